This design comes from an exercise in tuning for small area on the open sky130 flow, not from production work. The RTL was checked by simulation tests, not by an equivalence proof against the original design. Order is by start time. A run may have started before the one above it ended, and the first run may already hold edits. Not every run is shown, and edits may drop behaviour that the tests do not exercise.

$ cat flow/config.mk
export PLATFORM = sky130hd
export DESIGN_NAME = ppm_core
export DESIGN_NICKNAME = ppm_core
export VERILOG_FILES = /design/flow/design.v
export SDC_FILE = /design/flow/constraint.sdc
export NUM_CORES = 4
export LEC_CHECK = 0
export CAP_MARGIN = 20
export CORE_MARGIN = 2
export CORE_UTILIZATION = 40
export SLEW_MARGIN = 20
$ cat flow/constraint.sdc
create_clock -name core_clock -period 20.0 [get_ports {clk}]
set_input_delay 4.0000 -clock core_clock [delete_from_list [all_inputs] [get_ports {clk}]]
set_output_delay 4.0000 -clock core_clock [all_outputs]
set_load 0.01 [all_outputs]
$ cat flow/design.v
module ppm_dec #(
    parameter integer CPU      = 10,    
    parameter integer Q_IN_CAP = 4,     
    parameter integer Q_OUT_CAP = 4     
) (
    input  wire         clk,
    input  wire         rst,           
    input  wire         pin,           
    input  wire         ready_set,     
    input  wire         kick_set,      
    input  wire         msg_valid,     
    input  wire [31:0]  msg_src,
    output wire         msg_ready,
    output wire         out_valid,     
    output wire [31:0]  out_dst,
    output wire [191:0] out_data,
    input  wire         out_pop,
    output reg          malformed
);
    localparam [31:0] CYC_MAX     = 32'hFFFF_FFFF;
    localparam [31:0] MAX_GAP_C   = 1720 * CPU;
    localparam [31:0] MAX_PULSE_C = 320 * CPU;
    reg        run;               
    reg        ready;
    reg [31:0] cyc;
    reg        kick;
    reg        last;
    reg [3:0]  idx;
    reg [15:0] frame [0:11];
    reg [31:0] peer;
    reg [31:0] inq_src [0:Q_IN_CAP-1];
    reg [2:0]  in_cnt;
    reg [31:0]  outq_dst  [0:Q_OUT_CAP-1];
    reg [191:0] outq_data [0:Q_OUT_CAP-1];
    reg [1:0]   out_head;
    reg [1:0]   out_tail;
    reg [2:0]   out_cnt;
    wire [3:0]  idx_w   = (idx >= 4'd12) ? 4'd0 : idx;    
    wire        rise    = ~last &  pin;
    wire        fall    =  last & ~pin;
    wire        is_gap  = rise & (cyc > MAX_GAP_C);
    wire        is_chan = rise & ~is_gap;
    wire        is_long = fall & (cyc > MAX_PULSE_C);
    wire        edge_seen = rise | fall;
    wire [15:0] width_us = ({1'b0, cyc[14:0]} / CPU) + 16'd300;
    wire [15:0] width_cl = (width_us < 16'd1000) ? 16'd1000 :
                           (width_us > 16'd2000) ? 16'd2000 : width_us;
    wire        service  = run & kick;
    wire [31:0] peer_new = (in_cnt != 3'd0) ? inq_src[in_cnt - 3'd1] : peer;
    wire [191:0] reply_data;
    genvar g;
    generate
        for (g = 0; g < 12; g = g + 1) begin : g_pack
            assign reply_data[16*g +: 16] =
                (run && is_chan && idx_w == g) ? width_cl : frame[g];
        end
    endgenerate
    wire push_reply = service && (out_cnt < Q_OUT_CAP);
    wire pop_reply  = out_pop && (out_cnt != 3'd0);
    assign msg_ready = (in_cnt < Q_IN_CAP);
    assign out_valid = (out_cnt != 3'd0);
    assign out_dst   = outq_dst[out_head];
    assign out_data  = outq_data[out_head];
    wire       accept_msg  = msg_valid && msg_ready;
    wire [2:0] in_cnt_left = service ? 3'd0 : in_cnt;
    integer i;
    always @(posedge clk) begin
        if (rst) begin
            run       <= 1'b0;
            ready     <= 1'b0;
            cyc       <= 32'd0;
            kick      <= 1'b0;
            last      <= 1'b0;
            idx       <= 4'd0;
            peer      <= 32'd0;
            malformed <= 1'b0;
            in_cnt    <= 3'd0;
            out_head  <= 2'd0;
            out_tail  <= 2'd0;
            out_cnt   <= 3'd0;
            for (i = 0; i < 12; i = i + 1)
                frame[i] <= 16'd1000;
        end else begin
            malformed <= 1'b0;
            if (!run) begin
                if (ready) begin
                    run <= 1'b1;
                    cyc <= 32'd0;
                end
            end else begin
                if (is_gap)
                    idx <= 4'd0;
                else if (is_chan) begin
                    frame[idx_w] <= width_cl;
                    idx <= idx_w + 4'd1;
                end else
                    idx <= idx_w;
                if (is_long)
                    malformed <= 1'b1;
                last <= pin;
                if (service) begin
                    kick <= 1'b0;
                    peer <= peer_new;
                end
                if (edge_seen)
                    cyc <= 32'd1;
                else if (cyc != CYC_MAX)
                    cyc <= cyc + 32'd1;
            end
            if (ready_set)
                ready <= 1'b1;
            if (kick_set)
                kick <= 1'b1;
            if (accept_msg)
                inq_src[in_cnt_left[1:0]] <= msg_src;
            in_cnt <= in_cnt_left + {2'b00, accept_msg};
            if (push_reply) begin
                outq_dst[out_tail]  <= peer_new;
                outq_data[out_tail] <= reply_data;
                out_tail <= out_tail + 2'd1;
            end
            if (pop_reply)
                out_head <= out_head + 2'd1;
            out_cnt <= out_cnt + {2'b00, push_reply} - {2'b00, pop_reply};
        end
    end
endmodule
module ppm_enc #(
    parameter integer CPU      = 10,    
    parameter integer Q_IN_CAP = 4      
) (
    input  wire         clk,
    input  wire         rst,           
    input  wire         ready_set,     
    input  wire         kick_set,      
    input  wire         msg_valid,     
    input  wire [8:0]   msg_len,
    input  wire [191:0] msg_data,
    output wire         msg_ready,
    output wire         ppm_out
);
    localparam [31:0] PULSE_C  = 300 * CPU;
    localparam [32:0] FRAME_C  = 22500 * CPU;
    reg        run;               
    reg        ready;
    reg [31:0] cyc;
    reg        kick;
    reg        level;
    reg [3:0]  idx;
    reg [31:0] acc;
    reg [31:0] deadline;
    reg [15:0] frame [0:11];
    reg [8:0]   inq_len  [0:Q_IN_CAP-1];
    reg [191:0] inq_data [0:Q_IN_CAP-1];
    reg [2:0]   in_cnt;
    assign ppm_out = level;
    wire [31:0] e   = cyc;
    wire        hit = (e >= deadline);
    wire [31:0] o   = e - deadline;                   
    wire [32:0] acc_sum = {1'b0, acc} + {1'b0, e};
    wire [31:0] acc_add = acc_sum[32] ? 32'hFFFF_FFFF : acc_sum[31:0];
    wire [3:0]  ch      = (idx >= 4'd12) ? 4'd0 : idx;
    wire [15:0] ch_val  = frame[ch];
    wire [15:0] ch_cl   = (ch_val < 16'd1000) ? 16'd1000 :
                          (ch_val > 16'd2000) ? 16'd2000 : ch_val;
    wire [31:0] rest_nom = ch_cl * CPU - PULSE_C;
    wire [31:0] rest_dl  = (o >= rest_nom) ? 32'd0 : rest_nom - o;
    wire [31:0] pulse_dl = (o >= PULSE_C) ? 32'd0 : PULSE_C - o;
    wire [32:0] pad_used = {1'b0, acc_add} + {1'b0, o};
    wire [32:0] pad_diff = FRAME_C - pad_used;
    wire [31:0] pad_dl   = (pad_used >= FRAME_C) ? 32'd0 : pad_diff[31:0];
    wire service = run & kick;
    reg         upd;
    reg [191:0] upd_data;
    integer j;
    always @* begin
        upd      = 1'b0;
        upd_data = inq_data[0];
        for (j = 0; j < Q_IN_CAP; j = j + 1) begin
            if (j < in_cnt && inq_len[j] == 9'd24) begin
                upd      = 1'b1;
                upd_data = inq_data[j];
            end
        end
    end
    assign msg_ready = (in_cnt < Q_IN_CAP);
    wire       accept_msg  = msg_valid && msg_ready;
    wire [2:0] in_cnt_left = service ? 3'd0 : in_cnt;
    integer i;
    always @(posedge clk) begin
        if (rst) begin
            run      <= 1'b0;
            ready    <= 1'b0;
            cyc      <= 32'd0;
            kick     <= 1'b0;
            level    <= 1'b0;
            idx      <= 4'd0;
            acc      <= 32'd0;
            deadline <= 32'd0;
            in_cnt   <= 3'd0;
            for (i = 0; i < 12; i = i + 1)
                frame[i] <= 16'd1000;
        end else begin
            if (!run) begin
                if (ready) begin
                    run <= 1'b1;
                    cyc <= 32'd0;
                end
            end else begin
                if (hit) begin
                    level <= ~level;
                    if (!level) begin
                        acc      <= acc_add;
                        deadline <= pulse_dl;
                    end else if (idx == 4'd0) begin
                        acc      <= e;
                        deadline <= rest_dl;
                        idx      <= 4'd1;
                    end else if (idx >= 4'd12) begin
                        acc      <= acc_add;
                        deadline <= pad_dl;
                        idx      <= 4'd0;
                    end else begin
                        acc      <= acc_add;
                        deadline <= rest_dl;
                        idx      <= idx + 4'd1;
                    end
                    cyc <= 32'd1;
                end else if (cyc != 32'hFFFF_FFFF) begin
                    cyc <= cyc + 32'd1;
                end
                if (service) begin
                    kick <= 1'b0;
                    if (upd)
                        for (i = 0; i < 12; i = i + 1)
                            frame[i] <= upd_data[16*i +: 16];
                end
            end
            if (ready_set)
                ready <= 1'b1;
            if (kick_set)
                kick <= 1'b1;
            if (accept_msg) begin
                inq_len[in_cnt_left[1:0]]  <= msg_len;
                inq_data[in_cnt_left[1:0]] <= msg_data;
            end
            in_cnt <= in_cnt_left + {2'b00, accept_msg};
        end
    end
endmodule
module ppm_core (
    input  wire         clk,
    input  wire         rst,             
    input  wire         dec_reset,       
    input  wire         dec_ready,       
    input  wire         dec_kick,        
    input  wire         ppm_in,          
    input  wire         dec_msg_valid,   
    input  wire [31:0]  dec_msg_src,
    output wire         dec_msg_ready,
    output wire         dec_out_valid,   
    output wire [31:0]  dec_out_dst,
    output wire [191:0] dec_out_data,
    input  wire         dec_out_pop,
    output wire         dec_malformed,
    input  wire         enc_reset,       
    input  wire         enc_ready,       
    input  wire         enc_kick,        
    input  wire         enc_msg_valid,   
    input  wire [8:0]   enc_msg_len,
    input  wire [191:0] enc_msg_data,
    output wire         enc_msg_ready,
    output wire         ppm_out          
);
    localparam integer CPU = 10;         
    ppm_dec #(.CPU(CPU), .Q_IN_CAP(4), .Q_OUT_CAP(4)) u_dec (
        .clk       (clk),
        .rst       (rst | dec_reset),
        .pin       (ppm_in),
        .ready_set (dec_ready),
        .kick_set  (dec_kick),
        .msg_valid (dec_msg_valid),
        .msg_src   (dec_msg_src),
        .msg_ready (dec_msg_ready),
        .out_valid (dec_out_valid),
        .out_dst   (dec_out_dst),
        .out_data  (dec_out_data),
        .out_pop   (dec_out_pop),
        .malformed (dec_malformed)
    );
    ppm_enc #(.CPU(CPU), .Q_IN_CAP(4)) u_enc (
        .clk       (clk),
        .rst       (rst | enc_reset),
        .ready_set (enc_ready),
        .kick_set  (enc_kick),
        .msg_valid (enc_msg_valid),
        .msg_len   (enc_msg_len),
        .msg_data  (enc_msg_data),
        .msg_ready (enc_msg_ready),
        .ppm_out   (ppm_out)
    );
endmodule
$ cat flow/run.sh
#!/bin/bash
# synth_recipe.tcl (not shown) runs the flow's synth.tcl, then flattens the netlist and writes it again
# the make line also repeats each setting of config.mk as NAME=value (left out here)
make -C /OpenROAD-flow-scripts/flow DESIGN_CONFIG=/design/flow/config.mk WORK_HOME=/design/flow/orfs CLKGATE_MAP_FILE= SYNTH_SCRIPT=/design/flow/synth_recipe.tcl finish
==> results of run 1 <==
## final cells by class
class	count	area [um^2]
diodes	8	20.0
clock buffers	290	6130
clock inverters	142	1800
fillers	20760	126000
inverters	216	811
multi-input cells	4276	30400
flip-flops and latches	2224	62900
well taps	3167	3960
repair buffers	540	5240
## stage by stage
stage | cells | worst slack (ps) | hold slack, ps | cell area, um^2 | utilization [%]
after detailed placement | 10422 | 8180 | 459 | 103000 | 43.5
after CTS | 10854 | 8060 | 475 | 111000 | 46.8
after global placement | 10420 | 8360 | 458 | 103000 | 43.5
final | 10863 | 7930 | 470 | 111000 | 46.8
after floorplan | 7146 | 692 | 439 | 95800 | -
after global routing | 10856 | 6780 | 488 | 111000 | 46.8
## state kept, by name (all words and copies together) (netlist names), 2 cells and up, named ones only
name             count
u_dec.cyc           32
u_dec.frame        156
u_dec.idx            4
u_dec.in_cnt         3
u_dec.inq_src      128
u_dec.out_cnt        3
u_dec.out_head       2
u_dec.out_tail       2
u_dec.outq_data    624
u_dec.outq_dst     128
u_dec.peer          32
u_enc.acc           32
u_enc.cyc           32
u_enc.deadline      32
u_enc.frame        192
u_enc.idx            4
u_enc.in_cnt         3
u_enc.inq_data     768
u_enc.inq_len       36
## logic make-up after synthesis
logic type      synth area share, %
compound gates                 9.62
xor+xnor                       1.98
fa+ha+maj                      2.68
buf+inv                        2.78
flops                          65.9
mux                            7.93
other cells                 0.00393
simple gates                   9.11
## final timing paths
check / from / endpoint / slack [ps] / cells past startpoint
max: u_dec.cyc[12]$_SDFFE_PP0P_ / u_dec.outq_data[1][145]$_DFFE_PP_ / 7930 / 36
max reg2reg: u_dec.cyc[12]$_SDFFE_PP0P_ / u_dec.outq_data[1][145]$_DFFE_PP_ / 7930 / 36
min reg2reg: u_enc.ready$_SDFFE_PP0P_ / u_enc.ready$_SDFFE_PP0P_ / 470 / 2
min: u_enc.ready$_SDFFE_PP0P_ / u_enc.ready$_SDFFE_PP0P_ / 470 / 2
## cells in the final DEF (no fill, tap or decap), types with 40 or more instances in the layout
master | synthesis | routed
mux4_2 | 220 | 220
o21ai_0 | 349 | 346
ha_1 | 193 | 192
mux2i_1 | 203 | 203
inv_1 | 212 | 212
nor2b_1 | 45 | 44
a21oi_1 | 224 | 223
conb_1 | 1 | 69
nand2_1 | 472 | 471
nor3_1 | 188 | 181
mux2_2 | 40 | 40
edfxtp_1 | 1840 | 1840
nand4_1 | 64 | 64
a22oi_1 | 41 | 41
clkdlybuf4s50_1 | 0 | 437
xor2_1 | 78 | 78
clkbuf_16 | 0 | 228
nand3_1 | 92 | 91
buf_4 | 45 | 94
xnor2_1 | 129 | 129
nor2_1 | 804 | 797
a211oi_1 | 408 | 408
and2_1 | 60 | 57
and3_1 | 41 | 41
clkbuf_1 | 315 | 43
dfxtp_1 | 384 | 381
a21o_1 | 44 | 44
## tightest hold or removal path, stage by stage (launching register included)
cell	delay, ps
dfxtp_1	330
nor2_1	50
nor2_1	70
## layer usage
layer | GRT usage [%] | share of wire, % | vias to the layer above
li1 | - | - | 27599
met1 | 27.2 | 42 | 30029
met2 | 33.4 | 48 | 1815
met3 | 4.35 | 6.8 | 414
met4 | 6.12 | 2.8 | 64
met5 | 0 | 0.16 | -
==> results.json, run 1 <==
{
  "numPortBuffers": 437,
  "syn2layout_area_growth_pct": 16.5,
  "period_needed_ps": 12070,
  "ys_ff_latch": 2224,
  "grt_max_degree": 150,
  "start_util_pct": 40.2,
  "die_area_um2": 243000,
  "grt_pass1_wl_mm": 375,
  "first_iter_violations": 5241,
  "hold_viol_final": 0,
  "die_y_um": 493,
  "critical_path.slowest_cell": "o2bb2ai_1",
  "maxSlewViolCount": 0,
  "routedWlPerCell_um": 23.4,
  "async_flop_share_pct": 0,
  "hold_buffers": 0,
  "cp_top_family": "compound AO/OA/AOI/OAI gates",
  "status": "no timing/DRC/antenna violations",
  "clock_sinks": 2224,
  "clk_pin_slew_ps": 70,
  "synth_edf_count": 1840,
  "yosys-top-cells-area": "edfxtp_1 58%, dfxtp_1 8.0%, mux4_2 5.2%",
  "fmax_mhz": 82.9,
  "nets": 7927,
  "worstPathMaxFanout": 26,
  "grt_pass1_vias": 58200,
  "cts-buffers-inserted": 225,
  "wl_mm": 254,
  "rsz0062_at_grt": "no",
  "yosys_warnings": 3,
  "crit_arrival_ps": 12580,
  "slowest_delay_ps": 760,
  "yosysTopAreaCellShare_pct": 57.8,
  "synth_top_cell_by_area": "edfxtp_1",
  "insertion_delay_ps": 910,
  "ant_nets": 0,
  "slew_headroom_pct": 21.5,
  "place.gp.congestion": 0.859,
  "post_cts_resized": 0,
  "vias": 59921,
  "post_cts_buffers": 0,
  "synth_seq_area_share_pct": 65.9,
  "worstSetupPathType": "flip-flop to flip-flop",
  "clock_path_buffers": 3,
  "die_w_um": 493,
  "route.detailed.drc": 0,
  "cts_tree": "done",
  "finalSetupTns_ps": 0,
  "setup_viol": 0,
  "synthTopCellsByCount": "1,840 x edfxtp_1, 804 x nor2_1, 472 x nand2_1, 408 x a211oi_1, 384 x dfxtp_1",
  "first_pass_iters": 6,
  "crit_buf_inv": 3,
  "hp-class": "flip-flop to flip-flop",
  "syn_area_per_cell_um2": 13.5,
  "synth_cell_type_count": 107,
  "fp.coreArea_um2": 238000,
  "syn_inst": 7078,
  "grtUsageTotal_pct": 20.4,
  "syn_area_um2": 95500,
  "min_period_over_period_pct": 60.3,
  "post-dp-hpwl_mm": 165,
  "cts_max_level": 4,
  "synthFlopType": "edfxtp_1",
  "ctsRootBufferMaster": "clkbuf_16",
  "cp-start-kind": "flip-flop",
  "drv_cap": 0,
  "crit_required_ps": 20510,
  "endpoint_kind": "flip-flop",
  "fp-row-count": 179,
  "drive_gt1_share_pct": 10.7,
  "tightest_slew_ps": 1170,
  "vias_per_cell": 5.52,
  "grt-ovfl-total": 0,
  "yosysMostFrequentCell": "edfxtp_1",
  "io_pins": 474,
  "antenna_found_initial": 47,
  "finClkSkew_ps": 110
}
Power of run 1 is not shown: the default activity estimate is doubtful for this run.
==> run 2: changes to the inputs <==
==> flow/design.v (replaced) <==
module ppm_dec #(
    parameter integer CPU      = 10,    
    parameter integer Q_IN_CAP = 4,     
    parameter integer Q_OUT_CAP = 4     
) (
    input  wire         clk,
    input  wire         rst,           
    input  wire         pin,           
    input  wire         ready_set,     
    input  wire         kick_set,      
    input  wire         msg_valid,     
    input  wire [31:0]  msg_src,
    output wire         msg_ready,
    output wire         out_valid,     
    output wire [31:0]  out_dst,
    output wire [191:0] out_data,
    input  wire         out_pop,
    output reg          malformed
);
    reg        run;               
    reg        ready;
    reg [3:0]  r;                 
    reg [10:0] q;                 
    reg        kick;
    reg        last;
    reg [3:0]  idx;
    reg [9:0]  frame [0:11];
    reg [31:0] peer;
    reg [31:0] in_src;            
    reg [2:0]  in_cnt;
    reg [31:0]  outq_dst  [0:3];
    reg [119:0] outq_data [0:3];
    reg [1:0]   out_head;
    reg [2:0]   out_cnt;
    wire [3:0]  idx_w   = (idx >= 4'd12) ? 4'd0 : idx;    
    wire        rise    = ~last &  pin;
    wire        fall    =  last & ~pin;
    wire        r_nz    = (r != 4'd0);
    wire        e_gap   = (q > 11'd2020) | ((q == 11'd2020) & r_nz);
    wire        e_long  = (q > 11'd620)  | ((q == 11'd620)  & r_nz);
    wire        is_gap  = rise & e_gap;
    wire        is_chan = rise & ~e_gap;
    wire        is_long = fall & e_long;
    wire        edge_seen = rise | fall;
    wire [9:0]  width_w = (q < 11'd1000) ? 10'd1000 :
                          (q > 11'd2000) ? 10'd976  : q[9:0];
    wire        service  = run & kick;
    wire [31:0] peer_new = (in_cnt != 3'd0) ? in_src : peer;
    wire [119:0] reply_w;
    genvar g;
    generate
        for (g = 0; g < 12; g = g + 1) begin : g_pack
            assign reply_w[10*g +: 10] =
                (run && is_chan && idx_w == g) ? width_w : frame[g];
        end
    endgenerate
    wire push_reply = service && (out_cnt != 3'd4);
    wire pop_reply  = out_pop && (out_cnt != 3'd0);
    wire [1:0] out_tail = out_head + out_cnt[1:0];
    assign msg_ready = (in_cnt != 3'd4);
    assign out_valid = (out_cnt != 3'd0);
    assign out_dst   = outq_dst[out_head];
    wire [119:0] head_w = outq_data[out_head];
    generate
        for (g = 0; g < 12; g = g + 1) begin : g_out
            wire [9:0] w = head_w[10*g +: 10];
            assign out_data[16*g +: 16] =
                {5'd0, ~(w[9:5] == 5'b11111 && w[4:3] != 2'b00), w};
        end
    endgenerate
    wire       accept_msg  = msg_valid && msg_ready;
    wire [2:0] in_cnt_left = service ? 3'd0 : in_cnt;
    integer i;
    always @(posedge clk) begin
        if (rst) begin
            run       <= 1'b0;
            ready     <= 1'b0;
            r         <= 4'd0;
            q         <= 11'd300;
            kick      <= 1'b0;
            last      <= 1'b0;
            idx       <= 4'd0;
            peer      <= 32'd0;
            malformed <= 1'b0;
            in_cnt    <= 3'd0;
            out_head  <= 2'd0;
            out_cnt   <= 3'd0;
            for (i = 0; i < 12; i = i + 1)
                frame[i] <= 10'd1000;
        end else begin
            malformed <= 1'b0;
            if (!run) begin
                if (ready) begin
                    run <= 1'b1;
                    r   <= 4'd0;
                    q   <= 11'd300;
                end
            end else begin
                if (is_gap)
                    idx <= 4'd0;
                else if (is_chan) begin
                    frame[idx_w] <= width_w;
                    idx <= idx_w + 4'd1;
                end else
                    idx <= idx_w;
                if (is_long)
                    malformed <= 1'b1;
                last <= pin;
                if (service) begin
                    kick <= 1'b0;
                    peer <= peer_new;
                end
                if (edge_seen) begin
                    r <= 4'd1;
                    q <= 11'd300;
                end else if (r == 4'd9) begin
                    r <= 4'd0;
                    if (q != 11'h7FF)
                        q <= q + 11'd1;
                end else
                    r <= r + 4'd1;
            end
            if (ready_set)
                ready <= 1'b1;
            if (kick_set)
                kick <= 1'b1;
            if (accept_msg)
                in_src <= msg_src;
            in_cnt <= in_cnt_left + {2'b00, accept_msg};
            if (push_reply) begin
                outq_dst[out_tail]  <= peer_new;
                outq_data[out_tail] <= reply_w;
            end
            if (pop_reply)
                out_head <= out_head + 2'd1;
            out_cnt <= out_cnt + {2'b00, push_reply} - {2'b00, pop_reply};
        end
    end
endmodule
module ppm_enc #(
    parameter integer CPU      = 10,    
    parameter integer Q_IN_CAP = 4      
) (
    input  wire         clk,
    input  wire         rst,           
    input  wire         ready_set,     
    input  wire         kick_set,      
    input  wire         msg_valid,     
    input  wire [8:0]   msg_len,
    input  wire [191:0] msg_data,
    output wire         msg_ready,
    output wire         ppm_out
);
    reg        run;               
    reg        ready;
    reg        kick;
    reg        level;
    reg [3:0]  idx;
    reg        phase;             
    reg [3:0]  fr;                
    reg [14:0] fq;                
    reg [10:0] c;
    reg [9:0]  frame [0:11];
    reg [9:0]  upd [0:11];        
    reg        upd_v;
    reg [2:0]  in_cnt;
    assign ppm_out = level;
    wire        wait_pad = ~level & (idx == 4'd0);
    wire        f_end    = (fq >= 15'd22500);
    wire        on_phase = phase ? (fr == 4'd9) : (fr == 4'd0);
    wire        hit      = wait_pad ? f_end : (on_phase & (c == 11'd301));
    wire [9:0]  ch_w  = frame[idx];
    wire [10:0] ch_v  = {~(ch_w[9:5] == 5'b11111 && ch_w[4:3] != 2'b00), ch_w};
    wire service = run & kick;
    assign msg_ready = (in_cnt != 3'd4);
    wire       accept_msg  = msg_valid && msg_ready;
    wire       accept_upd  = accept_msg && (msg_len == 9'd24);
    wire [2:0] in_cnt_left = service ? 3'd0 : in_cnt;
    wire [9:0] msg_w [0:11];
    genvar g;
    generate
        for (g = 0; g < 12; g = g + 1) begin : g_clamp
            wire [15:0] v = msg_data[16*g +: 16];
            assign msg_w[g] = (v < 16'd1000) ? 10'd1000 :
                              (v > 16'd2000) ? 10'd976  : v[9:0];
        end
    endgenerate
    integer i;
    always @(posedge clk) begin
        if (rst) begin
            run      <= 1'b0;
            ready    <= 1'b0;
            kick     <= 1'b0;
            level    <= 1'b0;
            idx      <= 4'd0;
            phase    <= 1'b0;
            fr       <= 4'd0;
            fq       <= 15'd22500;
            c        <= 11'd0;
            upd_v    <= 1'b0;
            in_cnt   <= 3'd0;
            for (i = 0; i < 12; i = i + 1)
                frame[i] <= 10'd1000;
        end else begin
            if (!run) begin
                if (ready)
                    run <= 1'b1;
            end else begin
                if (fr == 4'd9) begin
                    fr <= 4'd0;
                    fq <= fq + 15'd1;
                end else
                    fr <= fr + 4'd1;
                if (hit) begin
                    level <= ~level;
                    if (!level) begin
                        c <= 11'd600;
                        if (idx == 4'd0) begin
                            phase <= ~(fq == 15'd22500 && fr == 4'd0);
                            fr    <= 4'd1;
                            fq    <= 15'd0;
                        end
                    end else if (idx == 4'd12) begin
                        idx <= 4'd0;
                    end else begin
                        c   <= ch_v;
                        idx <= idx + 4'd1;
                    end
                end else if (on_phase) begin
                    c <= c - 11'd1;
                end
                if (service) begin
                    kick <= 1'b0;
                    if (upd_v)
                        for (i = 0; i < 12; i = i + 1)
                            frame[i] <= upd[i];
                end
            end
            if (ready_set)
                ready <= 1'b1;
            if (kick_set)
                kick <= 1'b1;
            if (accept_upd)
                for (i = 0; i < 12; i = i + 1)
                    upd[i] <= msg_w[i];
            if (service || accept_upd)
                upd_v <= accept_upd;
            in_cnt <= in_cnt_left + {2'b00, accept_msg};
        end
    end
endmodule
module ppm_core (
    input  wire         clk,
    input  wire         rst,             
    input  wire         dec_reset,       
    input  wire         dec_ready,       
    input  wire         dec_kick,        
    input  wire         ppm_in,          
    input  wire         dec_msg_valid,   
    input  wire [31:0]  dec_msg_src,
    output wire         dec_msg_ready,
    output wire         dec_out_valid,   
    output wire [31:0]  dec_out_dst,
    output wire [191:0] dec_out_data,
    input  wire         dec_out_pop,
    output wire         dec_malformed,
    input  wire         enc_reset,       
    input  wire         enc_ready,       
    input  wire         enc_kick,        
    input  wire         enc_msg_valid,   
    input  wire [8:0]   enc_msg_len,
    input  wire [191:0] enc_msg_data,
    output wire         enc_msg_ready,
    output wire         ppm_out          
);
    localparam integer CPU = 10;         
    ppm_dec #(.CPU(CPU), .Q_IN_CAP(4), .Q_OUT_CAP(4)) u_dec (
        .clk       (clk),
        .rst       (rst | dec_reset),
        .pin       (ppm_in),
        .ready_set (dec_ready),
        .kick_set  (dec_kick),
        .msg_valid (dec_msg_valid),
        .msg_src   (dec_msg_src),
        .msg_ready (dec_msg_ready),
        .out_valid (dec_out_valid),
        .out_dst   (dec_out_dst),
        .out_data  (dec_out_data),
        .out_pop   (dec_out_pop),
        .malformed (dec_malformed)
    );
    ppm_enc #(.CPU(CPU), .Q_IN_CAP(4)) u_enc (
        .clk       (clk),
        .rst       (rst | enc_reset),
        .ready_set (enc_ready),
        .kick_set  (enc_kick),
        .msg_valid (enc_msg_valid),
        .msg_len   (enc_msg_len),
        .msg_data  (enc_msg_data),
        .msg_ready (enc_msg_ready),
        .ppm_out   (ppm_out)
    );
endmodule
==> run 2 against run 1 <==
  * Non-clock buffer count decreased by 85
  * Final area decreased by 51%
  * Critical endpoint is now dec_out_data[10]
  * Die area decreased by 52%
  * Register-to-register slack improved by 7900 ps
==> results.json, run 2 <==
{
  "status": "no timing/DRC/antenna violations",
  "syn2layout_area_growth_pct": 19.7,
  "first_pass_iters": 5,
  "syn_inst": 3173,
  "ctsRootBufferMaster": "clkbuf_16",
  "fp.coreArea_um2": 114000,
  "grt_pass1_vias": 26866,
  "synthTopCellsByCount": "880 x edfxtp_1, 393 x nand2_1, 234 x nor2_1, 229 x dfxtp_1, 152 x mux4_2",
  "ys_ff_latch": 1109,
  "yosysMostFrequentCell": "edfxtp_1",
  "start_util_pct": 40.1,
  "die_area_um2": 117000,
  "synth_cell_type_count": 86,
  "most-common-layout-cells": "880 x edfxtp_1, 413 x clkdlybuf4s50_1, 392 x nand2_1",
  "post-dp-hpwl_mm": 72.5,
  "crit_arrival_ps": 4600,
  "post_cts_resized": 0,
  "routedWlPerCell_um": 21.3,
  "drive_gt1_share_pct": 16.5,
  "nets": 3835,
  "cp_top_family": "buffers and inverters",
  "cts_tree": "done",
  "fp-row-count": 124,
  "vias": 26910,
  "grtUsageTotal_pct": 18.5,
  "tightest_slew_ps": 1100,
  "drv_cap": 0,
  "min_period_over_period_pct": 43.0,
  "finish.utilization_pct": 48.0,
  "insertion_delay_ps": 700,
  "clock_path_buffers": 3,
  "synth_edf_count": 880,
  "place_area_um2": 51000,
  "place.gp.congestion": 0.811,
  "finClkSkew_ps": 26.7,
  "grt-ovfl-total": 0,
  "crit_required_ps": 16000,
  "cts-buffers-inserted": 111,
  "critical_path.slowest_cell": "buf_4",
  "async_flop_share_pct": 0,
  "worstPathMaxFanout": 44,
  "largest_register_ffs": 480,
  "antenna_found_initial": 1,
  "crit_buf_inv": 3,
  "synthFlopType": "edfxtp_1",
  "yosysTopAreaCellShare_pct": 57.8,
  "synth_seq_area_share_pct": 67.8,
  "first_iter_violations": 1983,
  "syn_area_um2": 45700,
  "final_common_cell": "edfxtp_1",
  "grt_pass1_wl_mm": 166,
  "layout_setup_ws_ps": 11400,
  "syn_area_per_cell_um2": 14.4,
  "yosys-top-cells-area": "edfxtp_1 58%, dfxtp_1 10%, mux4_2 7.5%",
  "ant_nets": 0,
  "die_w_um": 342,
  "fmax_mhz": 116,
  "die_y_um": 342,
  "io_pins": 474,
  "slew_headroom_pct": 26.8,
  "cp-start-kind": "flip-flop",
  "post_cts_buffers": 0,
  "vias_per_cell": 5.21,
  "cts_max_level": 3,
  "slowest_delay_ps": 820,
  "grt_max_degree": 100,
  "maxSlewViolCount": 0,
  "hp-class": "flip-flop to flip-flop",
  "yosys_warnings": 4,
  "hold_buffers": 0,
  "final_area_um2": 54700,
  "path_cells": "buf_4 -> buf_4 -> mux4_2 -> o211a_1 -> nand4_1 -> clkdlybuf4s50_1",
  "clk_pin_slew_ps": 60,
  "worstSetupPathType": "flip-flop to output port",
  "clock_sinks": 1109,
  "wl_mm": 110,
  "route.detailed.drc": 0,
  "worst_path_most_repeated_cell": "buf_4",
  "synth_top_cell_by_area": "edfxtp_1",
  "endpoint_kind": "output port",
  "diodes": 0,
  "period_needed_ps": 8600,
  "hold_viol_final": 0,
  "numPortBuffers": 413,
  "finalSetupTns_ps": 0,
  "dp_slack_ps": 11890,
  "setup_viol": 0,
  "rsz0062_at_grt": "no"
}
[run 2: metrics by stage]
stage	hold slack [ps]	cells
after floorplan	433	3232
after global placement	438	4958
after detailed placement	442	4958
after CTS	450	5165
after global routing	471	5165
final	442	5165
[run 2: path summary, 6_finish.rpt]
check / slack (ps) / start / endpoint / cells after the start
setup / recovery: 11400 / flip-flop / dec_out_data[10] / 6
hold / removal: 440 / u_enc.upd[2][3]$_SDFFCE_PP1P_ / u_enc.frame[2][3]$_SDFFE_PP1P_ / 2
setup reg to reg: 15860 / u_enc.idx[0]$_SDFFE_PP0P_ / u_enc.c[7]$_SDFFE_PP0P_ / 8
hold reg to reg: 440 / u_enc.upd[2][3]$_SDFFCE_PP1P_ / u_enc.frame[2][3]$_SDFFE_PP1P_ / 2
[run 2: layout make-up]
| cell class | count | area (um^2) |
|---|---|---|
| clock inverters | 62 | 569 |
| repair buffers | 455 | 4450 |
| inverters | 81 | 304 |
| clock buffers | 145 | 3100 |
| multi-input cells | 1801 | 13400 |
| flip-flops and latches | 1109 | 31000 |
| fillers | 9869 | 59200 |
| well taps | 1512 | 1890 |
[run 2: worst register-to-register path: cells and delay by family (launching register included)]
kind | cells | cell delay, ps
buf+inv | 2 | 410
compound gates | 3 | 1920
fa+ha+maj | 1 | 700
simple gates | 2 | 620
flops | 1 | 350
[run 2: kinds of logic after synthesis]
family | after synthesis | share of synthesized area [%]
AOI/OAI and AO/OA | 328 | 4.88
xor gates and xnor gates | 27 | 0.517
adders and majority gates | 31 | 0.865
buffers and inverters | 322 | 3.59
DFF | 1109 | 67.8
muxes | 320 | 11.7
other | 1 | 0.00820
and+or+nand+nor | 1035 | 10.6
[run 2: per-layer routing]
layer	routed length [um]	track usage [%]
met1	47300	24.8
met2	54100	31.3
met3	6110	3.15
met4	2420	4.82
met5	0	0
Power of run 2 is not shown: the default activity estimate is doubtful for this run.
==> run 3: changes to the inputs <==
--- a/flow/design.v
+++ b/flow/design.v
@@ -26,4 +26,3 @@
     reg [3:0]  idx;
-    reg [9:0]  frame [0:11];
-    reg [31:0] peer;
+    reg [119:0] frame;            
     reg [31:0] in_src;            
@@ -47,4 +46,3 @@
     wire        service  = run & kick;
-    wire [31:0] peer_new = (in_cnt != 3'd0) ? in_src : peer;
-    wire [119:0] reply_w;
+    wire [119:0] frame_nx;
     genvar g;
@@ -52,4 +50,5 @@
         for (g = 0; g < 12; g = g + 1) begin : g_pack
-            assign reply_w[10*g +: 10] =
-                (run && is_chan && idx_w == g) ? width_w : frame[g];
+            wire st = run & is_chan & (idx_w == g);
+            assign frame_nx[10*g +: 10] =
+                ({10{st}} & width_w) | ({10{~st}} & frame[10*g +: 10]);
         end
@@ -72,3 +71,2 @@
     wire [2:0] in_cnt_left = service ? 3'd0 : in_cnt;
-    integer i;
     always @(posedge clk) begin
@@ -82,3 +80,3 @@
             idx       <= 4'd0;
-            peer      <= 32'd0;
+            in_src    <= 32'd0;
             malformed <= 1'b0;
@@ -87,5 +85,5 @@
             out_cnt   <= 3'd0;
-            for (i = 0; i < 12; i = i + 1)
-                frame[i] <= 10'd1000;
+            frame     <= {12{10'd1000}};
         end else begin
+            frame <= frame_nx;
             malformed <= 1'b0;
@@ -100,6 +98,5 @@
                     idx <= 4'd0;
-                else if (is_chan) begin
-                    frame[idx_w] <= width_w;
+                else if (is_chan)
                     idx <= idx_w + 4'd1;
-                end else
+                else
                     idx <= idx_w;
@@ -108,6 +105,4 @@
                 last <= pin;
-                if (service) begin
+                if (service)
                     kick <= 1'b0;
-                    peer <= peer_new;
-                end
                 if (edge_seen) begin
@@ -130,4 +125,4 @@
             if (push_reply) begin
-                outq_dst[out_tail]  <= peer_new;
-                outq_data[out_tail] <= reply_w;
+                outq_dst[out_tail]  <= in_src;
+                outq_data[out_tail] <= frame_nx;
             end
@@ -162,3 +157,4 @@
     reg [10:0] c;
-    reg [9:0]  frame [0:11];
+    reg [9:0]  frame [0:11];      
+    reg        fdef;              
     reg [9:0]  upd [0:11];        
@@ -171,3 +167,3 @@
     wire        hit      = wait_pad ? f_end : (on_phase & (c == 11'd301));
-    wire [9:0]  ch_w  = frame[idx];
+    wire [9:0]  ch_w  = fdef ? 10'd1000 : frame[idx];
     wire [10:0] ch_v  = {~(ch_w[9:5] == 5'b11111 && ch_w[4:3] != 2'b00), ch_w};
@@ -188,2 +184,6 @@
     integer i;
+    always @(posedge clk)
+        if (!rst && service && upd_v)
+            for (i = 0; i < 12; i = i + 1)
+                frame[i] <= upd[i];
     always @(posedge clk) begin
@@ -201,4 +201,3 @@
             in_cnt   <= 3'd0;
-            for (i = 0; i < 12; i = i + 1)
-                frame[i] <= 10'd1000;
+            fdef     <= 1'b1;
         end else begin
@@ -234,4 +233,3 @@
                     if (upd_v)
-                        for (i = 0; i < 12; i = i + 1)
-                            frame[i] <= upd[i];
+                        fdef <= 1'b0;
                 end
==> run 3 against run 2 <==
  * Still clean
  * Synthesized area shrank 6.4%
  * Die area fell by 6.3%
  * Register-to-register slack worse by 380 ps
  * Critical endpoint is now dec_out_data[186]
  * Largest cell class unchanged
==> results.json, run 3 <==
{
  "status": "no timing/DRC/antenna violations",
  "min_from": "u_enc.upd[11][6]$_SDFFCE_PP1P_",
  "grt-ovfl-total": 0,
  "layout_setup_ws_ps": 11490,
  "grtUsageTotal_pct": 17.5,
  "vias_per_cell": 5.26,
  "place.gp.congestion": 0.838,
  "fmax_mhz": 117,
  "reg2reg_to": "u_dec.outq_data[1][118]$_DFFE_PP_",
  "start_util_pct": 40.5,
  "setup_viol": 0,
  "nets": 3467,
  "finalSetupTns_ps": 0,
  "die_y_um": 331,
  "syn_area_um2": 42800,
  "post_cts_resized": 0,
  "regArea_um2": 30100,
  "synthFlopType": "edfxtp_1",
  "cts_max_level": 3,
  "yosys_warnings": 4,
  "syn_area_per_cell_um2": 15.5,
  "ant_nets": 0,
  "most-common-layout-cells": "848 x edfxtp_1, 413 x clkdlybuf4s50_1, 235 x nand2_1",
  "first_iter_violations": 1501,
  "wl_mm": 98.0,
  "fp-row-count": 119,
  "die_w_um": 331,
  "multi_input_area_um2": 11600,
  "die_area_um2": 110000,
  "cp-start-kind": "flip-flop",
  "syn_inst": 2763,
  "tightest_slew_ps": 1140,
  "route.detailed.drc": 0,
  "insertion_delay_ps": 720,
  "r2r-start": "u_dec.run$_SDFF_PP0_",
  "synth_edf_count": 848,
  "synthTopCellsByCount": "848 x edfxtp_1, 235 x nand2_1, 230 x dfxtp_1, 152 x mux4_2, 132 x nor2_1",
  "clock_path_buffers": 3,
  "rsz0062_at_grt": "no",
  "antenna_found_initial": 4,
  "dp_slack_ps": 11540,
  "synth_top_cell_by_area": "edfxtp_1",
  "period_needed_ps": 8510,
  "r2r_cells": 6,
  "worstPathMaxFanout": 50,
  "post-dp-hpwl_mm": 62.4,
  "hold_viol_final": 0,
  "ys_ff_latch": 1078,
  "drv_cap": 0,
  "hold-path-endpoint": "u_enc.frame[11][6]$_DFFE_PP_",
  "hp-class": "flip-flop to flip-flop",
  "grt_pass1_wl_mm": 147,
  "async_flop_share_pct": 0,
  "first_pass_iters": 5,
  "hold_buffers": 0,
  "slew_headroom_pct": 24.0,
  "synth_seq_area_share_pct": 70.3,
  "reg2reg_slack_ps": 15480,
  "finClkSkew_ps": 70.3,
  "ctsRootBufferMaster": "clkbuf_16",
  "whs_path_depth": 0,
  "crit_required_ps": 16000,
  "yosysMostFrequentCell": "edfxtp_1",
  "yosysTopAreaCellShare_pct": 59.5,
  "syn2layout_area_growth_pct": 21.2,
  "maxSlewViolCount": 0,
  "clk_pin_slew_ps": 60,
  "post_cts_buffers": 0,
  "vias": 24589,
  "cts_tree": "done",
  "crit_arrival_ps": 4510,
  "io_pins": 474,
  "largest_register_ffs": 480,
  "min_period_over_period_pct": 42.6,
  "drive_gt1_share_pct": 15.8,
  "grt_max_degree": 132,
  "fp.coreArea_um2": 106000,
  "final_common_cell": "edfxtp_1",
  "cts-buffers-inserted": 108,
  "yosys-top-cells-area": "edfxtp_1 60%, dfxtp_1 11%, mux4_2 8.0%",
  "nFillCells": 8936,
  "worstSetupPathType": "flip-flop to output port",
  "numPortBuffers": 413,
  "synth_cell_type_count": 91,
  "endpoint_kind": "output port",
  "routedWlPerCell_um": 20.9,
  "clock_sinks": 1078,
  "grt_pass1_vias": 25176
}
run 3: worst max path at each step:
stage | from | to | slack [ps] | cells past startpoint
2_1_floorplan | rst | u_enc.upd[0][0]$_SDFFCE_PP0P_ | 2230 | 4
3_3_place_gp | rst | u_dec.outq_dst[1][10]$_DFFE_PP_ | 11540 | 7
3_5_place_dp | rst | u_dec.outq_dst[1][6]$_DFFE_PP_ | 11540 | 7
4_1_cts | flip-flop | dec_out_data[186] | 10950 | 6
5_1_grt | flip-flop | dec_out_data[186] | 11070 | 6
6_report | flip-flop | dec_out_data[186] | 11490 | 6
run 3: cell type report:
type,instances,share of cell area [%]
timing repair buffer,458,8.75
multi-input combinational,1463,22.3
clock inverter,62,1.28
clock buffer,143,5.68
antenna,1,0.00483
tap,1391,3.36
inverter,82,0.594
sequential,1078,58.0
run 3: worst max-delay path: stages (launching register included):
cell and delay, ps:
dfxtp_4 620, buf_4 770, buf_6 670, mux4_2 610, o211a_1 290, nand4_1 160, clkdlybuf4s50_1 560
run 3: per-stage QoR:
stage	instance area, um^2	hold WS (ps)	std cells	util [%]
2_1_floorplan	43000	400	2822	-
3_5_place_dp	48200	405	4469	45.6
5_1_grt	51800	418	4677	49.0
4_1_cts	51800	411	4674	49.0
6_report	51800	413	4678	49.0
3_3_place_gp	48200	405	4467	45.6
run 3: kinds of logic (layout without fill, tap and decap cells):
| group | count (synthesis) | after routing | synth area share, % |
|---|---|---|---|
| AO/OA/AOI/OAI | 467 | 467 | 7.47 |
| other | 1 | 61 | 0.00877 |
| multiplexers | 197 | 197 | 9.30 |
| flip-flops | 1078 | 1078 | 70.3 |
| adder cells (fa/ha/maj) | 31 | 31 | 0.924 |
| AND/OR/NAND/NOR | 679 | 679 | 8.06 |
| XOR/XNOR | 29 | 29 | 0.594 |
| buffers and inverters | 281 | 745 | 3.36 |
run 3: layer usage:
| layer | vias up | track usage, % | wire (um) |
|---|---|---|---|
| met5 | - | 0 | 10 |
| met4 | 2 | 6.57 | 3100 |
| met3 | 167 | 2.93 | 5180 |
| met2 | 807 | 30.6 | 49500 |
| met1 | 12237 | 21.9 | 40200 |
| li1 | 11376 | - | - |
Power of run 3 is not shown: the default activity estimate is doubtful for this run.
==> run 4: changes to the inputs <==
==> flow/flow/run.sh (new file) <==
#!/bin/bash
# The standard layout (standard.sh, synthesis unchanged) with two changes:
# port buffers are buf_1 cells, and CTS clusters up to 25 sinks within
# 100 um per leaf buffer and inserts no dummy loads.
set -euo pipefail
bash standard.sh \
  'BUFFER_PORTS_ARGS=-buffer_cell sky130_fd_sc_hd__buf_1' \
  'CTS_ARGS=-sink_clustering_enable -repair_clock_nets -sink_clustering_size 25 -sink_clustering_max_diameter 100 -dont_use_dummy_load' \
  finish > standard_flow.log 2>&1
==> flow/standard.sh (new file) <==
#!/bin/bash
# synth_recipe.tcl (not shown) runs the flow's synth.tcl, then flattens the netlist and writes it again
# the make line also repeats each setting of config.mk as NAME=value (left out here)
make -C /OpenROAD-flow-scripts/flow DESIGN_CONFIG=/design/flow/config.mk WORK_HOME=/design/flow/orfs CLKGATE_MAP_FILE= SYNTH_SCRIPT=/design/flow/synth_recipe.tcl "${@:-finish}"
removed: flow/run.sh
==> run 4 against run 3 <==
  * Flip-flop and latch count unchanged
  * Utilization decreased by 4.6 points
  * Setup slack improved by 1100 ps
  * Fmax increased by 14%
  * Highest routed layer unchanged
  * Non-clock buffer count increased by 4
  * Still clean on timing, DRC and antenna
  * Count of clock-buffer cells in the layout decreased by 91
==> results.json, run 4 <==
{
  "status": "no timing/DRC/antenna violations",
  "min_from": "u_enc.upd[0][3]$_SDFFCE_PP1P_",
  "min_period_over_period_pct": 37.2,
  "die_w_um": 331,
  "io_pins": 474,
  "cts_max_level": 2,
  "most-common-layout-cells": "848 x edfxtp_1, 413 x buf_1, 235 x nand2_1",
  "async_flop_share_pct": 0,
  "hp-class": "flip-flop to flip-flop",
  "clk_pin_slew_ps": 100,
  "numPortBuffers": 413,
  "syn_inst": 2763,
  "synth_cell_type_count": 91,
  "whs_path_depth": 0,
  "yosysTopAreaCellShare_pct": 59.5,
  "endpoint_kind": "output port",
  "dp_slack_ps": 12410,
  "insertion_delay_ps": 690,
  "fp.coreArea_um2": 106000,
  "drive_gt1_share_pct": 12.8,
  "wl_mm": 93.5,
  "ant_nets": 0,
  "path_cells": "buf_4 -> mux4_2 -> o211a_1 -> nand4_1 -> buf_1",
  "syn_area_per_cell_um2": 15.5,
  "cts-buffers-inserted": 52,
  "reg2reg_to": "u_dec.outq_dst[3][27]$_DFFE_PP_",
  "hold-path-endpoint": "u_enc.frame[0][3]$_DFFE_PP_",
  "crit_arrival_ps": 3430,
  "worstSetupPathType": "flip-flop to output port",
  "critical_path.slowest_cell": "buf_4",
  "nets": 3415,
  "period_needed_ps": 7430,
  "reg2reg_slack_ps": 16310,
  "largest_register_ffs": 480,
  "first_pass_iters": 5,
  "fmax_mhz": 135,
  "yosys_warnings": 4,
  "slowest_delay_ps": 790,
  "crit_required_ps": 16000,
  "ctsRootBufferMaster": "clkbuf_16",
  "finalSetupTns_ps": 0,
  "rsz0062_at_grt": "no",
  "synth_edf_count": 848,
  "yosys-top-cells-area": "edfxtp_1 60%, dfxtp_1 11%, mux4_2 8.0%",
  "cts_tree": "done",
  "layout_setup_ws_ps": 12570,
  "synthTopCellsByCount": "848 x edfxtp_1, 235 x nand2_1, 230 x dfxtp_1, 152 x mux4_2, 132 x nor2_1",
  "vias": 23683,
  "route.detailed.drc": 0,
  "syn2layout_area_growth_pct": 9.78,
  "synthFlopType": "edfxtp_1",
  "maxSlewViolCount": 0,
  "vias_per_cell": 5.23,
  "antenna_found_initial": 5,
  "clock_sinks": 1078,
  "place.gp.congestion": 0.795,
  "finish.utilization_pct": 44.4,
  "final_area_um2": 47000,
  "place_area_um2": 45600,
  "synth_top_cell_by_area": "edfxtp_1",
  "post_cts_resized": 0,
  "grt-ovfl-total": 0,
  "drv_cap": 0,
  "hold_buffers": 0,
  "grtUsageTotal_pct": 16.7,
  "post_cts_buffers": 0,
  "grt_max_degree": 89,
  "setup_viol": 0,
  "routedWlPerCell_um": 20.6,
  "cp-start-kind": "flip-flop",
  "start_util_pct": 40.5,
  "crit_buf_inv": 2,
  "fp-row-count": 119,
  "die_y_um": 331,
  "post-dp-hpwl_mm": 59.9,
  "cp_top_family": "buffers and inverters",
  "first_iter_violations": 1876,
  "r2r-start": "u_dec.run$_SDFF_PP0_",
  "synth_seq_area_share_pct": 70.3,
  "ys_ff_latch": 1078,
  "finClkSkew_ps": 110,
  "clock_path_buffers": 3,
  "worstPathMaxFanout": 40,
  "final_common_cell": "edfxtp_1",
  "r2r_cells": 5,
  "grt_pass1_wl_mm": 139,
  "hold_viol_final": 0,
  "grt_pass1_vias": 22805,
  "syn_area_um2": 42800,
  "die_area_um2": 110000,
  "slew_headroom_pct": 24.7,
  "tightest_slew_ps": 1130,
  "yosysMostFrequentCell": "edfxtp_1"
}
## run 4: changes by cell type in the layout (fill, tap and decap cells not counted), sizes merged
cell | previous run | this run
clkinvlp | 6 | 0
inv | 85 | 81
clkdlybuf4s50 | 413 | 0
bufinv | 7 | 0
clkinv | 46 | 1
clkbuf | 143 | 52
buf | 45 | 462
## run 4: final cells by class
type / instances / area [um^2]
Antenna cell: 1 / 2.50
Clock buffer: 52 / 1300
Fill cell: 9423 / 58800
Inverter: 82 / 308
Multi-Input combinational cell: 1463 / 11600
Sequential cell: 1078 / 30100
Tap cell: 1391 / 1740
Timing Repair Buffer: 462 / 1950
## run 4: how the worst max path moves through the flow
stage	from	to	slack (ps)	cells past startpoint
after floorplan	rst	u_enc.upd[0][0]$_SDFFCE_PP0P_	2230	4
after global placement	rst	u_dec.outq_dst[3][27]$_DFFE_PP_	12450	6
after detailed placement	rst	u_dec.outq_dst[3][29]$_DFFE_PP_	12410	6
after CTS	flip-flop	dec_out_data[186]	12360	5
after global routing	flip-flop	dec_out_data[186]	12200	5
final	flip-flop	dec_out_data[186]	12570	5
## run 4: worst register-to-register path, delay by kind of cell (launching register included)
family / cells / cell delay [ps]
AO/OA/AOI/OAI: 1 / 320
buffers and inverters: 1 / 920
flip-flops: 1 / 600
AND/OR/NAND/NOR: 3 / 1400
## run 4: kinds of logic after synthesis
| family | Yosys count | synth area share [%] |
|---|---|---|
| buffers and inverters | 281 | 3.36 |
| multiplexers | 197 | 9.30 |
| other | 1 | 0.00877 |
| flip-flops | 1078 | 70.3 |
| AND/OR/NAND/NOR | 679 | 8.06 |
| AO/OA/AOI/OAI | 467 | 7.47 |
| adder cells (fa/ha/maj) | 31 | 0.924 |
| XOR/XNOR | 29 | 0.594 |
## run 4: routing by layer
layer  share of wire, %  wire length, um  track usage (%)
met5              0.029               27                0
met3                4.9             4560             2.66
met2                 50            46700             28.6
met4                2.2             2080             4.02
met1                 43            40100             22.5
## run 4: per-stage QoR
step / hold WS, ps / std cells
floorplan: 400 / 2822
global placement: 401 / 4471
detailed placement: 405 / 4472
CTS: 417 / 4524
global route: 423 / 4528
finish: 411 / 4529
Power of run 4 is not shown: the default activity estimate is doubtful for this run.
==> run 5: changes to the inputs <==
--- a/flow/design.v
+++ b/flow/design.v
@@ -31,3 +31,3 @@
     reg [119:0] outq_data [0:3];
-    reg [1:0]   out_head;
+    reg [3:0]   out_head;         
     reg [2:0]   out_cnt;
@@ -46,2 +46,3 @@
     wire        service  = run & kick;
+    wire [9:0]   st_w = rst ? 10'd1000 : width_w;
     wire [119:0] frame_nx;
@@ -50,5 +51,5 @@
         for (g = 0; g < 12; g = g + 1) begin : g_pack
-            wire st = run & is_chan & (idx_w == g);
+            wire st = rst | (run & is_chan & (idx_w == g));
             assign frame_nx[10*g +: 10] =
-                ({10{st}} & width_w) | ({10{~st}} & frame[10*g +: 10]);
+                ({10{st}} & st_w) | ({10{~st}} & frame[10*g +: 10]);
         end
@@ -57,7 +58,16 @@
     wire pop_reply  = out_pop && (out_cnt != 3'd0);
-    wire [1:0] out_tail = out_head + out_cnt[1:0];
+    wire [3:0] out_tail = (out_cnt[1:0] == 2'd0) ? out_head :
+                          (out_cnt[1:0] == 2'd1) ? {out_head[2:0], out_head[3]} :
+                          (out_cnt[1:0] == 2'd2) ? {out_head[1:0], out_head[3:2]} :
+                                                   {out_head[0], out_head[3:1]};
     assign msg_ready = (in_cnt != 3'd4);
     assign out_valid = (out_cnt != 3'd0);
-    assign out_dst   = outq_dst[out_head];
-    wire [119:0] head_w = outq_data[out_head];
+    assign out_dst   = ({32{out_head[0]}} & outq_dst[0]) |
+                       ({32{out_head[1]}} & outq_dst[1]) |
+                       ({32{out_head[2]}} & outq_dst[2]) |
+                       ({32{out_head[3]}} & outq_dst[3]);
+    wire [119:0] head_w = ({120{out_head[0]}} & outq_data[0]) |
+                          ({120{out_head[1]}} & outq_data[1]) |
+                          ({120{out_head[2]}} & outq_data[2]) |
+                          ({120{out_head[3]}} & outq_data[3]);
     generate
@@ -71,2 +81,5 @@
     wire [2:0] in_cnt_left = service ? 3'd0 : in_cnt;
+    always @(posedge clk)
+        frame <= frame_nx;
+    integer i;
     always @(posedge clk) begin
@@ -83,7 +96,5 @@
             in_cnt    <= 3'd0;
-            out_head  <= 2'd0;
+            out_head  <= 4'b0001;
             out_cnt   <= 3'd0;
-            frame     <= {12{10'd1000}};
         end else begin
-            frame <= frame_nx;
             malformed <= 1'b0;
@@ -124,8 +135,9 @@
             in_cnt <= in_cnt_left + {2'b00, accept_msg};
-            if (push_reply) begin
-                outq_dst[out_tail]  <= in_src;
-                outq_data[out_tail] <= frame_nx;
-            end
+            for (i = 0; i < 4; i = i + 1)
+                if (push_reply && out_tail[i]) begin
+                    outq_dst[i]  <= in_src;
+                    outq_data[i] <= frame_nx;
+                end
             if (pop_reply)
-                out_head <= out_head + 2'd1;
+                out_head <= {out_head[2:0], out_head[3]};
             out_cnt <= out_cnt + {2'b00, push_reply} - {2'b00, pop_reply};
==> flow/flow/run.sh (replaced) <==
#!/bin/bash
# The standard layout (standard.sh, synthesis unchanged) with three changes:
# port buffers are buf_1 cells; CTS clusters up to 25 sinks within 100 um
# per leaf buffer and inserts no dummy loads; after global routing the
# resizer downsizes cells on all paths with slack to spare (RECOVER_POWER).
set -euo pipefail
bash standard.sh \
  'BUFFER_PORTS_ARGS=-buffer_cell sky130_fd_sc_hd__buf_1' \
  'CTS_ARGS=-sink_clustering_enable -repair_clock_nets -sink_clustering_size 25 -sink_clustering_max_diameter 100 -dont_use_dummy_load' \
  'RECOVER_POWER=100' \
  finish > standard_flow.log 2>&1
==> run 5 against run 4 <==
  * First-iteration DRC count up 22%
  * The layout now fails its checks (capacitance limit, slew limit)
  * Die area down 2.2%
  * Global-route usage up 2.4 points
  * Critical endpoint unchanged
  * Critical path depth up 2
  * Sequential share of layout area up 1.8 points
==> results.json, run 5 <==
{
  "grtUsageTotal_pct": 19.1,
  "crit_required_ps": 16000,
  "ctsRootBufferMaster": "clkbuf_16",
  "wl_mm": 106,
  "die_y_um": 327,
  "cts_max_level": 2,
  "final_common_cell": "edfxtp_1",
  "drv_cap": 25,
  "setup_viol": 0,
  "cts_tree": "done",
  "tightest_slew_ps": 4700,
  "slowest_delay_ps": 2650,
  "synth_seq_area_share_pct": 71.9,
  "clk_pin_slew_ps": 90,
  "die_area_um2": 107000,
  "post-dp-hpwl_mm": 66.2,
  "clock_sinks": 1078,
  "hold_buffers": 0,
  "crit_arrival_ps": 8770,
  "largest_register_ffs": 480,
  "clock_path_buffers": 3,
  "vias": 25367,
  "maxSlewViolCount": 1310,
  "yosysMostFrequentCell": "edfxtp_1",
  "fmax_mhz": 78.3,
  "status": "complete, but fails checks",
  "grt_max_degree": 126,
  "ys_ff_latch": 1078,
  "worst_path_most_repeated_cell": "clkbuf_1",
  "drive_gt1_share_pct": 4.40,
  "hold_viol_final": 0,
  "place.gp.congestion": 0.825,
  "post_cts_resized": 0,
  "yosys_warnings": 6,
  "ant_nets": 0,
  "finClkSkew_ps": 95.5,
  "routedWlPerCell_um": 22.3,
  "route.detailed.drc": 0,
  "first_iter_violations": 2293,
  "syn_area_per_cell_um2": 13.8,
  "slew_headroom_pct": -214,
  "grt_pass1_wl_mm": 154,
  "post_cts_buffers": 0,
  "nets": 3639,
  "regArea_um2": 30100,
  "grt-ovfl-total": 0,
  "hp-class": "flip-flop to flip-flop",
  "start_util_pct": 40.3,
  "vias_per_cell": 5.35,
  "cp_top_family": "buffers and inverters",
  "syn2layout_area_growth_pct": 9.29,
  "crit_buf_inv": 3,
  "syn_area_um2": 41800,
  "grt_pass1_vias": 23971,
  "endpoint_kind": "output port",
  "synthTopCellsByCount": "848 x edfxtp_1, 359 x nand2_1, 317 x a22oi_1, 230 x dfxtp_1, 196 x nor2_1",
  "insertion_delay_ps": 670,
  "antenna_found_initial": 8,
  "failed_checks": "capacitance limit, slew limit",
  "first_pass_iters": 7,
  "fp.coreArea_um2": 104000,
  "worstPathMaxFanout": 63,
  "critical_path.slowest_cell": "clkbuf_1",
  "cp-start-kind": "flip-flop",
  "syn_inst": 3021,
  "worstSetupPathType": "flip-flop to output port",
  "finalSetupTns_ps": 0,
  "die_w_um": 327,
  "diodes": 0,
  "numPortBuffers": 413,
  "synth_top_cell_by_area": "edfxtp_1",
  "period_needed_ps": 12770,
  "cts-buffers-inserted": 50,
  "yosys-top-cells-area": "edfxtp_1 61%, dfxtp_1 11%, a22oi_1 5.7%",
  "rsz0062_at_grt": "no",
  "fp-row-count": 118,
  "min_period_over_period_pct": 63.9,
  "synthFlopType": "edfxtp_1",
  "synth_edf_count": 848,
  "synth_cell_type_count": 82,
  "most-common-layout-cells": "848 x edfxtp_1, 393 x buf_1, 359 x nand2_1",
  "multi_input_area_um2": 10500,
  "io_pins": 474,
  "path_cells": "clkbuf_1 -> clkbuf_1 -> a22oi_1 -> nand2_1 -> o21ai_0 -> nand4bb_1 -> buf_1",
  "nFillCells": 9395,
  "async_flop_share_pct": 0,
  "yosysTopAreaCellShare_pct": 60.9
}
-- run 5: cell types whose count changed in the layout (fill, tap and decap cells not counted), moves of 62 or more --
cell,previous run,this run
a22oi_1,27,317
mux2i_1,8,124
mux4_2,152,4
nand2_1,235,359
nor2_1,124,196
o211ai_1,65,3
-- run 5: kinds of logic after synthesis --
family                     Yosys count  share of synthesized area (%)
other                                1                        0.00897
AOI/OAI and AO/OA                  620                           10.7
xor gates and xnor gates            20                          0.419
and+or+nand+nor                    832                           9.30
DFF                               1078                           71.9
muxes                              133                           3.32
adders and majority gates           30                          0.916
buffers and inverters              307                           3.44
-- run 5: per-stage QoR --
stage,hold slack (ps),cells,utilization [%],area [um^2],worst slack [ps]
final,383,4742,44.1,45700,7230
after detailed placement,405,4692,43.0,44600,12440
after CTS,400,4742,44.2,45800,11760
after floorplan,400,3080,-,42000,2120
after global routing,396,4742,44.1,45700,6740
after global placement,401,4691,43.0,44600,12480
-- run 5: final timing paths --
check,from,slack (ps),cells after the start,to
worst max-delay path,u_dec.out_head[1]$_SDFFE_PN0P_,7230,7,dec_out_data[186]
worst min-delay path,u_enc.upd[1][6]$_SDFFCE_PP1P_,380,0,u_enc.frame[1][6]$_DFFE_PP_
worst min register to register,u_enc.upd[1][6]$_SDFFCE_PP1P_,380,0,u_enc.frame[1][6]$_DFFE_PP_
worst max register to register,u_dec.out_head[3]$_SDFFE_PN0P_,9210,4,u_dec.outq_data[3][30]$_DFFE_PP_
-- run 5: metal layers --
layer	up-vias	track usage [%]	part of all wire, %
met5	-	0	0.022
met4	4	4.87	2.5
met3	117	3.17	6.2
met2	824	31.0	47
met1	12595	26.8	44
li1	11827	-	-
-- run 5: worst reg2reg max path, delay by kind of cell, from the launching register on --
kind	cells	cell delay (ps)
flip-flops	1	1360
multiplexers	1	750
AND/OR/NAND/NOR	1	2570
buffers and inverters	2	5610
-- run 5: layout make-up --
| class | count | share of cell area, % |
|---|---|---|
| repair buffers | 454 | 3.93 |
| well taps | 1380 | 3.78 |
| clock buffers | 50 | 2.74 |
| inverters | 85 | 0.698 |
| flip-flops and latches | 1078 | 65.8 |
| multi-input cells | 1695 | 23.0 |
Power of run 5 is not shown: the default activity estimate is doubtful for this run.
==> run 6: changes to the inputs <==
--- a/flow/design.v
+++ b/flow/design.v
@@ -179,3 +179,9 @@
     wire        hit      = wait_pad ? f_end : (on_phase & (c == 11'd301));
-    wire [9:0]  ch_w  = fdef ? 10'd1000 : frame[idx];
+    reg  [9:0]  ch_w;
+    integer k;
+    always @* begin
+        ch_w = fdef ? 10'd1000 : 10'd0;
+        for (k = 0; k < 12; k = k + 1)
+            ch_w = ch_w | ({10{~fdef && idx == k}} & frame[k]);
+    end
     wire [10:0] ch_v  = {~(ch_w[9:5] == 5'b11111 && ch_w[4:3] != 2'b00), ch_w};
==> flow/flow/run.sh (replaced) <==
#!/bin/bash
# The standard layout (standard.sh, synthesis unchanged) with two changes:
# port buffers are buf_1 cells, and CTS clusters up to 25 sinks within
# 100 um per leaf buffer and inserts no dummy loads.
set -euo pipefail
bash standard.sh \
  'BUFFER_PORTS_ARGS=-buffer_cell sky130_fd_sc_hd__buf_1' \
  'CTS_ARGS=-sink_clustering_enable -repair_clock_nets -sink_clustering_size 25 -sink_clustering_max_diameter 100 -dont_use_dummy_load' \
  finish > standard_flow.log 2>&1
==> run 6 against run 5 <==
  * The run now finishes clean
  * Die area fell by 0.20%
  * Count of clock-buffer cells in the layout rose by 2
  * Largest cell class unchanged
  * Hold slack improved by 12 ps
  * Sequential share of layout area barely moved
  * Synthesized cell count fell by 0.20%
  * Highest routed layer unchanged
  * Setup slack improved by 4700 ps
  * Final cell count fell by 0.15%
  * Via count fell by 1.1%
  * Critical path depth did not move
==> results.json, run 6 <==
{
  "numPortBuffers": 413,
  "worstSetupPathType": "flip-flop to output port",
  "post_cts_buffers": 0,
  "hold_viol_final": 0,
  "nFillCells": 9417,
  "post-dp-hpwl_mm": 65.2,
  "grt_pass1_vias": 24144,
  "finClkSkew_ps": 52.8,
  "grt_max_degree": 80,
  "yosys-top-cells-area": "edfxtp_1 61%, dfxtp_1 11%, a22oi_1 5.9%",
  "die_area_um2": 107000,
  "grt-ovfl-total": 0,
  "hold_buffers": 0,
  "setup_viol": 0,
  "synthFlopType": "edfxtp_1",
  "final_common_cell": "edfxtp_1",
  "ant_nets": 0,
  "finalSetupTns_ps": 0,
  "tightest_slew_ps": 1020,
  "drv_cap": 0,
  "met1_usage_pct": 24.8,
  "crit_required_ps": 16000,
  "syn_inst": 3015,
  "fp-row-count": 118,
  "first_iter_violations": 2463,
  "yosysTopAreaCellShare_pct": 61.0,
  "synthTopCellsByCount": "848 x edfxtp_1, 329 x a22oi_1, 312 x nand2_1, 230 x dfxtp_1, 181 x nor2_1",
  "die_w_um": 327,
  "routedWlPerCell_um": 21.7,
  "synth_seq_area_share_pct": 72.1,
  "status": "no timing/DRC/antenna violations",
  "syn2layout_area_growth_pct": 9.55,
  "grt_pass1_wl_mm": 152,
  "route.detailed.drc": 0,
  "regArea_um2": 30100,
  "worstPathMaxFanout": 62,
  "synth_cell_type_count": 82,
  "rsz0062_at_grt": "no",
  "fp.coreArea_um2": 103000,
  "vias_per_cell": 5.30,
  "grtUsageMet2_pct": 30.5,
  "globalRoute.busiestLayer": "met2",
  "clock_path_buffers": 3,
  "multi_input_area_um2": 10400,
  "maxSlewViolCount": 0,
  "ctsRootBufferMaster": "clkbuf_16",
  "grtUsageMet3_pct": 4.72,
  "clock_sinks": 1078,
  "fmax_mhz": 125,
  "wl_mm": 103,
  "post_cts_resized": 0,
  "vias": 25090,
  "crit_arrival_ps": 4020,
  "grtUsageTotal_pct": 18.7,
  "nets": 3631,
  "endpoint_kind": "output port",
  "synth_edf_count": 848,
  "ys_ff_latch": 1078,
  "cts-buffers-inserted": 52,
  "syn_area_um2": 41700,
  "async_flop_share_pct": 0,
  "cts_tree": "done",
  "place.gp.congestion": 0.789,
  "yosys_warnings": 6,
  "antenna_found_initial": 6,
  "min_period_over_period_pct": 40.1,
  "most-common-layout-cells": "848 x edfxtp_1, 413 x buf_1, 329 x a22oi_1",
  "syn_area_per_cell_um2": 13.8,
  "yosysMostFrequentCell": "edfxtp_1",
  "start_util_pct": 40.3,
  "io_pins": 474,
  "slew_headroom_pct": 32.0,
  "period_needed_ps": 8020,
  "cts_max_level": 2,
  "drive_gt1_share_pct": 6.20,
  "hp-class": "flip-flop to flip-flop",
  "clk_pin_slew_ps": 90,
  "first_pass_iters": 6,
  "insertion_delay_ps": 660,
  "die_y_um": 327,
  "cp-start-kind": "flip-flop",
  "largest_register_ffs": 480,
  "synth_top_cell_by_area": "edfxtp_1"
}
[run 6: cell types whose count changed after synthesis, moves of 12 or more]
cell	previous run	this run
o21ai_0	50	70
nand3_1	41	73
mux2i_1	124	39
nor2_1	196	181
a21oi_1	95	116
a22oi_1	317	329
nand2_1	359	312
nor3_1	44	64
clkbuf_1	134	113
o21ai_1	0	24
[run 6: through the flow]
stage	instances	area (um^2)	util [%]	worst slack (ps)	hold slack, ps
finish	4735	45700	44.2	11980	395
global route	4735	45700	44.2	11760	406
CTS	4734	45700	44.2	11920	399
detailed placement	4682	44400	42.9	12620	405
global placement	4682	44400	42.9	12660	401
floorplan	3074	41900	-	2110	400
[run 6: logic make-up after synthesis]
family	synth area share, %
buffers and inverters	3.57
adders and majority gates	0.918
and+or+nand+nor	10.3
AOI/OAI and AO/OA	11.2
other	0.00899
muxes	1.45
DFF	72.1
xor gates and xnor gates	0.525
[run 6: final timing paths]
check        slack [ps]                          endpoint                            from  depth (start not counted)
min reg2reg         400       u_enc.frame[9][4]$_DFFE_PP_   u_enc.upd[9][4]$_SDFFCE_PP0P_                          0
max reg2reg       15350  u_dec.outq_data[1][45]$_DFFE_PP_  u_dec.out_head[0]$_SDFFE_PN1P_                          5
min                 400       u_enc.frame[9][4]$_DFFE_PP_   u_enc.upd[9][4]$_SDFFCE_PP0P_                          0
max               11980                 dec_out_data[186]  u_dec.out_head[3]$_SDFFE_PN0P_                          7
[run 6: critical path, stage by stage (launching register included)]
cell	delay, ps
dfxtp_4	680
buf_4	730
buf_4	790
a22oi_1	150
nand2_1	230
o21ai_0	150
nand4bb_1	370
buf_1	220
[run 6: cell type report]
type	instances	area share, %
Multi-Input combinational cell	1690	22.9
Sequential cell	1078	65.8
Antenna cell	1	0.00548
Timing Repair Buffer	450	4.00
Tap cell	1380	3.78
Clock buffer	52	2.85
Inverter	84	0.690
[run 6: metal layers]
metal / routed length (um) / share of wire (%) / vias up
li1: - / - / 11870
met1: 43500 / 42 / 12270
met2: 48600 / 47 / 817
met3: 7850 / 7.6 / 129
met4: 2910 / 2.8 / 4
met5: 22 / 0.021 / -
Power of run 6 is not shown: the default activity estimate is doubtful for this run.
==> run 7: changes to the inputs <==
--- a/flow/design.v
+++ b/flow/design.v
@@ -168,2 +168,5 @@
     reg [14:0] fq;                
+    reg        fpast;             
+    localparam [14:0] F0     = 15'h0001;    
+    localparam [14:0] F22500 = 15'h3538;    
     reg [10:0] c;
@@ -176,3 +179,4 @@
     wire        wait_pad = ~level & (idx == 4'd0);
-    wire        f_end    = (fq >= 15'd22500);
+    wire        fq_eq    = (fq == F22500);
+    wire        f_end    = fq_eq | fpast;
     wire        on_phase = phase ? (fr == 4'd9) : (fr == 4'd0);
@@ -215,3 +219,4 @@
             fr       <= 4'd0;
-            fq       <= 15'd22500;
+            fq       <= F22500;
+            fpast    <= 1'b0;
             c        <= 11'd0;
@@ -227,3 +232,5 @@
                     fr <= 4'd0;
-                    fq <= fq + 15'd1;
+                    fq <= {fq[13:0], fq[14] ^ fq[13]};
+                    if (fq_eq)
+                        fpast <= 1'b1;
                 end else
@@ -235,5 +242,6 @@
                         if (idx == 4'd0) begin
-                            phase <= ~(fq == 15'd22500 && fr == 4'd0);
+                            phase <= fpast | ~(fq_eq && fr == 4'd0);
                             fr    <= 4'd1;
-                            fq    <= 15'd0;
+                            fq    <= F0;
+                            fpast <= 1'b0;
                         end
==> run 7 against run 6 <==
  * Setup slack improved by 13 ps
  * Flip-flop and latch count rose by 1
  * Sequential share of layout area rose by 0.22 points
  * Critical endpoint is now dec_out_data[42]
  * Largest cell class unchanged
  * Highest routed layer is now met4
==> results.json, run 7 <==
{
  "slowest_delay_ps": 730,
  "crit_buf_inv": 3,
  "grtUsageTotal_pct": 18.4,
  "grt-ovfl-total": 0,
  "setup_viol": 0,
  "fp.coreArea_um2": 103000,
  "drive_gt1_share_pct": 5.63,
  "die_w_um": 326,
  "synth_cell_type_count": 77,
  "ant_nets": 0,
  "post_cts_resized": 0,
  "cp-start-kind": "flip-flop",
  "path_cells": "buf_4 -> buf_4 -> a22oi_1 -> nand2_1 -> o21ai_0 -> nand4bb_1 -> buf_1",
  "hold_buffers": 0,
  "clock_path_buffers": 3,
  "yosysTopAreaCellShare_pct": 61.2,
  "synth_seq_area_share_pct": 72.4,
  "fmax_mhz": 125,
  "syn2layout_area_growth_pct": 9.63,
  "clk_pin_slew_ps": 90,
  "route.detailed.drc": 0,
  "first_iter_violations": 1910,
  "min_period_over_period_pct": 40.0,
  "diodes": 0,
  "synth_edf_count": 848,
  "routedWlPerCell_um": 21.6,
  "die_area_um2": 107000,
  "vias": 24528,
  "most-common-layout-cells": "848 x edfxtp_1, 413 x buf_1, 359 x nand2_1",
  "place.gp.congestion": 0.803,
  "synth_top_cell_by_area": "edfxtp_1",
  "hp-class": "flip-flop to flip-flop",
  "cts_max_level": 2,
  "largest_register_ffs": 480,
  "vias_per_cell": 5.24,
  "nFillCells": 9299,
  "finalSetupTns_ps": 0,
  "synthFlopType": "edfxtp_1",
  "rsz0062_at_grt": "no",
  "critical_path.slowest_cell": "buf_4",
  "crit_required_ps": 16000,
  "yosys-top-cells-area": "edfxtp_1 61%, dfxtp_1 11%, a22oi_1 5.9%",
  "syn_area_um2": 41600,
  "period_needed_ps": 8010,
  "crit_arrival_ps": 4010,
  "tightest_slew_ps": 1140,
  "nets": 3577,
  "yosys_warnings": 6,
  "async_flop_share_pct": 0,
  "post_cts_buffers": 0,
  "fp-row-count": 118,
  "grt_max_degree": 114,
  "ctsRootBufferMaster": "clkbuf_16",
  "worstPathMaxFanout": 64,
  "worst_path_most_repeated_cell": "buf_4",
  "slew_headroom_pct": 22.6,
  "status": "no timing/DRC/antenna violations",
  "grt_pass1_wl_mm": 149,
  "wl_mm": 101,
  "finClkSkew_ps": 90.9,
  "worstSetupPathType": "flip-flop to output port",
  "drv_cap": 0,
  "clock_sinks": 1079,
  "syn_area_per_cell_um2": 14.0,
  "synthTopCellsByCount": "848 x edfxtp_1, 359 x nand2_1, 325 x a22oi_1, 231 x dfxtp_1, 185 x nor2_1",
  "syn_inst": 2962,
  "cts_tree": "done",
  "maxSlewViolCount": 0,
  "endpoint_kind": "output port",
  "antenna_found_initial": 4,
  "die_y_um": 326,
  "io_pins": 474,
  "grt_pass1_vias": 23452,
  "post-dp-hpwl_mm": 64.3,
  "final_common_cell": "edfxtp_1",
  "ys_ff_latch": 1079,
  "yosysMostFrequentCell": "edfxtp_1",
  "start_util_pct": 40.2,
  "hold_viol_final": 0,
  "insertion_delay_ps": 670,
  "first_pass_iters": 5,
  "numPortBuffers": 413,
  "cp_top_family": "buffers and inverters",
  "cts-buffers-inserted": 50
}
run 7: cell count changes after synthesis, sizes merged, moves of 8 or more:
| cell | previous run | this run |
|---|---|---|
| nand2 | 312 | 359 |
| a21oi | 116 | 86 |
| o21ai | 97 | 43 |
| nand4 | 23 | 15 |
| nor3 | 64 | 44 |
| and4bb | 9 | 1 |
| nand3 | 73 | 26 |
| mux2i | 39 | 136 |
run 7: cells by family after synthesis:
group / synth area share (%)
AO/OA/AOI/OAI: 10.1
XOR/XNOR: 0.379
adder cells (fa/ha/maj): 0.861
buffers and inverters: 3.47
flip-flops: 72.4
multiplexers: 3.60
other: 0.00902
AND/OR/NAND/NOR: 9.19
run 7: path summary, 6_finish.rpt:
check,end,from,slack [ps],depth (start not counted)
min reg2reg,u_enc.fq[7]$_SDFFE_PP0P_,u_enc.fq[6]$_SDFFE_PP0P_,380,2
max reg2reg,u_dec.outq_data[2][53]$_DFFE_PP_,u_dec.out_head[1]$_SDFFE_PN0P_,15280,5
max,dec_out_data[42],u_dec.out_head[0]$_SDFFE_PN1P_,11990,7
min,u_enc.fq[7]$_SDFFE_PP0P_,u_enc.fq[6]$_SDFFE_PP0P_,380,2
run 7: metal layers:
layer | GRT usage, % | vias up | wire length, um
met2 | 31.0 | 741 | 49000
met3 | 2.99 | 94 | 5650
li1 | - | 11583 | -
met5 | 0 | - | 0
met1 | 25.3 | 12110 | 44300
met4 | 3.81 | 0 | 1910
run 7: stage by stage:
stage / cell area (um^2) / util [%] / hold WS, ps / instances / setup WS [ps]
finish: 45600 / 44.1 / 381 / 4682 / 11990
global route: 45600 / 44.1 / 415 / 4682 / 11780
CTS: 45600 / 44.1 / 384 / 4681 / 11960
detailed placement: 44300 / 42.9 / 405 / 4631 / 12570
global placement: 44300 / 42.9 / 402 / 4630 / 12600
floorplan: 41800 / - / 400 / 3021 / 2110
run 7: worst register-to-register path: stages, from the launching register on:
cell and delay, ps:
dfxtp_4 720, buf_4 750, mux4_2 420, and3_4 740, buf_4 860, buf_4 810
run 7: final cells by class:
cell class                 count  area [um^2]  area share, %
multi-input combinational   1646        10300           22.7
clock buffer                  50         1250           2.75
timing repair buffer         449         1870           4.09
sequential                  1079        30100           66.0
tap                         1380         1730           3.79
inverter                      78          293          0.642
Power of run 7 is not shown: the default activity estimate is doubtful for this run.
==> run 8: changes to the inputs <==
--- a/flow/design.v
+++ b/flow/design.v
@@ -169,2 +169,3 @@
     reg        fpast;             
+    reg        first;             
     localparam [14:0] F0     = 15'h0001;    
@@ -180,3 +181,3 @@
     wire        fq_eq    = (fq == F22500);
-    wire        f_end    = fq_eq | fpast;
+    wire        f_end    = first | fq_eq | fpast;
     wire        on_phase = phase ? (fr == 4'd9) : (fr == 4'd0);
@@ -211,2 +212,26 @@
     always @(posedge clk) begin
+            if (fr == 4'd9) begin
+                fr <= 4'd0;
+                fq <= {fq[13:0], fq[14] ^ fq[13]};
+                if (fq_eq)
+                    fpast <= 1'b1;
+            end else
+                fr <= fr + 4'd1;
+            if (hit) begin
+                if (!level) begin
+                    c <= 11'd600;
+                    if (idx == 4'd0) begin
+                        phase <= ~first & (fpast | ~(fq_eq && fr == 4'd0));
+                        fr    <= 4'd1;
+                        fq    <= F0;
+                        fpast <= 1'b0;
+                    end
+                end else begin
+                    c <= ch_v;
+                end
+            end else if (on_phase) begin
+                c <= c - 11'd1;
+            end
+        end
+    always @(posedge clk) begin
         if (rst) begin
@@ -217,7 +242,3 @@
             idx      <= 4'd0;
-            phase    <= 1'b0;
-            fr       <= 4'd0;
-            fq       <= F22500;
-            fpast    <= 1'b0;
-            c        <= 11'd0;
+            first    <= 1'b1;
             upd_v    <= 1'b0;
@@ -230,9 +251,2 @@
             end else begin
-                if (fr == 4'd9) begin
-                    fr <= 4'd0;
-                    fq <= {fq[13:0], fq[14] ^ fq[13]};
-                    if (fq_eq)
-                        fpast <= 1'b1;
-                end else
-                    fr <= fr + 4'd1;
                 if (hit) begin
@@ -240,9 +254,4 @@
                     if (!level) begin
-                        c <= 11'd600;
-                        if (idx == 4'd0) begin
-                            phase <= fpast | ~(fq_eq && fr == 4'd0);
-                            fr    <= 4'd1;
-                            fq    <= F0;
-                            fpast <= 1'b0;
-                        end
+                        if (idx == 4'd0)
+                            first <= 1'b0;
                     end else if (idx == 4'd12) begin
@@ -250,7 +259,4 @@
                     end else begin
-                        c   <= ch_v;
                         idx <= idx + 4'd1;
                     end
-                end else if (on_phase) begin
-                    c <= c - 11'd1;
                 end
==> run 8 against run 7 <==
  * Register-to-register slack improved by 650 ps
  * Critical endpoint is now dec_out_data[154]
  * Still clean
  * Fmax grew 5.2%
  * Die area shrank 0.17%
  * Highest routed layer is now met5
==> results.json, run 8 <==
{
  "largest_register_ffs": 480,
  "grt_pass1_vias": 23038,
  "critical_path.slowest_cell": "dfxtp_4",
  "nets": 3548,
  "grtUsageTotal_pct": 18.2,
  "io_pins": 474,
  "first_iter_violations": 1918,
  "drive_gt1_share_pct": 7.42,
  "synthFlopType": "edfxtp_1",
  "finClkSkew_ps": 84.7,
  "finalSetupTns_ps": 0,
  "clk_pin_slew_ps": 100,
  "final_common_cell": "edfxtp_1",
  "endpoint_kind": "output port",
  "dp_slack_ps": 12690,
  "path_cells": "buf_4 -> a22oi_1 -> nand2_1 -> o21ai_0 -> nand4bb_1 -> buf_1",
  "place.gp.congestion": 0.838,
  "numPortBuffers": 413,
  "crit_buf_inv": 2,
  "setup_viol": 0,
  "grt_pass1_wl_mm": 148,
  "route.detailed.drc": 0,
  "start_util_pct": 40.2,
  "ctsRootBufferMaster": "clkbuf_16",
  "fmax_mhz": 131,
  "cts_max_level": 2,
  "synthTopCellsByCount": "860 x edfxtp_1, 343 x nand2_1, 307 x a22oi_1, 220 x dfxtp_1, 167 x nor2_1",
  "cts_tree": "done",
  "slew_headroom_pct": 27.2,
  "min_period_over_period_pct": 38.1,
  "nFillCells": 9262,
  "post_cts_buffers": 0,
  "routedWlPerCell_um": 21.6,
  "post_cts_resized": 0,
  "layout_setup_ws_ps": 12390,
  "synth_top_cell_by_area": "edfxtp_1",
  "cp-start-kind": "flip-flop",
  "grt-ovfl-total": 0,
  "hold_viol_final": 0,
  "yosys_warnings": 6,
  "syn_area_um2": 41500,
  "worstPathMaxFanout": 69,
  "yosysTopAreaCellShare_pct": 62.2,
  "status": "no timing/DRC/antenna violations",
  "syn_area_per_cell_um2": 14.2,
  "first_pass_iters": 8,
  "crit_required_ps": 16000,
  "period_needed_ps": 7610,
  "syn2layout_area_growth_pct": 9.67,
  "vias": 24446,
  "fp.coreArea_um2": 103000,
  "die_y_um": 326,
  "yosys-top-cells-area": "edfxtp_1 62%, dfxtp_1 11%, a22oi_1 5.6%",
  "synth_edf_count": 860,
  "antenna_found_initial": 3,
  "die_area_um2": 106000,
  "wl_mm": 101,
  "rsz0062_at_grt": "no",
  "die_w_um": 326,
  "async_flop_share_pct": 0,
  "hold_buffers": 0,
  "ant_nets": 0,
  "ys_ff_latch": 1080,
  "drv_cap": 0,
  "most-common-layout-cells": "860 x edfxtp_1, 413 x buf_1, 343 x nand2_1",
  "insertion_delay_ps": 640,
  "synth_seq_area_share_pct": 72.8,
  "slowest_delay_ps": 980,
  "worstSetupPathType": "flip-flop to output port",
  "hp-class": "flip-flop to flip-flop",
  "yosysMostFrequentCell": "edfxtp_1",
  "tightest_slew_ps": 1080,
  "post-dp-hpwl_mm": 65.1,
  "clock_sinks": 1080,
  "fp-row-count": 118,
  "syn_inst": 2919,
  "grt_max_degree": 74,
  "maxSlewViolCount": 0,
  "crit_arrival_ps": 3610,
  "cts-buffers-inserted": 49,
  "clock_path_buffers": 3,
  "cp_top_family": "flip-flops",
  "vias_per_cell": 5.25,
  "synth_cell_type_count": 85
}
## run 8: path summary, 6_finish.rpt
| path | startpoint | to | slack, ps | cells after the start |
|---|---|---|---|---|
| worst max-delay path | u_dec.out_head[2]$_SDFFE_PN0P_ | dec_out_data[154] | 12390 | 6 |
| worst min-delay path | u_enc.fq[0]$_DFF_P_ | u_enc.fq[1]$_DFF_P_ | 420 | 2 |
| worst max register to register | u_dec.out_head[1]$_SDFFE_PN0P_ | u_dec.outq_data[3][43]$_DFFE_PP_ | 15930 | 4 |
| worst min register to register | u_enc.fq[0]$_DFF_P_ | u_enc.fq[1]$_DFF_P_ | 420 | 2 |
## run 8: final cells by class
class	count	area [um^2]	area share [%]
Multi-Input combinational cell	1619	10200	22.4
Antenna cell	2	5.00	0.0110
Inverter	76	285	0.627
Timing Repair Buffer	449	1820	4.00
Clock buffer	49	1230	2.69
Tap cell	1380	1730	3.79
Sequential cell	1080	30200	66.4
## run 8: worst reg2reg max path, cell delays in order (launching register included)
cell	delay (ps)
dfxtp_4	760
buf_4	720
mux4_2	500
and3_4	810
buf_4	800
## run 8: kinds of logic after synthesis
logic type / after synthesis / synth area share, %
flops: 1080 / 72.8
mux: 116 / 3.09
compound gates: 589 / 9.95
xor+xnor: 22 / 0.464
simple gates: 804 / 9.55
other cells: 1 / 0.00904
buf+inv: 279 / 3.25
fa+ha+maj: 28 / 0.862
## run 8: layer usage
layer	share of wire, %	wire length (um)	GRT usage, %	vias to the layer above
met4	1.5	1540	3.27	2
met2	48	48400	30.1	726
li1	-	-	-	11507
met5	0.011	11	0	-
met1	45	45000	25.8	12121
met3	5.6	5590	2.83	90
## run 8: through the flow
step                      cells  utilization [%]  hold WS, ps  cell area, um^2
after floorplan            2978                -          400            41700
after global placement     4604             42.9          401            44300
after detailed placement   4604             42.9          405            44300
after CTS                  4653             44.1          407            45500
after global routing       4653             44.1          432            45500
final                      4655             44.1          416            45500
Power of run 8 is not shown: the default activity estimate is doubtful for this run.
==> run 9: changes to the inputs <==
--- a/flow/design.v
+++ b/flow/design.v
@@ -191,3 +191,8 @@
     end
-    wire [10:0] ch_v  = {~(ch_w[9:5] == 5'b11111 && ch_w[4:3] != 2'b00), ch_w};
+    wire        ch_top = (ch_w[9:6] == 4'b1111);
+    wire        ch_lo  = ch_top & (ch_w[5:3] == 3'b100);    
+    wire        ch_hi  = ch_top & (ch_w[5:3] == 3'b011);    
+    wire [10:0] ch_v   = ch_lo ? 11'd1000 :
+                         ch_hi ? 11'd2000 :
+                         {~(ch_top && ch_w[5] && ch_w[4:3] != 2'b00), ch_w};
     wire service = run & kick;
@@ -202,4 +207,9 @@
             wire [15:0] v = msg_data[16*g +: 16];
-            assign msg_w[g] = (v < 16'd1000) ? 10'd1000 :
-                              (v > 16'd2000) ? 10'd976  : v[9:0];
+            wire under = (v < 16'd1000);
+            wire over  = (v > 16'd2000);
+            assign msg_w[g] = {v[9:6] | {4{under | over}},
+                               under | (v[5] & ~over),
+                               over  | (v[4] & ~under),
+                               over  | (v[3] & ~under),
+                               v[2:0]};
         end
==> run 9 against run 8 <==
  * Hold slack worse by 23 ps
  * Die area fell by 0.42%
  * Count of clock-buffer cells in the layout is 1 higher
  * Synthesized area shrank 0.43%
  * Final area down 0.45%
  * Synthesized cell count increased by 0.34%
  * Sequential share of layout area is 0.29 points higher
  * Critical path type unchanged
  * Largest cell class unchanged
  * Highest routed layer unchanged
==> results.json, run 9 <==
{
  "vias_per_cell": 5.30,
  "synthTopCellsByCount": "860 x edfxtp_1, 385 x nand2_1, 336 x a22oi_1, 220 x dfxtp_1, 187 x nor2_1",
  "endpoint_kind": "output port",
  "post-dp-hpwl_mm": 64.5,
  "clk_pin_slew_ps": 100,
  "yosysMostFrequentCell": "edfxtp_1",
  "cp_top_family": "buffers and inverters",
  "hold-path-endpoint": "u_enc.frame[0][5]$_DFFE_PP_",
  "place_area_um2": 44100,
  "first_iter_violations": 2172,
  "synth_seq_area_share_pct": 73.1,
  "hp-class": "flip-flop to flip-flop",
  "slew_headroom_pct": 24.5,
  "finClkSkew_ps": 63.7,
  "cts_tree": "done",
  "nets": 3553,
  "io_pins": 474,
  "slowest_delay_ps": 780,
  "syn2layout_area_growth_pct": 9.65,
  "ys_ff_latch": 1080,
  "first_pass_iters": 6,
  "drv_cap": 0,
  "start_util_pct": 40.4,
  "route.detailed.drc": 0,
  "reg2reg_to": "u_dec.outq_data[3][49]$_DFFE_PP_",
  "grt_pass1_wl_mm": 147,
  "worst_path_most_repeated_cell": "buf_4",
  "worstPathMaxFanout": 58,
  "clock_sinks": 1080,
  "tightest_slew_ps": 1130,
  "yosysTopAreaCellShare_pct": 62.5,
  "path_cells": "buf_4 -> buf_4 -> a22oi_1 -> nand2_1 -> o21ai_0 -> nand4bb_1 -> buf_1",
  "syn_area_um2": 41300,
  "hold_buffers": 0,
  "yosys_warnings": 6,
  "drive_gt1_share_pct": 5.34,
  "syn_inst": 2929,
  "min_period_over_period_pct": 40.6,
  "rsz0062_at_grt": "no",
  "place_inst": 4596,
  "synth_cell_type_count": 72,
  "most-common-layout-cells": "860 x edfxtp_1, 413 x buf_1, 385 x nand2_1",
  "finish.utilization_pct": 44.3,
  "cp-start-kind": "flip-flop",
  "ant_nets": 0,
  "r2r_cells": 5,
  "fmax_mhz": 123,
  "critical_path.slowest_cell": "dfxtp_4",
  "crit_required_ps": 16000,
  "cts_max_level": 2,
  "hold_viol_final": 0,
  "grtUsageTotal_pct": 18.3,
  "min_from": "u_enc.upd[0][5]$_DFFE_PP_",
  "fp.coreArea_um2": 102000,
  "final_area_um2": 45300,
  "final_common_cell": "edfxtp_1",
  "finalSetupTns_ps": 0,
  "async_flop_share_pct": 0,
  "yosys-top-cells-area": "edfxtp_1 62%, dfxtp_1 11%, a22oi_1 6.1%",
  "die_y_um": 325,
  "r2r-start": "u_dec.out_head[2]$_SDFFE_PN0P_",
  "crit_buf_inv": 3,
  "worstSetupPathType": "flip-flop to output port",
  "routedWlPerCell_um": 21.6,
  "clock_path_buffers": 3,
  "largest_register_ffs": 480,
  "grt_pass1_vias": 23199,
  "reg2reg_slack_ps": 15260,
  "crit_arrival_ps": 4120,
  "post_cts_resized": 0,
  "vias": 24607,
  "maxSlewViolCount": 0,
  "grt_max_degree": 81,
  "insertion_delay_ps": 650,
  "fp-row-count": 117,
  "whs_path_depth": 0,
  "status": "no timing/DRC/antenna violations",
  "numPortBuffers": 413,
  "stdcell_count": 4647,
  "synth_top_cell_by_area": "edfxtp_1",
  "synthFlopType": "edfxtp_1",
  "post_cts_buffers": 0,
  "die_w_um": 325,
  "cts-buffers-inserted": 50,
  "wl_mm": 100,
  "die_area_um2": 106000,
  "synth_edf_count": 860,
  "period_needed_ps": 8120,
  "syn_area_per_cell_um2": 14.1,
  "setup_viol": 0,
  "antenna_found_initial": 1,
  "place.gp.congestion": 0.819,
  "ctsRootBufferMaster": "clkbuf_16",
  "grt-ovfl-total": 0
}
## run 9: cell count changes in the layout (fill, tap and decap cells not counted), sizes merged, moves of 17 or more
cell and delta:
mux2i +69, mux2 -55, o21ai +40, inv -39
nand2 +34, a22oi +29, nor3 -27, or4 +24
a21o -23, nor2 +20, nand3 -17
## run 9: worst max-delay path by stage
stage / to / cells past startpoint / slack (ps) / startpoint
detailed placement: dec_out_data[138] / 7 / 12490 / u_dec.out_head[0]$_SDFFE_PN1P_
finish: dec_out_data[138] / 7 / 11880 / u_dec.out_head[0]$_SDFFE_PN1P_
global route: dec_out_data[42] / 7 / 11670 / u_dec.out_head[0]$_SDFFE_PN1P_
global placement: dec_out_data[138] / 7 / 12560 / u_dec.out_head[0]$_SDFFE_PN1P_
floorplan: u_enc.upd[0][0]$_DFFE_PP_ / 4 / 2240 / rst
CTS: dec_out_data[138] / 7 / 11760 / u_dec.out_head[0]$_SDFFE_PN1P_
## run 9: logic make-up after synthesis
group	synth area share, %
flops	73.1
simple gates	9.23
compound gates	9.84
buf+inv	3.04
mux	3.27
fa+ha+maj	0.890
xor+xnor	0.572
other cells	0.00907
## run 9: stage by stage
stage | worst slack, ps | hold WS (ps)
detailed placement | 12490 | 405
global route | 11670 | 405
CTS | 11760 | 394
floorplan | 2240 | 400
finish | 11880 | 393
global placement | 12560 | 402
## run 9: area by class of cell
| type | count | area, um^2 |
|---|---|---|
| inverter | 37 | 139 |
| timing repair buffer | 453 | 1850 |
| clock buffer | 50 | 1250 |
| tap | 1368 | 1710 |
| antenna | 1 | 2.50 |
| fill | 9238 | 56900 |
| multi-input combinational | 1658 | 10100 |
| sequential | 1080 | 30200 |
## run 9: worst register-to-register path: cells and delay by family, from the launching register on
kind / cells / cell delay, ps
buf+inv: 3 / 2470
flops: 1 / 710
simple gates: 1 / 670
mux: 1 / 440
## run 9: layer usage
metal	track usage [%]	vias up	wire length, um
met1	24.6	12279	43600
met5	0	-	10
met4	4.55	2	2160
li1	-	11521	-
met2	31.3	703	49600
met3	2.36	102	4870
Power of run 9 is not shown: the default activity estimate is doubtful for this run.
==> run 10: changes to the inputs <==
==> flow/flow/run.sh (replaced) <==
#!/bin/bash
# The standard layout (standard.sh, synthesis unchanged) with three changes:
# port buffers are buf_1 cells; CTS clusters up to 25 sinks within 100 um
# per leaf buffer and inserts no dummy loads; the constant outputs keep the
# synthesis's tie cell instead of one tie cell each.
set -euo pipefail
bash standard.sh \
  'BUFFER_PORTS_ARGS=-buffer_cell sky130_fd_sc_hd__buf_1' \
  'CTS_ARGS=-sink_clustering_enable -repair_clock_nets -sink_clustering_size 25 -sink_clustering_max_diameter 100 -dont_use_dummy_load' \
  'SKIP_REPAIR_TIE_FANOUT=1' \
  finish > standard_flow.log 2>&1
==> run 10 against run 9 <==
  * Still clean
  * Flip-flop and latch count is the same
  * Setup slack gained 73 ps
  * Synthesized area is the same
  * Critical path depth is the same
  * Count of clock-buffer cells in the layout is the same
  * Global-route usage grew 0.31 points
  * First-iteration DRC count shrank 9.2%
  * Fmax grew 0.91%
  * Sequential share of layout area grew 0.35 points
  * Routed wire length grew 1.2%
  * Clock skew shrank 10 ps
  * Synthesized cell count is the same
  * Critical endpoint unchanged
  * Largest cell class unchanged
  * Highest routed layer unchanged
==> results.json, run 10 <==
{
  "largest_register_ffs": 480,
  "synth_cell_type_count": 72,
  "crit_buf_inv": 3,
  "multi_input_area_um2": 9890,
  "worstPathMaxFanout": 68,
  "path_cells": "buf_4 -> buf_4 -> a22oi_1 -> nand2_1 -> o21ai_0 -> nand4bb_1 -> buf_1",
  "nets": 3492,
  "finClkSkew_ps": 53.2,
  "crit_arrival_ps": 4050,
  "grt_pass1_vias": 23291,
  "slew_headroom_pct": 22.1,
  "regArea_um2": 30200,
  "fp.coreArea_um2": 102000,
  "yosys-top-cells-area": "edfxtp_1 62%, dfxtp_1 11%, a22oi_1 6.1%",
  "synthFlopType": "edfxtp_1",
  "min_period_over_period_pct": 40.2,
  "ctsRootBufferMaster": "clkbuf_16",
  "tightest_slew_ps": 1160,
  "critical_path.slowest_cell": "buf_4",
  "grt_pass1_wl_mm": 150,
  "status": "no timing/DRC/antenna violations",
  "grtUsageTotal_pct": 18.6,
  "fmax_mhz": 124,
  "routed.top_layer": "met5",
  "worst_path_most_repeated_cell": "buf_4",
  "syn_area_per_cell_um2": 14.1,
  "io_pins": 474,
  "clock_sinks": 1080,
  "hp-class": "flip-flop to flip-flop",
  "drv_cap": 0,
  "first_pass_iters": 5,
  "endpoint_kind": "output port",
  "synthTopCellsByCount": "860 x edfxtp_1, 385 x nand2_1, 336 x a22oi_1, 220 x dfxtp_1, 187 x nor2_1",
  "most-common-layout-cells": "860 x edfxtp_1, 413 x buf_1, 385 x nand2_1",
  "cts-buffers-inserted": 50,
  "post_cts_buffers": 0,
  "antenna_found_initial": 9,
  "drive_gt1_share_pct": 5.38,
  "rsz0062_at_grt": "no",
  "slowest_delay_ps": 790,
  "clk_pin_slew_ps": 100,
  "yosysMostFrequentCell": "edfxtp_1",
  "route.detailed.drc": 0,
  "cts_max_level": 2,
  "cp-start-kind": "flip-flop",
  "yosysTopAreaCellShare_pct": 62.5,
  "post_cts_resized": 0,
  "die_y_um": 325,
  "vias_per_cell": 5.32,
  "fp-row-count": 117,
  "place.gp.congestion": 0.805,
  "vias": 24387,
  "grt-ovfl-total": 0,
  "clock_path_buffers": 3,
  "post-dp-hpwl_mm": 64.5,
  "synth_edf_count": 860,
  "first_iter_violations": 1973,
  "numPortBuffers": 413,
  "cts_tree": "done",
  "syn_inst": 2929,
  "synth_top_cell_by_area": "edfxtp_1",
  "crit_required_ps": 16000,
  "hold_buffers": 0,
  "finish.utilization_pct": 44.1,
  "final_common_cell": "edfxtp_1",
  "insertion_delay_ps": 660,
  "start_util_pct": 40.4,
  "dr_wl_met3_mm": 5.57,
  "hold_viol_final": 0,
  "syn_area_um2": 41300,
  "nFillCells": 9272,
  "cp_top_family": "buffers and inverters",
  "async_flop_share_pct": 0,
  "maxSlewViolCount": 0,
  "diodes": 0,
  "die_w_um": 325,
  "yosys_warnings": 6,
  "wl_met1_mm": 45.2,
  "syn2layout_area_growth_pct": 9.07,
  "synth_seq_area_share_pct": 73.1,
  "grt_max_degree": 74,
  "routedWlPerCell_um": 22.1,
  "worstSetupPathType": "flip-flop to output port",
  "wl_mm": 101,
  "finalSetupTns_ps": 0,
  "die_area_um2": 106000,
  "period_needed_ps": 8050,
  "ant_nets": 0,
  "dr_wl_met2_mm": 48.9,
  "setup_viol": 0,
  "ys_ff_latch": 1080
}
-- run 10: cell counts after synthesis --
No cell type changed its count.
-- run 10: layout make-up --
type | instances | share of cell area, %
multi-input combinational | 1599 | 22.0
timing repair buffer | 451 | 4.07
sequential | 1080 | 67.1
tap | 1368 | 3.80
inverter | 37 | 0.308
clock buffer | 50 | 2.78
-- run 10: routing by layer --
layer  vias up  track usage [%]
li1      11458                -
met1     12132             25.9
met2       677             30.8
met3       108             3.29
met4        12             3.33
met5         -                0
-- run 10: cells by family (layout without fill, tap and decap cells) --
group | count (synthesis) | after routing | synth area share, %
AOI/OAI and AO/OA | 603 | 603 | 9.84
adders and majority gates | 29 | 29 | 0.890
muxes | 130 | 130 | 3.27
DFF | 1080 | 1080 | 73.1
xor gates and xnor gates | 27 | 27 | 0.572
other | 1 | 1 | 0.00907
and+or+nand+nor | 809 | 809 | 9.23
buffers and inverters | 250 | 538 | 3.04
-- run 10: per-stage QoR --
stage	setup slack (ps)	instance area, um^2	hold slack, ps	std cells
2_1_floorplan	2240	41300	400	2929
3_3_place_gp	11990	43800	401	4535
3_5_place_dp	11980	43800	405	4535
4_1_cts	11870	45100	419	4585
5_1_grt	11740	45100	426	4585
6_report	11950	45100	417	4585
-- run 10: final timing paths --
check,start,endpoint,slack (ps),depth (start not counted)
setup reg to reg,u_dec.out_head[0]$_SDFFE_PN1P_,u_dec.outq_data[3][54]$_DFFE_PP_,15350,5
setup / recovery,u_dec.out_head[2]$_SDFFE_PN0P_,dec_out_data[138],11950,7
hold reg to reg,u_enc.upd[4][6]$_DFFE_PP_,u_enc.frame[4][6]$_DFFE_PP_,420,0
hold / removal,u_enc.upd[4][6]$_DFFE_PP_,u_enc.frame[4][6]$_DFFE_PP_,420,0
Power of run 10 is not shown: the default activity estimate is doubtful for this run.
==> run 11: changes to the inputs <==
--- a/flow/design.v
+++ b/flow/design.v
@@ -29,5 +29,7 @@
     reg [2:0]  in_cnt;
-    reg [31:0]  outq_dst  [0:3];
-    reg [119:0] outq_data [0:3];
-    reg [3:0]   out_head;         
+    reg [31:0]  hd_dst;
+    reg [119:0] hd_data;
+    reg [31:0]  bq_dst  [0:2];
+    reg [119:0] bq_data [0:2];
+    reg [2:0]   bq_rd;            
     reg [2:0]   out_cnt;
@@ -58,16 +60,22 @@
     wire pop_reply  = out_pop && (out_cnt != 3'd0);
-    wire [3:0] out_tail = (out_cnt[1:0] == 2'd0) ? out_head :
-                          (out_cnt[1:0] == 2'd1) ? {out_head[2:0], out_head[3]} :
-                          (out_cnt[1:0] == 2'd2) ? {out_head[1:0], out_head[3:2]} :
-                                                   {out_head[0], out_head[3:1]};
+    wire       cnt0 = (out_cnt == 3'd0);
+    wire       cnt1 = (out_cnt == 3'd1);
+    wire [2:0] bq_wr = cnt1                   ? bq_rd :
+                       (out_cnt == 3'd2)      ? {bq_rd[1:0], bq_rd[2]} :
+                                                {bq_rd[0], bq_rd[2:1]};
+    wire       hd_new  = push_reply & (cnt0 | (cnt1 & pop_reply));
+    wire       hd_next = pop_reply & ~cnt1;
+    wire [2:0] bq_sel  = bq_rd & {3{hd_next}};
+    wire [31:0]  hd_dst_d  = ({32{hd_new}} & in_src) |
+                             ({32{bq_sel[0]}} & bq_dst[0]) |
+                             ({32{bq_sel[1]}} & bq_dst[1]) |
+                             ({32{bq_sel[2]}} & bq_dst[2]);
+    wire [119:0] hd_data_d = ({120{hd_new}} & frame_nx) |
+                             ({120{bq_sel[0]}} & bq_data[0]) |
+                             ({120{bq_sel[1]}} & bq_data[1]) |
+                             ({120{bq_sel[2]}} & bq_data[2]);
     assign msg_ready = (in_cnt != 3'd4);
     assign out_valid = (out_cnt != 3'd0);
-    assign out_dst   = ({32{out_head[0]}} & outq_dst[0]) |
-                       ({32{out_head[1]}} & outq_dst[1]) |
-                       ({32{out_head[2]}} & outq_dst[2]) |
-                       ({32{out_head[3]}} & outq_dst[3]);
-    wire [119:0] head_w = ({120{out_head[0]}} & outq_data[0]) |
-                          ({120{out_head[1]}} & outq_data[1]) |
-                          ({120{out_head[2]}} & outq_data[2]) |
-                          ({120{out_head[3]}} & outq_data[3]);
+    assign out_dst   = hd_dst;
+    wire [119:0] head_w = hd_data;
     generate
@@ -96,3 +104,3 @@
             in_cnt    <= 3'd0;
-            out_head  <= 4'b0001;
+            bq_rd     <= 3'b001;
             out_cnt   <= 3'd0;
@@ -135,9 +143,13 @@
             in_cnt <= in_cnt_left + {2'b00, accept_msg};
-            for (i = 0; i < 4; i = i + 1)
-                if (push_reply && out_tail[i]) begin
-                    outq_dst[i]  <= in_src;
-                    outq_data[i] <= frame_nx;
+            if (hd_new || hd_next) begin
+                hd_dst  <= hd_dst_d;
+                hd_data <= hd_data_d;
+            end
+            for (i = 0; i < 3; i = i + 1)
+                if (push_reply && !hd_new && bq_wr[i]) begin
+                    bq_dst[i]  <= in_src;
+                    bq_data[i] <= frame_nx;
                 end
-            if (pop_reply)
-                out_head <= {out_head[2:0], out_head[3]};
+            if (hd_next)
+                bq_rd <= {bq_rd[1:0], bq_rd[2]};
             out_cnt <= out_cnt + {2'b00, push_reply} - {2'b00, pop_reply};
==> run 11 against run 10 <==
  * Global-route usage down 0.29 points
  * Die area down 0.54%
  * Largest cell class unchanged
  * Critical path depth unchanged
  * Flip-flop and latch count down 1
  * Synthesized area down 0.54%
  * Setup slack better by 1000 ps
  * Still clean on timing, DRC and antenna
  * Register-to-register slack better by 600 ps
  * Non-clock buffer count up 9
  * Count of clock-buffer cells in the layout unchanged
==> results.json, run 11 <==
{
  "status": "no timing/DRC/antenna violations",
  "cts-buffers-inserted": 50,
  "post-dp-hpwl_mm": 63.0,
  "yosysMostFrequentCell": "edfxtp_1",
  "worst_path_most_repeated_cell": "buf_4",
  "yosysTopAreaCellShare_pct": 62.8,
  "synthAdderAreaFrac_pct": 0.895,
  "vias_per_cell": 5.45,
  "min_from": "u_enc.upd[0][6]$_DFFE_PP_",
  "async_flop_share_pct": 0,
  "grtUsageTotal_pct": 18.3,
  "synth_cell_type_count": 72,
  "antenna_found_initial": 1,
  "synthTopCellsByCount": "860 x edfxtp_1, 219 x dfxtp_1, 204 x nand2_1, 171 x a21oi_1, 131 x a22o_1",
  "clock_path_buffers": 3,
  "slew_headroom_pct": 24.3,
  "syn_inst": 2769,
  "synth_seq_area_share_pct": 73.5,
  "place.gp.congestion": 0.805,
  "synthMuxAreaShare_pct": 2.32,
  "yosys-top-cells-area": "edfxtp_1 63%, dfxtp_1 11%, a22o_1 2.8%",
  "setup_viol": 0,
  "tightest_slew_ps": 1120,
  "synth_comb_area_leader": "compound AO/OA/AOI/OAI gates",
  "syn2layout_area_growth_pct": 9.53,
  "hp-class": "flip-flop to flip-flop",
  "finalSetupTns_ps": 0,
  "synth_xor_area_share_pct": 0.533,
  "synthFlopType": "edfxtp_1",
  "grt_max_degree": 77,
  "first_pass_iters": 8,
  "most-common-layout-cells": "860 x edfxtp_1, 413 x buf_1, 219 x dfxtp_1",
  "crit_required_ps": 20180,
  "route.detailed.drc": 0,
  "nets": 3351,
  "synth_compound_area_share_pct": 11.7,
  "r2r-start": "u_dec.run$_SDFF_PN0_",
  "die_y_um": 325,
  "cts_tree": "done",
  "grt_pass1_wl_mm": 148,
  "post_cts_buffers": 0,
  "finClkSkew_ps": 119,
  "routedWlPerCell_um": 22.4,
  "largest_register_ffs": 360,
  "die_w_um": 325,
  "worstPathMaxFanout": 63,
  "cp-start-kind": "input pin",
  "grt_pass1_vias": 23105,
  "ys_ff_latch": 1079,
  "synth-simple-area-share_pct": 7.85,
  "syn_area_per_cell_um2": 14.8,
  "period_needed_ps": 7000,
  "min_period_over_period_pct": 35.0,
  "first_iter_violations": 2437,
  "die_area_um2": 105000,
  "endpoint_kind": "flip-flop",
  "diodes": 0,
  "fmax_mhz": 143,
  "synth_edf_count": 860,
  "io_pins": 474,
  "drv_cap": 0,
  "hold_viol_final": 0,
  "fp-row-count": 117,
  "numPortBuffers": 413,
  "clock_sinks": 1079,
  "insertion_delay_ps": 670,
  "synth_top_cell_by_area": "edfxtp_1",
  "yosys_warnings": 6,
  "ctsRootBufferMaster": "clkbuf_16",
  "path_cells": "buf_1 -> or2_4 -> nor2_1 -> o21ai_0 -> a211oi_4 -> buf_4 -> buf_4",
  "ant_nets": 0,
  "drive_gt1_share_pct": 8.16,
  "grt-ovfl-total": 0,
  "critical_path.slowest_cell": "buf_4",
  "cts_max_level": 2,
  "fp.coreArea_um2": 102000,
  "crit_path_start": "rst",
  "slowest_delay_ps": 820,
  "worstSetupPathType": "input pin to flip-flop",
  "clk_pin_slew_ps": 100,
  "rsz0062_at_grt": "no",
  "crit_arrival_ps": 7170,
  "syn_area_um2": 41100,
  "wl_mm": 99.4,
  "final_common_cell": "edfxtp_1",
  "maxSlewViolCount": 0,
  "vias": 24231,
  "post_cts_resized": 0,
  "hold_buffers": 0,
  "start_util_pct": 40.3
}
## run 11: cell count changes after synthesis, moves of 26 or more
| cell | delta |
|---|---|
| a221o_1 | +103 |
| mux2i_1 | -78 |
| a21oi_1 | +61 |
| nor3_1 | +55 |
| nor2_1 | -61 |
| nand2_1 | -181 |
| a22o_1 | +125 |
| mux2_2 | +30 |
| inv_1 | +26 |
| a22oi_1 | -315 |
| a222oi_1 | +29 |
## run 11: metrics by stage
stage	utilization [%]	cell area, um^2	worst slack (ps)	hold WS, ps	cells
after floorplan	-	41100	2240	400	2769
after global placement	43.0	43800	12270	401	4394
after detailed placement	43.0	43800	12290	405	4394
after CTS	44.2	45000	12880	415	4444
after global routing	44.2	45000	12760	411	4444
final	44.2	45000	13000	407	4444
## run 11: per-layer routing
metal / up-vias / GRT usage (%) / part of all wire (%)
met1: 12223 / 26.5 / 46
met2: 699 / 29.7 / 47
met3: 95 / 2.33 / 5.1
met5: - / 0 / 0
met4: 0 / 3.66 / 1.8
li1: 11214 / - / -
## run 11: cell type report
cell class                      instances  area, um^2
Multi-Input combinational cell       1424        9710
Tap cell                             1368        1710
Sequential cell                      1079       30200
Timing Repair Buffer                  460        1900
Clock buffer                           50        1250
Inverter                               63         236
Fill cell                            9115       56900
## run 11: logic make-up after synthesis
kind of cell	Yosys count
DFF	1079
AOI/OAI and AO/OA	652
and+or+nand+nor	630
buffers and inverters	266
muxes	87
adders and majority gates	29
xor gates and xnor gates	25
other	1
## run 11: worst paths after layout
check | end | slack (ps) | depth (start not counted)
worst max-delay path | u_dec.bq_data[1][60]$_DFFE_PP_ | 13000 | 7
worst min-delay path | u_enc.frame[0][6]$_DFFE_PP_ | 410 | 0
worst max register to register | u_dec.bq_data[1][60]$_DFFE_PP_ | 15950 | 6
worst min register to register | u_enc.frame[0][6]$_DFFE_PP_ | 410 | 0
## run 11: critical path: cells and delay by family
| family | cells | cell delay, ps |
|---|---|---|
| buffers and inverters | 3 | 1850 |
| AND/OR/NAND/NOR | 2 | 650 |
| AO/OA/AOI/OAI | 2 | 600 |
Power of run 11 is not shown: the default activity estimate is doubtful for this run.
==> run 12: changes to the inputs <==
--- a/flow/design.v
+++ b/flow/design.v
@@ -67,11 +67,15 @@
     wire       hd_next = pop_reply & ~cnt1;
+    wire       hd_keep = ~(hd_new | hd_next);
     wire [2:0] bq_sel  = bq_rd & {3{hd_next}};
-    wire [31:0]  hd_dst_d  = ({32{hd_new}} & in_src) |
+    wire       hd_ld   = hd_new;
+    wire [31:0]  hd_dst_d  = ({32{hd_ld}} & in_src) |
                              ({32{bq_sel[0]}} & bq_dst[0]) |
                              ({32{bq_sel[1]}} & bq_dst[1]) |
-                             ({32{bq_sel[2]}} & bq_dst[2]);
-    wire [119:0] hd_data_d = ({120{hd_new}} & frame_nx) |
+                             ({32{bq_sel[2]}} & bq_dst[2]) |
+                             ({32{hd_keep}} & hd_dst);
+    wire [119:0] hd_data_d = ({120{hd_ld}} & frame_nx) |
                              ({120{bq_sel[0]}} & bq_data[0]) |
                              ({120{bq_sel[1]}} & bq_data[1]) |
-                             ({120{bq_sel[2]}} & bq_data[2]);
+                             ({120{bq_sel[2]}} & bq_data[2]) |
+                             ({120{hd_keep}} & hd_data);
     assign msg_ready = (in_cnt != 3'd4);
@@ -91,2 +95,6 @@
         frame <= frame_nx;
+    always @(posedge clk) begin
+        hd_dst  <= hd_dst_d;
+        hd_data <= hd_data_d;
+    end
     integer i;
@@ -143,6 +151,2 @@
             in_cnt <= in_cnt_left + {2'b00, accept_msg};
-            if (hd_new || hd_next) begin
-                hd_dst  <= hd_dst_d;
-                hd_data <= hd_data_d;
-            end
             for (i = 0; i < 3; i = i + 1)
==> run 12 against run 11 <==
  * Sequential share of layout area is 3.1 points lower
  * Flip-flop and latch count unchanged
  * Count of clock-buffer cells in the layout is 1 higher
  * Still clean on timing, DRC and antenna
  * Synthesized area is 0.83% lower
  * Highest routed layer is now met5
  * Utilization about the same
  * Critical path depth grew 1
  * First-iteration DRC count is 15% lower
  * Synthesized cell count is 14% higher
  * Setup slack improved by 360 ps
  * Non-clock buffer count fell by 3
  * Fmax increased by 5.4%
  * Global-route usage increased by 0.27 points
==> results.json, run 12 <==
{
  "status": "no timing/DRC/antenna violations",
  "finalSetupTns_ps": 0,
  "nets": 3716,
  "slew_headroom_pct": 21.0,
  "clock_sinks": 1079,
  "period_needed_ps": 6640,
  "ctsRootBufferMaster": "clkbuf_16",
  "place_area_um2": 43500,
  "yosys_warnings": 6,
  "regArea_um2": 28700,
  "post-dp-hpwl_mm": 60.8,
  "synth_cell_type_count": 71,
  "numPortBuffers": 413,
  "hold_viol_final": 0,
  "fp-row-count": 117,
  "synthFlopType": "edfxtp_1",
  "clock_path_buffers": 3,
  "post_cts_buffers": 0,
  "syn_area_per_cell_um2": 12.9,
  "syn2layout_area_growth_pct": 9.98,
  "drive_gt1_share_pct": 5.58,
  "cts_tree": "done",
  "synthTopCellsByCount": "708 x edfxtp_1, 518 x nand2_1, 371 x dfxtp_1, 191 x nor2_1, 167 x a22oi_1",
  "nFillCells": 9309,
  "synth_edf_count": 708,
  "ant_nets": 0,
  "stdcell_count": 4809,
  "endpoint_kind": "flip-flop",
  "wl_mm": 100,
  "hold_buffers": 0,
  "yosysMostFrequentCell": "edfxtp_1",
  "grtUsageTotal_pct": 18.6,
  "grt_max_degree": 153,
  "rsz0062_at_grt": "no",
  "insertion_delay_ps": 650,
  "die_y_um": 323,
  "finClkSkew_ps": 70.7,
  "final_area_um2": 44800,
  "worstPathMaxFanout": 57,
  "ys_ff_latch": 1079,
  "multi_input_area_um2": 11000,
  "antenna_found_initial": 3,
  "place_inst": 4756,
  "place.gp.congestion": 0.812,
  "start_util_pct": 40.2,
  "min_period_over_period_pct": 33.2,
  "clk_pin_slew_ps": 90,
  "die_w_um": 323,
  "cts_max_level": 2,
  "first_iter_violations": 2083,
  "crit_required_ps": 20560,
  "hp-class": "flip-flop to flip-flop",
  "route.detailed.drc": 0,
  "routedWlPerCell_um": 20.8,
  "syn_inst": 3156,
  "io_pins": 474,
  "yosys-top-cells-area": "edfxtp_1 52%, dfxtp_1 18%, nand2_1 4.8%",
  "maxSlewViolCount": 0,
  "grt_pass1_wl_mm": 148,
  "synth_seq_area_share_pct": 70.4,
  "fmax_mhz": 151,
  "worstSetupPathType": "input pin to flip-flop",
  "cts-buffers-inserted": 51,
  "crit_arrival_ps": 7200,
  "drv_cap": 0,
  "fp.coreArea_um2": 101000,
  "vias": 25622,
  "finish.utilization_pct": 44.2,
  "diodes": 0,
  "most-common-layout-cells": "708 x edfxtp_1, 518 x nand2_1, 413 x buf_1",
  "grt_pass1_vias": 23902,
  "die_area_um2": 104000,
  "largest_register_ffs": 360,
  "tightest_slew_ps": 1180,
  "cp-start-kind": "input pin",
  "vias_per_cell": 5.33,
  "setup_viol": 0,
  "post_cts_resized": 0,
  "async_flop_share_pct": 0,
  "synth_top_cell_by_area": "edfxtp_1",
  "yosysTopAreaCellShare_pct": 52.2,
  "final_common_cell": "edfxtp_1",
  "syn_area_um2": 40800,
  "grt-ovfl-total": 0,
  "first_pass_iters": 5
}
==> run 12: cell types whose count changed after synthesis, sizes merged, moves of 41 or more <==
cell,change
a22o,-120
nand2,+310
a21oi,-41
nor3,-43
nor2,+65
nand3,+52
nand4,+45
mux2i,+74
a22oi,+146
dfxtp,+152
edfxtp,-152
==> run 12: cell families after synthesis <==
group,share of synthesized area [%]
DFF,70.4
and+or+nand+nor,11.9
muxes,3.00
buffers and inverters,3.10
other,0.00920
xor gates and xnor gates,0.516
AOI/OAI and AO/OA,10.2
adders and majority gates,0.878
==> run 12: through the flow <==
| stage | worst slack, ps | hold slack (ps) |
|---|---|---|
| 3_3_place_gp | 12760 | 400 |
| 2_1_floorplan | 2060 | 400 |
| 4_1_cts | 13380 | 383 |
| 5_1_grt | 13180 | 382 |
| 6_report | 13360 | 380 |
| 3_5_place_dp | 12680 | 405 |
==> run 12: final timing paths <==
| check | startpoint | end | slack (ps) | depth (start not counted) |
|---|---|---|---|---|
| setup / recovery | dec_out_pop | u_dec.hd_data[49]$_DFF_P_ | 13360 | 8 |
| hold / removal | u_enc.upd[4][4]$_DFFE_PP_ | u_enc.frame[4][4]$_DFFE_PP_ | 380 | 0 |
| setup reg to reg | u_dec.out_cnt[1]$_SDFF_PN0_ | u_dec.hd_data[49]$_DFF_P_ | 16230 | 8 |
| hold reg to reg | u_enc.upd[4][4]$_DFFE_PP_ | u_enc.frame[4][4]$_DFFE_PP_ | 380 | 0 |
==> run 12: layout make-up <==
class / instances / area share (%)
multi-input cells: 1813 / 24.6
repair buffers: 457 / 4.40
well taps: 1368 / 3.82
clock buffers: 51 / 2.85
inverters: 41 / 0.343
flip-flops and latches: 1079 / 64.0
==> run 12: per-layer routing <==
| layer | vias up | track usage, % | wire, um |
|---|---|---|---|
| li1 | 12160 | - | - |
| met1 | 12602 | 25.6 | 44200 |
| met2 | 744 | 30.9 | 48200 |
| met3 | 114 | 2.50 | 5340 |
| met4 | 2 | 4.74 | 2330 |
| met5 | - | 0 | 10 |
==> run 12: critical path: stages <==
cell and delay (ps):
buf_1 190, nor2b_1 370, and2_4 660, buf_4 740
buf_4 700, a22oi_1 190, nand2_1 130, a221o_1 100
Power of run 12 is not shown: the default activity estimate is doubtful for this run.
==> run 13: changes to the inputs <==
--- a/flow/design.v
+++ b/flow/design.v
@@ -99,2 +99,9 @@
     end
+    integer k;
+    always @(posedge clk)
+        for (k = 0; k < 3; k = k + 1)
+            if (push_reply && !hd_new && bq_wr[k]) begin
+                bq_dst[k]  <= in_src;
+                bq_data[k] <= frame_nx;
+            end
     integer i;
@@ -151,7 +158,2 @@
             in_cnt <= in_cnt_left + {2'b00, accept_msg};
-            for (i = 0; i < 3; i = i + 1)
-                if (push_reply && !hd_new && bq_wr[i]) begin
-                    bq_dst[i]  <= in_src;
-                    bq_data[i] <= frame_nx;
-                end
             if (hd_next)
@@ -232,5 +234,9 @@
     endgenerate
+    integer j;
+    always @(posedge clk)
+        for (j = 0; j < 12; j = j + 1)
+            upd[j] <= ({10{accept_upd}} & msg_w[j]) | ({10{~accept_upd}} & upd[j]);
     integer i;
     always @(posedge clk)
-        if (!rst && service && upd_v)
+        if (service && upd_v)    
             for (i = 0; i < 12; i = i + 1)
@@ -298,5 +304,2 @@
                 kick <= 1'b1;
-            if (accept_upd)
-                for (i = 0; i < 12; i = i + 1)
-                    upd[i] <= msg_w[i];
             if (service || accept_upd)
==> run 13 against run 12 <==
  * Sequential share of layout area grew 0.43 points
  * Via count shrank 0.58%
  * Still clean
  * Flip-flop and latch count is the same
  * Routed wire length grew 1.9%
  * Fmax grew 4.5%
  * First-iteration DRC count grew 23%
==> results.json, run 13 <==
{
  "syn2layout_area_growth_pct": 9.43,
  "crit_arrival_ps": 6920,
  "synthFlopType": "edfxtp_1",
  "ys_ff_latch": 1079,
  "grt-ovfl-total": 0,
  "syn_area_per_cell_um2": 13.4,
  "nets": 3605,
  "cts-buffers-inserted": 50,
  "numPortBuffers": 413,
  "grt_pass1_wl_mm": 150,
  "die_area_um2": 104000,
  "synth_top_cell_by_area": "edfxtp_1",
  "clock_sinks": 1079,
  "ant_nets": 0,
  "clk_pin_slew_ps": 100,
  "worstSetupPathType": "input pin to flip-flop",
  "reg2reg_slack_ps": 16100,
  "clock_path_buffers": 3,
  "wl_mm": 102,
  "syn_area_um2": 40700,
  "drive_gt1_share_pct": 6.76,
  "slew_headroom_pct": 24.8,
  "cts_max_level": 2,
  "fp.coreArea_um2": 100000,
  "synth_edf_count": 708,
  "status": "no timing/DRC/antenna violations",
  "synthTopCellsByCount": "708 x edfxtp_1, 398 x nand2_1, 371 x dfxtp_1, 151 x nor2_1, 140 x a21oi_1",
  "hp-class": "flip-flop to flip-flop",
  "synth_seq_area_share_pct": 70.5,
  "route.detailed.drc": 0,
  "most-common-layout-cells": "708 x edfxtp_1, 413 x buf_1, 398 x nand2_1",
  "vias_per_cell": 5.43,
  "fp-row-count": 116,
  "routedWlPerCell_um": 21.7,
  "post-dp-hpwl_mm": 65.3,
  "final_common_cell": "edfxtp_1",
  "async_flop_share_pct": 0,
  "vias": 25473,
  "first_iter_violations": 2567,
  "yosys_warnings": 6,
  "regArea_um2": 28700,
  "fmax_mhz": 157,
  "worstPathMaxFanout": 50,
  "post_cts_buffers": 0,
  "post_cts_resized": 0,
  "crit_required_ps": 20560,
  "grtUsageTotal_pct": 18.9,
  "grt_max_degree": 79,
  "antenna_found_initial": 4,
  "multi_input_area_um2": 10800,
  "synth_cell_type_count": 78,
  "finClkSkew_ps": 91.4,
  "grt_pass1_vias": 23636,
  "ctsRootBufferMaster": "clkbuf_16",
  "finalSetupTns_ps": 0,
  "rsz0062_at_grt": "no",
  "cts_tree": "done",
  "setup_viol": 0,
  "die_w_um": 323,
  "min_period_over_period_pct": 31.8,
  "nFillCells": 9196,
  "endpoint_kind": "flip-flop",
  "io_pins": 474,
  "hold_buffers": 0,
  "insertion_delay_ps": 690,
  "syn_inst": 3048,
  "cp-start-kind": "input pin",
  "place.gp.congestion": 0.846,
  "start_util_pct": 40.5,
  "tightest_slew_ps": 1130,
  "first_pass_iters": 8,
  "yosysTopAreaCellShare_pct": 52.2,
  "period_needed_ps": 6350,
  "die_y_um": 323,
  "drv_cap": 0,
  "maxSlewViolCount": 0,
  "yosysMostFrequentCell": "edfxtp_1",
  "yosys-top-cells-area": "edfxtp_1 52%, dfxtp_1 18%, nand2_1 3.7%",
  "hold_viol_final": 0
}
[run 13: cell types whose count changed after synthesis, moves of 16 or more]
| cell | before | now |
|---|---|---|
| a221o_1 | 101 | 78 |
| a221oi_1 | 11 | 35 |
| a222oi_1 | 3 | 53 |
| a22o_1 | 11 | 29 |
| a22oi_1 | 167 | 99 |
| inv_1 | 41 | 62 |
| mux2_2 | 1 | 33 |
| mux2i_1 | 121 | 56 |
| nand2_1 | 518 | 398 |
| nand3_1 | 74 | 90 |
| nand4_1 | 63 | 19 |
| nor2_1 | 191 | 151 |
| o21ai_0 | 82 | 115 |
[run 13: per-stage QoR]
| step | cell area (um^2) | cells | hold slack, ps | worst slack (ps) | utilization (%) |
|---|---|---|---|---|---|
| after floorplan | 40700 | 3048 | 400 | 3320 | - |
| after global placement | 43200 | 4636 | 400 | 13010 | 43.1 |
| after detailed placement | 43200 | 4636 | 405 | 12940 | 43.1 |
| after CTS | 44500 | 4686 | 401 | 13650 | 44.3 |
| after global routing | 44500 | 4688 | 414 | 13400 | 44.3 |
| final | 44500 | 4690 | 409 | 13650 | 44.3 |
[run 13: path summary, 6_finish.rpt]
kind                                          to            startpoint  cells past startpoint
setup / recovery       u_dec.hd_data[17]$_DFF_P_                   rst                      6
hold reg to reg      u_enc.frame[9][9]$_DFFE_PP_             flip-flop                      0
hold / removal       u_enc.frame[9][9]$_DFFE_PP_             flip-flop                      0
setup reg to reg  u_dec.bq_data[0][34]$_DFFE_PP_  u_dec.run$_SDFF_PN0_                      6
[run 13: cell type report]
| type | count | share of cell area [%] |
|---|---|---|
| Sequential cell | 1079 | 64.4 |
| Multi-Input combinational cell | 1689 | 24.3 |
| Timing Repair Buffer | 450 | 4.15 |
| Tap cell | 1357 | 3.81 |
| Clock buffer | 50 | 2.81 |
| Inverter | 62 | 0.523 |
| Antenna cell | 3 | 0.0169 |
[run 13: worst max-delay path, stage by stage]
cell and delay (ps):
buf_1 130, or2_4 470, nor4_2 730, nand2b_1 620
mux2_1 570, a221o_1 360
[run 13: logic make-up after synthesis]
kind of cell / share of synthesized area, %
adders and majority gates: 0.879
other: 0.00922
DFF: 70.5
buffers and inverters: 3.20
and+or+nand+nor: 10.7
AOI/OAI and AO/OA: 11.3
muxes: 2.88
xor gates and xnor gates: 0.538
[run 13: layer usage]
metal  GRT usage [%]  part of all wire [%]
met2            30.0                    47
met3            3.26                   6.6
met4            6.02                   2.7
met5               0                     0
met1            26.6                    44
Power of run 13 is not shown: the default activity estimate is doubtful for this run.
==> run 14: changes to the inputs <==
--- a/flow/design.v
+++ b/flow/design.v
@@ -220,3 +220,3 @@
     wire [2:0] in_cnt_left = service ? 3'd0 : in_cnt;
-    wire [9:0] msg_w [0:11];
+    wire [9:0] upd_d [0:11];      
     genvar g;
@@ -227,7 +227,9 @@
             wire over  = (v > 16'd2000);
-            assign msg_w[g] = {v[9:6] | {4{under | over}},
-                               under | (v[5] & ~over),
-                               over  | (v[4] & ~under),
-                               over  | (v[3] & ~under),
-                               v[2:0]};
+            wire a     = accept_upd;
+            wire [9:0] q = upd[g];
+            assign upd_d[g] = {({4{a}} & v[9:6]) | {4{a & (under | over)}} | ({4{~a}} & q[9:6]),
+                               (a & under) | (a & ~over & v[5])  | (~a & q[5]),
+                               (a & over)  | (a & ~under & v[4]) | (~a & q[4]),
+                               (a & over)  | (a & ~under & v[3]) | (~a & q[3]),
+                               ({3{a}} & v[2:0]) | ({3{~a}} & q[2:0])};
         end
@@ -237,3 +239,3 @@
         for (j = 0; j < 12; j = j + 1)
-            upd[j] <= ({10{accept_upd}} & msg_w[j]) | ({10{~accept_upd}} & upd[j]);
+            upd[j] <= upd_d[j];
     integer i;
==> run 14 against run 13 <==
  * Still clean on timing, DRC and antenna
  * Routed wire length is 5.7% higher
  * Hold slack better by 9.3 ps
  * Critical path depth is 2 higher
  * Count of clock-buffer cells in the layout is 2 higher
  * Register-to-register slack better by 270 ps
  * Critical path type unchanged
  * Largest cell class unchanged
==> results.json, run 14 <==
{
  "post-dp-hpwl_mm": 69.1,
  "syn2layout_area_growth_pct": 9.49,
  "grt_max_degree": 153,
  "vias": 26315,
  "yosysTopAreaCellShare_pct": 46.3,
  "grt_pass1_vias": 24587,
  "rsz0062_at_grt": "no",
  "hp-class": "flip-flop to flip-flop",
  "nets": 3831,
  "drive_gt1_share_pct": 5.68,
  "hold_buffers": 0,
  "grt_pass1_wl_mm": 158,
  "post_cts_resized": 0,
  "yosys-top-cells-area": "edfxtp_1 46%, dfxtp_1 23%, nand2_1 5.2%",
  "critical_path.slowest_cell": "buf_4",
  "min_period_over_period_pct": 32.9,
  "first_pass_iters": 5,
  "yosysMostFrequentCell": "edfxtp_1",
  "synth_seq_area_share_pct": 68.8,
  "clk_pin_slew_ps": 90,
  "clock_sinks": 1079,
  "slowest_delay_ps": 790,
  "path_cells": "buf_1 -> nor2b_1 -> and2_4 -> buf_4 -> buf_4 -> a22o_1 -> a21oi_1 -> a2bb2oi_1",
  "die_y_um": 322,
  "synth_edf_count": 624,
  "fmax_mhz": 152,
  "dp_slack_ps": 12700,
  "drv_cap": 0,
  "ys_ff_latch": 1079,
  "cts_max_level": 2,
  "maxSlewViolCount": 0,
  "status": "no timing/DRC/antenna violations",
  "worstSetupPathType": "input pin to flip-flop",
  "async_flop_share_pct": 0,
  "die_w_um": 322,
  "insertion_delay_ps": 680,
  "hold_viol_final": 0,
  "stdcell_count": 4862,
  "place_inst": 4802,
  "crit_required_ps": 20580,
  "crit_arrival_ps": 7160,
  "final_common_cell": "edfxtp_1",
  "setup_viol": 0,
  "worstPathMaxFanout": 64,
  "start_util_pct": 40.4,
  "io_pins": 474,
  "finalSetupTns_ps": 0,
  "synthFlopType": "edfxtp_1",
  "r2r-start": "u_dec.out_cnt[1]$_SDFF_PN0_",
  "synthTopCellsByCount": "624 x edfxtp_1, 560 x nand2_1, 455 x dfxtp_1, 216 x a21oi_1, 166 x a22oi_1",
  "cp-start-kind": "input pin",
  "place.gp.congestion": 0.915,
  "worst_path_most_repeated_cell": "buf_4",
  "numPortBuffers": 413,
  "fp.coreArea_um2": 100000,
  "layout_setup_ws_ps": 13430,
  "syn_area_per_cell_um2": 12.3,
  "whs_path_depth": 0,
  "wl_mm": 108,
  "grtUsageTotal_pct": 20.2,
  "min_from": "u_enc.upd[7][3]$_DFF_P_",
  "synth_top_cell_by_area": "edfxtp_1",
  "ctsRootBufferMaster": "clkbuf_16",
  "yosys_warnings": 6,
  "fp-row-count": 116,
  "endpoint_kind": "flip-flop",
  "r2r_cells": 8,
  "slew_headroom_pct": 25.2,
  "antenna_found_initial": 12,
  "finish.utilization_pct": 44.2,
  "ant_nets": 0,
  "first_iter_violations": 1964,
  "cts_tree": "done",
  "reg2reg_slack_ps": 16370,
  "hold-path-endpoint": "u_enc.frame[7][3]$_DFFE_PP_",
  "period_needed_ps": 6570,
  "tightest_slew_ps": 1120,
  "reg2reg_to": "u_dec.hd_data[23]$_DFF_P_",
  "routedWlPerCell_um": 22.2,
  "largest_register_ffs": 360,
  "syn_area_um2": 40500,
  "vias_per_cell": 5.41,
  "finClkSkew_ps": 75.5,
  "most-common-layout-cells": "624 x edfxtp_1, 560 x nand2_1, 455 x dfxtp_1",
  "route.detailed.drc": 0,
  "clock_path_buffers": 3,
  "syn_inst": 3287,
  "grt-ovfl-total": 0,
  "synth_cell_type_count": 84,
  "die_area_um2": 104000,
  "post_cts_buffers": 0,
  "cts-buffers-inserted": 52
}
-- run 14: cell count changes in the layout (fill, tap and decap cells not counted), sizes merged, moves of 30 or more --
cell / before / now
nand2: 398 / 561
or2: 52 / 6
dfxtp: 371 / 455
nand4: 19 / 72
nand3: 90 / 158
nor2: 159 / 128
edfxtp: 708 / 624
o21ai: 122 / 79
a21oi: 140 / 217
a222oi: 53 / 2
a22oi: 99 / 166
mux2i: 56 / 26
-- run 14: kinds of logic (layout without fill, tap and decap cells) --
logic type | Yosys count | count (layout) | share of synthesized area, %
AOI/OAI and AO/OA | 664 | 664 | 11.1
and+or+nand+nor | 1127 | 1127 | 13.1
adders and majority gates | 28 | 28 | 0.884
buffers and inverters | 287 | 556 | 3.39
xor gates and xnor gates | 23 | 23 | 0.498
muxes | 78 | 78 | 2.15
other | 1 | 9 | 0.00927
DFF | 1079 | 1079 | 68.8
-- run 14: critical path: cells and delay by family --
kind            cells  cell delay [ps]
simple gates        2              990
buf+inv             3             1620
compound gates      3              450
-- run 14: layout make-up --
class                           instances  area, um^2
Multi-Input combinational cell       1921       11400
Sequential cell                      1079       27800
Inverter                               43         161
Antenna cell                            8        20.0
Clock buffer                           52        1300
Tap cell                             1298        1620
Timing Repair Buffer                  461        1950
Fill cell                            9311       55900
-- run 14: per-stage QoR --
stage	area, um^2	hold slack, ps
3_3_place_gp	43000	400
2_1_floorplan	40500	400
4_1_cts	44300	425
6_report	44300	418
3_5_place_dp	43000	405
5_1_grt	44300	430
-- run 14: routing by layer --
layer  track usage [%]  up-vias  part of all wire (%)
met1              26.2    12773                    42
li1                  -    12556                     -
met5                 0        -                 0.038
met4              6.71        6                   3.3
met3              3.29      140                   6.0
met2              34.4      840                    49
-- run 14: worst max path at each step --
stage,startpoint,endpoint,slack [ps],depth (start not counted)
6_report,dec_out_pop,u_dec.hd_data[23]$_DFF_P_,13430,8
3_5_place_dp,dec_out_pop,u_dec.hd_data[23]$_DFF_P_,12700,8
2_1_floorplan,dec_out_pop,u_dec.bq_data[0][0]$_DFFE_PP_,3780,3
4_1_cts,dec_out_pop,u_dec.hd_data[53]$_DFF_P_,13410,8
5_1_grt,dec_out_pop,u_dec.hd_data[43]$_DFF_P_,13200,8
3_3_place_gp,dec_out_pop,u_dec.hd_data[63]$_DFF_P_,12730,8
Power of run 14 is not shown: the default activity estimate is doubtful for this run.
==> run 15: changes to the inputs <==
==> flow/flow/run.sh (replaced) <==
#!/bin/bash
# The standard layout (standard.sh, synthesis unchanged) with three changes:
# port buffers are buf_1 cells; CTS clusters up to 28 sinks within 100 um
# per leaf buffer and inserts no dummy loads; the constant outputs keep the
# synthesis's tie cell instead of one tie cell each.
set -euo pipefail
bash standard.sh \
  'BUFFER_PORTS_ARGS=-buffer_cell sky130_fd_sc_hd__buf_1' \
  'CTS_ARGS=-sink_clustering_enable -repair_clock_nets -sink_clustering_size 28 -sink_clustering_max_diameter 100 -dont_use_dummy_load' \
  'SKIP_REPAIR_TIE_FANOUT=1' \
  finish > standard_flow.log 2>&1
==> run 15 against run 14 <==
  * Still clean on timing, DRC and antenna
  * Utilization shrank 0.089 points
  * Clock skew down 0.95 ps
  * Die area is the same
  * Sequential share of layout area increased by 0.13 points
  * Largest cell class unchanged
  * Highest routed layer unchanged
==> results.json, run 15 <==
{
  "status": "no timing/DRC/antenna violations",
  "endpoint_kind": "flip-flop",
  "synth_seq_area_share_pct": 68.8,
  "first_pass_iters": 5,
  "hold-path-endpoint": "u_enc.frame[7][3]$_DFFE_PP_",
  "setup_viol": 0,
  "rsz0062_at_grt": "no",
  "crit_buf_inv": 3,
  "most-common-layout-cells": "624 x edfxtp_1, 560 x nand2_1, 455 x dfxtp_1",
  "numPortBuffers": 413,
  "whs_path_depth": 0,
  "hp-class": "flip-flop to flip-flop",
  "synth_xor_area_share_pct": 0.498,
  "cts_max_level": 2,
  "insertion_delay_ps": 670,
  "yosysMostFrequentCell": "edfxtp_1",
  "tightest_slew_ps": 1140,
  "cts_tree": "done",
  "worst_path_most_repeated_cell": "buf_4",
  "synth_top_cell_by_area": "edfxtp_1",
  "drv_cap": 0,
  "path_cells": "buf_1 -> nor2b_1 -> and2_4 -> buf_4 -> buf_4 -> a22o_1 -> a21oi_1 -> a2bb2oi_1",
  "drive_gt1_share_pct": 5.57,
  "post-dp-hpwl_mm": 69.1,
  "synth_edf_count": 624,
  "start_util_pct": 40.4,
  "worstPathMaxFanout": 64,
  "cp-start-kind": "input pin",
  "crit_arrival_ps": 7190,
  "die_area_um2": 104000,
  "reg2reg_to": "u_dec.hd_data[23]$_DFF_P_",
  "first_iter_violations": 2058,
  "r2r_cells": 8,
  "ctsRootBufferMaster": "clkbuf_16",
  "synth-simple-area-share_pct": 13.1,
  "maxSlewViolCount": 0,
  "io_pins": 474,
  "r2r-start": "u_dec.out_cnt[1]$_SDFF_PN0_",
  "fmax_mhz": 151,
  "post_cts_resized": 0,
  "finalSetupTns_ps": 0,
  "grtUsageTotal_pct": 20.2,
  "vias_per_cell": 5.41,
  "final_common_cell": "edfxtp_1",
  "fp-row-count": 116,
  "clk_pin_slew_ps": 100,
  "synth_comb_area_leader": "simple AND/OR/NAND/NOR gates",
  "die_y_um": 322,
  "hold_buffers": 0,
  "synthAdderAreaFrac_pct": 0.884,
  "yosysTopAreaCellShare_pct": 46.3,
  "reg2reg_slack_ps": 16350,
  "synth_cell_type_count": 84,
  "ant_nets": 0,
  "hold_viol_final": 0,
  "finClkSkew_ps": 74.5,
  "syn_inst": 3287,
  "antenna_found_initial": 12,
  "vias": 26306,
  "grt-ovfl-total": 0,
  "slowest_delay_ps": 770,
  "yosys-top-cells-area": "edfxtp_1 46%, dfxtp_1 23%, nand2_1 5.2%",
  "critical_path.slowest_cell": "buf_4",
  "syn_area_per_cell_um2": 12.3,
  "min_from": "u_enc.upd[7][3]$_DFF_P_",
  "cts-buffers-inserted": 48,
  "worstSetupPathType": "input pin to flip-flop",
  "synthMuxAreaShare_pct": 2.15,
  "route.detailed.drc": 0,
  "largest_register_ffs": 360,
  "grt_pass1_vias": 24503,
  "async_flop_share_pct": 0,
  "syn2layout_area_growth_pct": 9.27,
  "min_period_over_period_pct": 33.0,
  "die_w_um": 322,
  "yosys_warnings": 6,
  "fp.coreArea_um2": 100000,
  "period_needed_ps": 6600,
  "clock_sinks": 1079,
  "wl_mm": 108,
  "grt_max_degree": 153,
  "grt_pass1_wl_mm": 158,
  "routedWlPerCell_um": 22.2,
  "whs_ps": 404,
  "synthTopCellsByCount": "624 x edfxtp_1, 560 x nand2_1, 455 x dfxtp_1, 216 x a21oi_1, 166 x a22oi_1",
  "nets": 3827,
  "syn_area_um2": 40500,
  "cp_top_family": "buffers and inverters",
  "place.gp.congestion": 0.915,
  "ys_ff_latch": 1079,
  "synth_compound_area_share_pct": 11.1,
  "slew_headroom_pct": 24.1,
  "synthFlopType": "edfxtp_1",
  "crit_required_ps": 20580,
  "clock_path_buffers": 3,
  "post_cts_buffers": 0
}
==> run 15: worst max path at each step <==
stage / end / slack (ps) / cells after the start / from
after floorplan: u_dec.bq_data[0][0]$_DFFE_PP_ / 3780 / 3 / dec_out_pop
after global placement: u_dec.hd_data[63]$_DFF_P_ / 12730 / 8 / dec_out_pop
after detailed placement: u_dec.hd_data[23]$_DFF_P_ / 12700 / 8 / dec_out_pop
after CTS: u_dec.hd_data[53]$_DFF_P_ / 13400 / 8 / dec_out_pop
after global routing: u_dec.hd_data[43]$_DFF_P_ / 13170 / 8 / dec_out_pop
final: u_dec.hd_data[23]$_DFF_P_ / 13400 / 8 / dec_out_pop
==> run 15: per-layer routing <==
metal / GRT usage (%) / routed length (um)
met5: 0 / 27
met4: 6.61 / 3430
met3: 3.36 / 6440
met2: 34.2 / 52700
met1: 26.2 / 45200
==> run 15: kinds of logic (layout without fill, tap and decap cells) <==
| group | count (synthesis) | in the layout |
|---|---|---|
| buffers and inverters | 287 | 552 |
| DFF | 1079 | 1079 |
| xor gates and xnor gates | 23 | 23 |
| and+or+nand+nor | 1127 | 1127 |
| AOI/OAI and AO/OA | 664 | 664 |
| muxes | 78 | 78 |
| other | 1 | 10 |
| adders and majority gates | 28 | 28 |
==> run 15: final cells by class <==
class	count	area, um^2
sequential	1079	27800
clock buffer	48	1200
timing repair buffer	461	1950
tap	1298	1620
multi-input combinational	1921	11400
antenna	9	22.5
fill	9305	55900
inverter	43	161
==> run 15: worst reg2reg max path, stage by stage, from the launching register on <==
cell,delay [ps]
dfxtp_1,520
nor2_1,170
nor2b_1,370
and2_4,600
buf_4,650
buf_4,780
a22o_1,330
a21oi_1,40
a2bb2oi_1,190
==> run 15: metrics by stage <==
step / cell area (um^2) / worst slack (ps) / cells / util, %
6_report: 44200 / 13400 / 4859 / 44.1
5_1_grt: 44200 / 13170 / 4858 / 44.1
4_1_cts: 44200 / 13400 / 4850 / 44.1
3_5_place_dp: 43000 / 12700 / 4802 / 42.9
3_3_place_gp: 43000 / 12730 / 4802 / 42.9
2_1_floorplan: 40500 / 3780 / 3287 / -
Power of run 15 is not shown: the default activity estimate is doubtful for this run.

==> afterwards: timing with drivers on the ports <==
Ports are ideal in the flow. The routed layouts listed here were re-timed in OpenROAD.
Step 1, drivers: a clkbuf_16 drives clk and a buf_2 each remaining input, both assumed.
Step 2, shift: input delay + t, output delay - t, t = (earliest + latest rising clock arrival at the registers) / 2. This alone moves slack from input paths to output paths.
Three values: ideal ports, drivers, drivers and shift; two values: the first two.
| run | t, ns | setup slack, ns | hold WS [ns] | worst setup path after step 2 | slew at the worst register clock pin (ns) |
|---|---|---|---|---|---|
| run 1 | 0.957 | 7.933 / 7.933 / 7.933 | 0.470 / 0.470 / 0.470 | register to register | 0.07 / 0.07 |
| run 2 | 0.748 | 11.397 / 11.333 / 12.081 | 0.442 / 0.442 / 0.442 | register to output | 0.07 / 0.07 |
| run 3 | 0.760 | 11.489 / 11.417 / 11.629 | 0.413 / 0.413 / 0.413 | input to register | 0.07 / 0.07 |
| run 4 | 0.706 | 12.565 / 12.493 / 12.519 | 0.411 / 0.411 / 0.411 | input to register | 0.10 / 0.10 |
| run 5 | 0.690 | 7.228 / 7.160 / 7.850 | 0.383 / 0.383 / 0.383 | register to output | 0.10 / 0.10 |
| run 6 | 0.708 | 11.977 / 11.910 / 12.618 | 0.395 / 0.395 / 0.395 | register to output | 0.10 / 0.10 |
| run 7 | 0.703 | 11.991 / 11.918 / 12.621 | 0.381 / 0.381 / 0.381 | register to output | 0.10 / 0.10 |
| run 8 | 0.677 | 12.388 / 12.315 / 12.802 | 0.416 / 0.416 / 0.416 | input to register | 0.10 / 0.10 |
| run 9 | 0.686 | 11.880 / 11.813 / 12.499 | 0.393 / 0.393 / 0.393 | register to output | 0.10 / 0.10 |
| run 10 | 0.705 | 11.953 / 11.883 / 12.069 | 0.417 / 0.417 / 0.417 | input to register | 0.10 / 0.10 |
| run 11 | 0.672 | 13.002 / 13.039 / 12.366 | 0.407 / 0.407 / 0.407 | input to register | 0.10 / 0.10 |
| run 12 | 0.674 | 13.359 / 13.332 / 12.658 | 0.380 / 0.380 / 0.380 | input to register | 0.10 / 0.10 |
| run 13 | 0.707 | 13.647 / 13.647 / 12.940 | 0.409 / 0.409 / 0.409 | input to register | 0.10 / 0.10 |
| run 14 | 0.707 | 13.425 / 13.374 / 12.667 | 0.418 / 0.418 / 0.418 | input to register | 0.10 / 0.10 |
| run 15 | 0.697 | 13.397 / 13.346 / 12.650 | 0.404 / 0.404 / 0.404 | input to register | 0.11 / 0.11 |
The setup slack of run 14, which loses most, moves by -0.051 ns with the drivers and by -0.758 ns with both steps.
